From an optimization exercise on the open Yosys and OpenROAD flow, aimed at small area; shortcuts taken in it are not production practice. At most, simulation tests tie the RTL to the original design; equivalence was not proved. Runs are listed by start time; runs that overlapped did not see each other's results, and the first one shown may already differ from the original design. Some runs may be left out. An edit can pass the tests and still lose a function that they never use. The RTL of run 1 was laid out without a check of its function. Power is estimated from default activity; no workload was simulated.

==> flow/design.v <==
module xy_engine (
    input  wire         clk,
    input  wire         rst,           
    input  wire         cmd_valid,
    input  wire [3:0]   cmd_op,
    input  wire [7:0]   cmd_idx,       
    input  wire [15:0]  cmd_val,       
    input  wire [3:0]   cmd_nr,        
    input  wire [31:0]  cmd_time,      
    input  wire [223:0] cmd_words,     
    input  wire         rx_valid,
    input  wire [7:0]   rx_data,
    output reg          resp_valid,
    output reg          resp_ok,
    output reg  [31:0]  resp_val,
    output reg  [223:0] resp_words,
    output reg          tx_valid,
    output reg  [5:0]   tx_len,
    output reg  [295:0] tx_frame,
    output wire         st_await,
    output wire         st_redirect,
    output wire [1:0]   st_rclass,
    output wire         st_rx_ours,
    output wire         st_errflag,
    output wire         st_exc_valid,
    output wire [7:0]   st_exc_code,
    output wire [4:0]   st_wq_size,
    output wire         st_tx_pending,
    output wire         st_pp_wait,
    output wire         st_preq_pending
);
    localparam N_REGS        = 31;
    localparam WQ_CAP        = 16;
    localparam BANK_WORDS    = 14;
    localparam MAX_PAYLOAD   = 62;
    localparam RXBUF_CAP     = 67;
    localparam TXBUF_CAP     = 37;
    localparam TIMEOUT_TICKS = 3'd4;
    localparam COARSE_MS     = 32'd10;
    localparam PACING_RESET  = 32'd50;
    localparam DEV_ADDR_RST  = 8'h01;
    localparam PRESET_BASE   = 16'h0050;
    localparam PRESET_STRIDE = 16'h0010;
    localparam OP_RDC = 4'h1, OP_ENQ = 4'h2, OP_PRQ = 4'h3, OP_PPL = 4'h4,
               OP_PPS = 4'h5, OP_RCT = 4'h6, OP_FRS = 4'h7, OP_SDA = 4'h8,
               OP_SPI = 4'h9, OP_SFL = 4'hA, OP_ADV = 4'hB, OP_RST = 4'hF;
    localparam RC_NONE = 2'd0, RC_CONFIRM = 2'd1, RC_DATA = 2'd2;
    function [15:0] crc16_byte(input [15:0] c_in, input [7:0] b);
        integer k;
        reg [15:0] c;
        begin
            c = c_in ^ {8'h00, b};
            for (k = 0; k < 8; k = k + 1)
                c = c[0] ? ((c >> 1) ^ 16'hA001) : (c >> 1);
            crc16_byte = c;
        end
    endfunction
    function [63:0] frame8(input [47:0] body);
        integer k;
        reg [15:0] c;
        begin
            c = 16'hFFFF;
            for (k = 0; k < 6; k = k + 1)
                c = crc16_byte(c, body[8*k +: 8]);
            frame8 = {c[15:8], c[7:0], body};
        end
    endfunction
    function [63:0] enc_read(input [7:0] addr, input [15:0] start, input [15:0] count);
        enc_read = frame8({count[7:0], count[15:8], start[7:0], start[15:8], 8'h03, addr});
    endfunction
    function [63:0] enc_write_single(input [7:0] addr, input [7:0] idx, input [15:0] val);
        enc_write_single = frame8({val[7:0], val[15:8], idx, 8'h00, 8'h06, addr});
    endfunction
    function [295:0] enc_write_multiple(input [7:0] addr, input [15:0] start, input [223:0] w);
        integer k;
        reg [279:0] body;    
        reg [15:0] c;
        begin
            body[7:0]   = addr;
            body[15:8]  = 8'h10;
            body[23:16] = start[15:8];
            body[31:24] = start[7:0];
            body[39:32] = 8'h00;
            body[47:40] = BANK_WORDS;
            body[55:48] = 2 * BANK_WORDS;
            for (k = 0; k < BANK_WORDS; k = k + 1) begin
                body[56 + 16*k +: 8] = w[16*k + 8 +: 8];
                body[64 + 16*k +: 8] = w[16*k +: 8];
            end
            c = 16'hFFFF;
            for (k = 0; k < 35; k = k + 1)
                c = crc16_byte(c, body[8*k +: 8]);
            enc_write_multiple = {c[15:8], c[7:0], body};
        end
    endfunction
    function [15:0] bank_addr(input [3:0] nr);
        bank_addr = PRESET_BASE + {12'd0, nr} * PRESET_STRIDE;
    endfunction
    reg [16*N_REGS-1:0]     hreg;
    reg [16*BANK_WORDS-1:0] pbuf;
    reg [24*WQ_CAP-1:0]     wq_mem;      
    reg [3:0]               wq_head;
    reg [4:0]               wq_size;
    reg [8*TXBUF_CAP-1:0]   txbuf;
    reg                     tx_pending;  
    reg [8*RXBUF_CAP-1:0]   rxbuf;
    reg [6:0]               rxlen;
    reg                     await_r, redirect, rx_ours, errflag, exc_valid;
    reg [1:0]               rclass;
    reg [7:0]               exc_code, dev_addr;
    reg [31:0]              pacing, reply_ctr, t_lasttx, t_coarse, pp_snap;
    reg                     skip_unch, refresh_dis;
    reg [2:0]               retry;
    reg                     pp_wait, preq;
    reg [3:0]               pp_nr;
    assign st_await        = await_r;
    assign st_redirect     = redirect;
    assign st_rclass       = rclass;
    assign st_rx_ours      = rx_ours;
    assign st_errflag      = errflag;
    assign st_exc_valid    = exc_valid;
    assign st_exc_code     = exc_code;
    assign st_wq_size      = wq_size;
    assign st_tx_pending   = tx_pending;
    assign st_pp_wait      = pp_wait;
    assign st_preq_pending = preq;
    reg [16*N_REGS-1:0]     n_hreg;
    reg [16*BANK_WORDS-1:0] n_pbuf;
    reg [24*WQ_CAP-1:0]     n_wq_mem;
    reg [3:0]               n_wq_head;
    reg [4:0]               n_wq_size;
    reg [8*TXBUF_CAP-1:0]   n_txbuf;
    reg                     n_tx_pending;
    reg [8*RXBUF_CAP-1:0]   n_rxbuf;
    reg [6:0]               n_rxlen;
    reg                     n_await, n_redirect, n_rx_ours, n_errflag, n_exc_valid;
    reg [1:0]               n_rclass;
    reg [7:0]               n_exc_code, n_dev_addr;
    reg [31:0]              n_pacing, n_reply_ctr, n_t_lasttx, n_t_coarse, n_pp_snap;
    reg                     n_skip_unch, n_refresh_dis;
    reg [2:0]               n_retry;
    reg                     n_pp_wait, n_preq;
    reg [3:0]               n_pp_nr;
    reg                     n_resp_valid, n_resp_ok;
    reg [31:0]              n_resp_val;
    reg [223:0]             n_resp_words;
    reg                     n_tx_valid;
    reg [5:0]               n_tx_len;
    reg [295:0]             n_tx_frame;
    reg [7:0]  fc, bc;
    reg [15:0] w_idx, w_val, rd_val;
    reg        accepted;
    reg [3:0]  slot;
    reg [23:0] entry;
    reg        do_tx;
    reg [63:0] f8;
    integer    i;
    always @* begin
        n_hreg = hreg; n_pbuf = pbuf;
        n_wq_mem = wq_mem; n_wq_head = wq_head; n_wq_size = wq_size;
        n_txbuf = txbuf; n_tx_pending = tx_pending;
        n_rxbuf = rxbuf; n_rxlen = rxlen;
        n_await = await_r; n_redirect = redirect; n_rx_ours = rx_ours;
        n_errflag = errflag; n_exc_valid = exc_valid; n_rclass = rclass;
        n_exc_code = exc_code; n_dev_addr = dev_addr;
        n_pacing = pacing; n_reply_ctr = reply_ctr;
        n_t_lasttx = t_lasttx; n_t_coarse = t_coarse; n_pp_snap = pp_snap;
        n_skip_unch = skip_unch; n_refresh_dis = refresh_dis;
        n_retry = retry; n_pp_wait = pp_wait; n_preq = preq; n_pp_nr = pp_nr;
        n_resp_valid = 1'b0; n_resp_ok = 1'b0; n_resp_val = 32'd0; n_resp_words = 224'd0;
        n_tx_valid = 1'b0; n_tx_len = 6'd0; n_tx_frame = 296'd0;
        fc = 8'd0; bc = 8'd0; w_idx = 16'd0; w_val = 16'd0; rd_val = 16'd0;
        accepted = 1'b0; slot = 4'd0; entry = 24'd0; do_tx = 1'b0; f8 = 64'd0;
        if (cmd_valid) begin
            case (cmd_op)
            OP_RDC: begin
                n_resp_valid = 1'b1;
                n_resp_ok    = 1'b1;
                for (i = 0; i < N_REGS; i = i + 1)
                    if (cmd_idx == i) n_resp_val = {16'd0, hreg[16*i +: 16]};
            end
            OP_ENQ: begin
                n_resp_valid = 1'b1;
                if (wq_size != WQ_CAP) begin
                    slot = wq_head + wq_size[3:0];
                    for (i = 0; i < WQ_CAP; i = i + 1)
                        if (slot == i) n_wq_mem[24*i +: 24] = {cmd_idx, cmd_val};
                    n_wq_size = wq_size + 5'd1;
                    n_resp_ok = 1'b1;
                end
            end
            OP_PRQ: begin
                n_resp_valid = 1'b1;
                if (!pp_wait && cmd_nr <= 4'd9) begin
                    n_pp_nr   = cmd_nr;
                    n_pp_snap = reply_ctr;
                    n_preq    = 1'b1;
                    n_pp_wait = 1'b1;
                    n_resp_ok = 1'b1;
                end
            end
            OP_PPL: begin
                n_resp_valid = 1'b1;
                if (pp_wait && reply_ctr != pp_snap) begin
                    n_resp_ok    = 1'b1;
                    n_resp_val   = {28'd0, pp_nr};
                    n_resp_words = pbuf;
                    n_redirect   = 1'b0;
                    n_preq       = 1'b0;
                    n_pp_wait    = 1'b0;
                end
            end
            OP_PPS: begin
                n_resp_valid = 1'b1;
                if (cmd_nr <= 4'd9) begin
                    n_txbuf      = enc_write_multiple(dev_addr, bank_addr(cmd_nr), cmd_words);
                    n_tx_pending = 1'b1;
                    n_resp_ok    = 1'b1;
                end
            end
            OP_RCT: begin
                n_resp_valid = 1'b1;
                n_resp_ok    = 1'b1;
                n_resp_val   = reply_ctr;
            end
            OP_FRS: begin
                n_resp_valid = 1'b1;
                n_resp_ok    = (reply_ctr != cmd_time);
            end
            OP_SDA: n_dev_addr = cmd_idx;
            OP_SPI: n_pacing   = cmd_time;
            OP_SFL: begin
                n_skip_unch   = cmd_val[0];
                n_refresh_dis = cmd_val[1];
            end
            OP_ADV: begin
                n_rclass  = RC_NONE;
                n_rx_ours = 1'b0;
                if (rxlen >= 7'd5) begin
                    fc = rxbuf[15:8];
                    bc = rxbuf[23:16];
                    if (fc[7]) begin
                        n_exc_valid = 1'b1;
                        n_exc_code  = bc;
                        accepted    = 1'b1;
                    end else if (fc == 8'h03) begin
                        if (bc > MAX_PAYLOAD || bc[0]) begin
                            n_errflag = 1'b1;
                            n_rxlen   = 7'd0;
                        end else if ({1'b0, rxlen} >= 8'd5 + bc) begin
                            for (i = 0; i < BANK_WORDS; i = i + 1)
                                if (redirect && 2*i < bc)
                                    n_pbuf[16*i +: 16] = {rxbuf[8*(3+2*i) +: 8], rxbuf[8*(4+2*i) +: 8]};
                            for (i = 0; i < N_REGS; i = i + 1)
                                if (!redirect && 2*i < bc)
                                    n_hreg[16*i +: 16] = {rxbuf[8*(3+2*i) +: 8], rxbuf[8*(4+2*i) +: 8]};
                            n_redirect = 1'b0;
                            n_rclass   = RC_DATA;
                            accepted   = 1'b1;
                        end
                    end else if (fc == 8'h06) begin
                        if (rxlen >= 7'd8) begin
                            w_idx = {rxbuf[23:16], rxbuf[31:24]};
                            w_val = {rxbuf[39:32], rxbuf[47:40]};
                            for (i = 0; i < N_REGS; i = i + 1)
                                if (w_idx == i) n_hreg[16*i +: 16] = w_val;
                            n_rclass = RC_CONFIRM;
                            accepted = 1'b1;
                        end
                    end else if (fc == 8'h10) begin
                        if (rxlen >= 7'd8) begin
                            n_rclass = RC_CONFIRM;
                            accepted = 1'b1;
                        end
                    end else begin
                        n_errflag = 1'b1;
                        n_rxlen   = 7'd0;
                    end
                    if (accepted) begin
                        n_rx_ours   = (rxbuf[7:0] == dev_addr);
                        n_errflag   = 1'b0;
                        n_await     = 1'b0;
                        n_reply_ctr = reply_ctr + 32'd1;
                        n_rxlen     = 7'd0;
                    end
                end
                if (!n_await) n_retry = TIMEOUT_TICKS;
                if (cmd_time - t_coarse >= COARSE_MS) begin
                    n_t_coarse = cmd_time;
                    if (n_await) begin
                        n_retry = n_retry - 3'd1;
                        if (n_retry == 3'd0) begin
                            n_await     = 1'b0;
                            n_redirect  = 1'b0;
                            n_reply_ctr = n_reply_ctr + 32'd1;
                            n_retry     = TIMEOUT_TICKS;
                            n_rxlen     = 7'd0;
                        end
                    end
                end
                if (!n_await && (cmd_time - t_lasttx >= pacing)) begin
                    if (tx_pending) begin
                        n_tx_pending = 1'b0;
                        n_tx_frame   = txbuf;
                        n_tx_len     = TXBUF_CAP;
                        do_tx        = 1'b1;
                    end else if (wq_size != 5'd0) begin
                        entry = wq_mem[24*wq_head +: 24];
                        n_wq_head = wq_head + 4'd1;
                        n_wq_size = wq_size - 5'd1;
                        for (i = 0; i < N_REGS; i = i + 1)
                            if (entry[23:16] == i) rd_val = n_hreg[16*i +: 16];
                        if (!(skip_unch && rd_val == entry[15:0])) begin
                            f8         = enc_write_single(dev_addr, entry[23:16], entry[15:0]);
                            n_tx_frame = {232'd0, f8};
                            n_tx_len   = 6'd8;
                            do_tx      = 1'b1;
                        end
                    end else if (preq) begin
                        n_preq     = 1'b0;
                        n_redirect = 1'b1;
                        f8         = enc_read(dev_addr, bank_addr(pp_nr), BANK_WORDS);
                        n_tx_frame = {232'd0, f8};
                        n_tx_len   = 6'd8;
                        do_tx      = 1'b1;
                    end else if (!refresh_dis) begin
                        f8         = enc_read(dev_addr, 16'd0, N_REGS);
                        n_tx_frame = {232'd0, f8};
                        n_tx_len   = 6'd8;
                        do_tx      = 1'b1;
                    end
                    if (do_tx) begin
                        n_tx_valid = 1'b1;
                        n_await    = 1'b1;
                        n_t_lasttx = cmd_time;
                        n_rxlen    = 7'd0;
                    end
                end
            end
            OP_RST: begin
                n_hreg = 0; n_pbuf = 0;
                n_wq_head = 4'd0; n_wq_size = 5'd0;
                n_tx_pending = 1'b0; n_rxlen = 7'd0;
                n_await = 1'b0; n_redirect = 1'b0; n_rx_ours = 1'b0;
                n_errflag = 1'b0; n_exc_valid = 1'b0; n_rclass = RC_NONE;
                n_exc_code = 8'h00; n_dev_addr = DEV_ADDR_RST;
                n_pacing = PACING_RESET; n_reply_ctr = 32'd0;
                n_t_lasttx = cmd_time; n_t_coarse = cmd_time; n_pp_snap = 32'd0;
                n_skip_unch = 1'b0; n_refresh_dis = 1'b0;
                n_retry = TIMEOUT_TICKS; n_pp_wait = 1'b0; n_preq = 1'b0; n_pp_nr = 4'd0;
            end
            default: ;
            endcase
        end
        if (rx_valid && n_rxlen < RXBUF_CAP) begin
            for (i = 0; i < RXBUF_CAP; i = i + 1)
                if (n_rxlen == i) n_rxbuf[8*i +: 8] = rx_data;
            n_rxlen = n_rxlen + 7'd1;
        end
    end
    always @(posedge clk) begin
        if (rst) begin
            hreg <= 0; pbuf <= 0;
            wq_head <= 4'd0; wq_size <= 5'd0;
            tx_pending <= 1'b0; rxlen <= 7'd0;
            await_r <= 1'b0; redirect <= 1'b0; rx_ours <= 1'b0;
            errflag <= 1'b0; exc_valid <= 1'b0; rclass <= RC_NONE;
            exc_code <= 8'h00; dev_addr <= DEV_ADDR_RST;
            pacing <= PACING_RESET; reply_ctr <= 32'd0;
            t_lasttx <= 32'd0; t_coarse <= 32'd0; pp_snap <= 32'd0;
            skip_unch <= 1'b0; refresh_dis <= 1'b0;
            retry <= TIMEOUT_TICKS; pp_wait <= 1'b0; preq <= 1'b0; pp_nr <= 4'd0;
            resp_valid <= 1'b0; resp_ok <= 1'b0; resp_val <= 32'd0; resp_words <= 224'd0;
            tx_valid <= 1'b0; tx_len <= 6'd0; tx_frame <= 296'd0;
        end else begin
            hreg <= n_hreg; pbuf <= n_pbuf;
            wq_head <= n_wq_head; wq_size <= n_wq_size;
            tx_pending <= n_tx_pending; rxlen <= n_rxlen;
            await_r <= n_await; redirect <= n_redirect; rx_ours <= n_rx_ours;
            errflag <= n_errflag; exc_valid <= n_exc_valid; rclass <= n_rclass;
            exc_code <= n_exc_code; dev_addr <= n_dev_addr;
            pacing <= n_pacing; reply_ctr <= n_reply_ctr;
            t_lasttx <= n_t_lasttx; t_coarse <= n_t_coarse; pp_snap <= n_pp_snap;
            skip_unch <= n_skip_unch; refresh_dis <= n_refresh_dis;
            retry <= n_retry; pp_wait <= n_pp_wait; preq <= n_preq; pp_nr <= n_pp_nr;
            resp_valid <= n_resp_valid; resp_ok <= n_resp_ok;
            resp_val <= n_resp_val; resp_words <= n_resp_words;
            tx_valid <= n_tx_valid; tx_len <= n_tx_len; tx_frame <= n_tx_frame;
        end
    end
    always @(posedge clk) begin
        wq_mem <= n_wq_mem;
        txbuf  <= n_txbuf;
        rxbuf  <= n_rxbuf;
    end
endmodule
==> flow/run.sh <==
#!/bin/bash
# synth_recipe.tcl (not shown) runs the flow's synth.tcl, then flattens the netlist and writes it again
# the make line also repeats each setting of config.mk as NAME=value (left out here)
make -C /OpenROAD-flow-scripts/flow DESIGN_CONFIG=/design/flow/config.mk WORK_HOME=/design/flow/orfs CLKGATE_MAP_FILE= SYNTH_SCRIPT=/design/flow/synth_recipe.tcl finish
==> flow/config.mk <==
export PLATFORM = sky130hd
export DESIGN_NAME = xy_engine
export DESIGN_NICKNAME = xy_engine
export VERILOG_FILES = /design/flow/design.v
export SDC_FILE = /design/flow/constraint.sdc
export NUM_CORES = 8
export LEC_CHECK = 0
export CAP_MARGIN = 20
export CORE_MARGIN = 2
export CORE_UTILIZATION = 40
export SLEW_MARGIN = 20
==> flow/constraint.sdc <==
create_clock -name core_clock -period 20.0 [get_ports {clk}]
set_input_delay 4.0000 -clock core_clock [delete_from_list [all_inputs] [get_ports {clk}]]
set_output_delay 4.0000 -clock core_clock [all_outputs]
set_load 0.01 [all_outputs]
==> results of run 1 <==
[layer usage]
metal	GRT usage (%)	wire [um]	share of wire, %
met1	48.7	236000	37
met2	52.7	253000	40
met5	0.437	549	0.087
met3	15.7	91800	15
met4	25.1	50700	8.0
[worst paths after layout]
path                                   from           end  slack (ns)
worst max register to register   wq_head[0]    rxbuf[173]        6.33
worst min-delay path              txbuf[90]  tx_frame[90]        0.40
worst min register to register    txbuf[90]  tx_frame[90]        0.40
worst max-delay path            cmd_time[1]    rxbuf[173]        4.58
[final cells by class]
cell class | instances | area, sq um | share of cell area [%]
Antenna cell | 104 | 260 | 0.174
Clock buffer | 396 | 8270 | 5.52
Timing Repair Buffer | 1324 | 12200 | 8.13
Inverter | 191 | 717 | 0.479
Multi-Input combinational cell | 8898 | 57400 | 38.3
Sequential cell | 2633 | 64300 | 42.9
Tap cell | 4140 | 5180 | 3.46
Clock inverter | 149 | 1460 | 0.976
[worst register-to-register path, stage by stage, from the launching register on]
cell and delay, ns:
dfxtp_4 0.86, buf_4 0.84, mux4_2 0.64, mux4_2 0.61, ha_1 0.25, nand2b_1 0.08, buf_4 0.36, nor2_1 0.11
nand2_1 0.68, o21ai_0 0.28, a211oi_1 1.04, o21ai_0 0.50, a311oi_1 1.02, o211ai_1 0.64, mux2_2 0.39, and4_1 0.19
and4bb_1 0.21, nand4bb_1 0.67, o21ai_1 0.41, a21oi_1 0.30, nand2b_1 0.30, inv_1 0.10, ha_1 0.69, nand2_1 0.93
nor3_1 1.19
[cell usage in the layout, fill, tap and decap left out, drive strengths merged, types with 131 or more instances in the layout]
cell	count
clkdlybuf4s50	858
inv	204
mux2i	288
nor3	157
buf	465
xor2	209
edfxtp	1157
nand2	1382
o22ai	187
xnor2	575
a31oi	131
a22oi	359
a21oi	1013
and2	531
dfxtp	1476
nand3	527
nor2	961
a22o	134
clkbuf	397
o21ai	760
[report_power, final]
| part | total (mW) | internal (mW) | switching (mW) |
|---|---|---|---|
| clock network | 5.55 | 3.11 | 2.43 |
| registers | 6.74 | 6.68 | 0.0604 |
| logic | 23.5 | 10.6 | 12.9 |
| total | 35.8 | 20.4 | 15.4 |
[cells by family (layout without fill, tap and decap cells)]
group                    after synthesis  count (layout)  share of synthesized area [%]
buffers and inverters               1085            2060                           3.34
multiplexers                         461             461                           4.98
XOR/XNOR                             815             815                           6.42
other                                  1             117                        0.00300
adder cells (fa/ha/maj)              131             131                           1.33
AND/OR/NAND/NOR                     3987            3987                           14.7
AO/OA/AOI/OAI                       3491            3491                           17.9
flip-flops                          2633            2633                           51.4
[through the flow]
stage / total power, mW / util [%] / worst slack (ns)
floorplan: 28.4 / - / 8.07
global placement: 30.3 / 44.8 / 4.43
detailed placement: 30.4 / 44.8 / 4.26
CTS: 36.0 / 47.9 / 5.09
global route: 36.5 / 48.0 / 4.09
finish: 35.8 / 48.1 / 4.58
[registers in the layout, summed over array words and instances (netlist names), 2 cells and up]
name,count
exc_code,8
reply_ctr,32
tx_frame,284
wq_mem,384
dev_addr,8
rclass,2
rxbuf,520
resp_val,32
t_coarse,32
resp_words,224
wq_head,4
t_lasttx,32
tx_len,2
hreg,496
pp_snap,32
wq_size,5
pacing,32
rxlen,7
pbuf,224
pp_nr,4
retry,3
txbuf,253
==> impl_metrics.py, run 1 <==
metrics = {
    "floorplanning": {
        "start_util_pct": 40.1,
        "fp.dieW_um": 563,
        "die_height_um": 563,
        "num_io_pins": 884,
        "core_sq_um": 312000,
        "die-area_sq_um": 317000,
        "rows": 205,
    },
    "clock_tree": {
        "clock_sinks": 2633,
        "cts_buffers": 299,
        "cts.repair_timing.setup_buffer_count": 0,
        "root_buffer": "clkbuf_16",
        "cts.clk_slew.worst_paths_ns": 0.06,
        "htreeDepth": 5,
        "cts_resized": 0,
        "clk_latency_ns": 0.96,
        "hold_buffers": 0,
        "cts_tree": "built",
        "cts.path.max_buffers": 4,
    },
    "synth": {
        "ys_seq_area_share_pct": 51.4,
        "synth_area_leaders": "edfxtp_1, dfxtp_1, nand2_1",
        "yosys_warnings": 1,
        "async_reset_ff_share_pct": 0,
        "yosysMostFrequentCell": "dfxtp_1",
        "yosys.area.top_type": "edfxtp_1",
        "netlist_instances": 12604,
        "synthesis.area_sq_um": 125000,
        "synth_common_cells": "dfxtp_1, nand2_1, edfxtp_1",
        "synth-edff-count": 1157,
        "avgSynthCellArea_sq_um": 9.93,
        "yosysTopAreaCellShare_pct": 27.8,
        "synth_seq_cells": 2633,
        "yosys.cell_types.count": 95,
        "synthFlopType": "dfxtp_1",
    },
    "setup_path": {
        "cp.arrival_ns": 15.99,
        "criticalPathCategory": "in2reg",
        "cp.depth": 39,
        "critPathSlowestCell": "nor3_1",
        "worstPathRequired_ns": 20.57,
        "path_max_fanout": 10,
        "cp-start-kind": "input pin",
        "crit_top_cell": "o21ai_0",
        "cp_num_buf_inv": 2,
        "path_delay_family": "compound AO/OA/AOI/OAI gates",
        "crit_path_end_kind": "flop",
        "reg2reg_depth": 24,
        "critPathMaxStageDelay_ns": 1.18,
    },
    "timing": {
        "tns_ns": 0,
        "period_share_pct": 77.1,
        "report.final.slew_viol_count": 0,
        "worst_slew_pin_slew_ns": 1.37,
        "worst_hold_slack_ns": 0.404,
        "min_period_ns": 15.42,
        "rsz0062_at_grt": "no",
        "maxSlewHeadroom_pct": 8.72,
        "setup_violations": 0,
        "hold_viol_final": 0,
        "worst_clock_skew_ns": 0.0850,
        "max_freq_mhz": 64.9,
    },
    "worst_hold_path": {
        "hold-path-cell-count": 1,
        "hp-class": "reg2reg",
    },
    "global_routing": {
        "grt_pass1_wl_mm": 856,
        "grt_max_degree": 251,
        "grt_use_total_pct": 38.2,
        "grt_pass1_vias": 104218,
        "antenna_found_initial": 93,
        "grt_overflow": 0,
    },
    "finish": {
        "nFillCells": 29248,
        "area_delta_synth_final_pct": 19.7,
        "layout.cells.non_filler": 17835,
        "stdcell_area_sq_um": 150000,
        "drive_above_1_share_pct": 9.79,
        "nets": 13778,
    },
    "power": {
        "ir_drop_uv": 2250,
        "p_leak_nw": 51.3,
        "p_per_area_nw_per_um2": 239,
    },
    "job": {
        "maxCapViolations": 0,
    },
    "drt": {
        "route.vias.total": 115563,
        "drtIter0Drc": 19953,
        "drc": 0,
        "postRouteAntennaNets": 0,
        "vias_per_cell": 6.48,
        "post_drt_wl_per_cell_um": 35.5,
        "drtPass1Iterations": 8,
        "wl_mm": 632,
    },
    "place": {
        "place_area_sq_um": 140000,
        "dp_cells": 17183,
        "port_buffers": 870,
        "gp_congestion": 1.09,
        "dp_hpwl_mm": 448,
    },
    "run_status": {
        "outcome": "no timing/DRC/antenna violations",
    },
}
==> inputs of run 2 (changes only) <==
==> flow/design.v (replaced) <==
module xy_engine (
    input  wire         clk,
    input  wire         rst,           
    input  wire         cmd_valid,
    input  wire [3:0]   cmd_op,
    input  wire [7:0]   cmd_idx,       
    input  wire [15:0]  cmd_val,       
    input  wire [3:0]   cmd_nr,        
    input  wire [31:0]  cmd_time,      
    input  wire [223:0] cmd_words,     
    input  wire         rx_valid,
    input  wire [7:0]   rx_data,
    output reg          resp_valid,
    output reg          resp_ok,
    output wire [31:0]  resp_val,
    output wire [223:0] resp_words,
    output reg          tx_valid,
    output wire [5:0]   tx_len,
    output wire [295:0] tx_frame,
    output wire         st_await,
    output wire         st_redirect,
    output wire [1:0]   st_rclass,
    output wire         st_rx_ours,
    output wire         st_errflag,
    output wire         st_exc_valid,
    output wire [7:0]   st_exc_code,
    output wire [4:0]   st_wq_size,
    output wire         st_tx_pending,
    output wire         st_pp_wait,
    output wire         st_preq_pending
);
    localparam N_REGS        = 31;
    localparam BANK_WORDS    = 14;
    localparam RXSTORE       = 65;       
    localparam RXBUF_CAP     = 67;
    localparam OP_RDC = 4'h1, OP_ENQ = 4'h2, OP_PRQ = 4'h3, OP_PPL = 4'h4,
               OP_PPS = 4'h5, OP_RCT = 4'h6, OP_FRS = 4'h7, OP_SDA = 4'h8,
               OP_SPI = 4'h9, OP_SFL = 4'hA, OP_ADV = 4'hB, OP_RST = 4'hF;
    localparam TK_WM = 2'd0, TK_WS = 2'd1, TK_PRE = 2'd2, TK_REF = 2'd3;
    function [15:0] crc16_byte(input [15:0] c_in, input [7:0] b);
        integer k;
        reg [15:0] c;
        begin
            c = c_in ^ {8'h00, b};
            for (k = 0; k < 8; k = k + 1)
                c = c[0] ? ((c >> 1) ^ 16'hA001) : (c >> 1);
            crc16_byte = c;
        end
    endfunction
    reg [15:0]  hd [0:N_REGS-1];         
    reg [N_REGS-1:0] hv;                 
    reg [15:0]  pd [0:BANK_WORDS-1];     
    reg [BANK_WORDS-1:0] pv;
    reg [23:0]  wq [0:15];               
    reg [3:0]   wq_head;
    reg [4:0]   wq_size;
    reg [223:0] tb_words;                
    reg [7:0]   tb_addr;
    reg [3:0]   tb_sl;                   
    reg         tx_pending;
    reg [7:0]   rb [0:RXSTORE-1];
    reg [6:0]   rxlen;
    reg         await_r, redirect, rx_ours, errflag, exc_valid;
    reg [1:0]   rclass;
    reg [7:0]   exc_code, dev_addr;
    reg [31:0]  pacing, reply_ctr, t_lasttx, t_coarse, pp_snap;
    reg         skip_unch, refresh_dis;
    reg [2:0]   retry;
    reg         pp_wait, preq;
    reg [3:0]   pp_nr;
    reg [15:0]  rdc_val;
    reg         rk_rct, rk_ppl;
    reg [1:0]   tkind;
    assign st_await        = await_r;
    assign st_redirect     = redirect;
    assign st_rclass       = rclass;
    assign st_rx_ours      = rx_ours;
    assign st_errflag      = errflag;
    assign st_exc_valid    = exc_valid;
    assign st_exc_code     = exc_code;
    assign st_wq_size      = wq_size;
    assign st_tx_pending   = tx_pending;
    assign st_pp_wait      = pp_wait;
    assign st_preq_pending = preq;
    integer i;
    wire c_adv = cmd_valid && cmd_op == OP_ADV;
    wire c_rst = cmd_valid && cmd_op == OP_RST;
    wire [31:0] now = cmd_time;
    wire [7:0] fc = rb[1];
    wire [7:0] bc = rb[2];
    wire dec      = rxlen >= 7'd5;
    wire is_exc   = fc[7];
    wire is_rd    = !fc[7] && fc == 8'h03;
    wire is_ws    = fc == 8'h06;
    wire is_wm    = fc == 8'h10;
    wire rd_bad   = bc > 8'd62 || bc[0];
    wire rd_full  = {1'b0, rxlen} >= 8'd5 + bc;
    wire len8     = rxlen >= 7'd8;
    wire acc_rd   = dec && is_rd && !rd_bad && rd_full;
    wire acc_ws   = dec && is_ws && len8;
    wire acc_wm   = dec && is_wm && len8;
    wire acc_exc  = dec && is_exc;
    wire acc      = acc_rd || acc_ws || acc_wm || acc_exc;
    wire mal      = dec && ((is_rd && rd_bad) || !(is_exc || is_rd || is_ws || is_wm));
    wire [5:0] nw = bc[6:1];
    wire [15:0] w_idx = {rb[2], rb[3]};
    wire [15:0] w_val = {rb[4], rb[5]};
    reg [N_REGS-1:0] h_rd, h_ws;
    reg [BANK_WORDS-1:0] p_rd;
    always @* begin
        for (i = 0; i < N_REGS; i = i + 1) begin
            h_rd[i] = c_adv && acc_rd && !redirect && i < nw;
            h_ws[i] = c_adv && acc_ws && w_idx == i;
        end
        for (i = 0; i < BANK_WORDS; i = i + 1)
            p_rd[i] = c_adv && acc_rd && redirect && i < nw;
    end
    reg [15:0] nh [0:N_REGS-1];
    always @* begin
        for (i = 0; i < N_REGS; i = i + 1)
            nh[i] = ({16{h_rd[i]}} & {rb[3+2*i], rb[4+2*i]})
                  | ({16{h_ws[i]}} & w_val)
                  | ({16{!(h_rd[i] || h_ws[i])}} & hd[i]);
    end
    wire [N_REGS-1:0] nhv = hv | h_rd | h_ws;
    wire show_ws = tx_valid && tkind == TK_WS;
    wire [3:0] q_slot = show_ws ? wq_head - 4'd1 : wq_head;
    wire [23:0] q_ent = wq[q_slot];
    wire [7:0]  e_idx = q_ent[23:16];
    wire [15:0] e_val = q_ent[15:0];
    wire c_rdc = cmd_valid && cmd_op == OP_RDC;
    wire [7:0] r_idx = c_rdc ? cmd_idx : e_idx;
    reg [15:0] r_val;
    always @* begin
        r_val = 16'd0;
        for (i = 0; i < N_REGS; i = i + 1)
            if (r_idx == i && nhv[i]) r_val = nh[i];
    end
    wire aw1      = await_r && !acc;
    wire coarse   = (now - t_coarse) >= 32'd10;
    wire [2:0] rt_dec = retry - 3'd1;
    wire tmo      = coarse && aw1 && rt_dec == 3'd0;
    wire aw2      = aw1 && !tmo;
    wire gate     = !aw2 && (now - t_lasttx) >= pacing;
    wire q_ne     = wq_size != 5'd0;
    wire skip     = skip_unch && r_val == e_val;
    wire s_wm     = gate && tx_pending;
    wire s_pop    = gate && !tx_pending && q_ne;
    wire s_ws     = s_pop && !skip;
    wire s_pre    = gate && !tx_pending && !q_ne && preq;
    wire s_ref    = gate && !tx_pending && !q_ne && !preq && !refresh_dis;
    wire send     = s_wm || s_ws || s_pre || s_ref;
    wire c_enq = cmd_valid && cmd_op == OP_ENQ;
    wire c_prq = cmd_valid && cmd_op == OP_PRQ;
    wire c_ppl = cmd_valid && cmd_op == OP_PPL;
    wire c_pps = cmd_valid && cmd_op == OP_PPS;
    wire c_rct = cmd_valid && cmd_op == OP_RCT;
    wire c_frs = cmd_valid && cmd_op == OP_FRS;
    wire c_sda = cmd_valid && cmd_op == OP_SDA;
    wire c_spi = cmd_valid && cmd_op == OP_SPI;
    wire c_sfl = cmd_valid && cmd_op == OP_SFL;
    wire nr_ok   = cmd_nr <= 4'd9;
    wire enq_ok  = wq_size != 5'd16;
    wire prq_ok  = !pp_wait && nr_ok;
    wire ppl_ok  = pp_wait && reply_ctr != pp_snap;
    wire a_enq   = c_enq && enq_ok;
    wire a_adv   = c_adv;
    wire [3:0] wq_tail = wq_head + wq_size[3:0];
    wire rx_clr  = c_rst || (a_adv && (acc || mal || tmo || send));
    wire [6:0] rxl_c = rx_clr ? 7'd0 : rxlen;
    wire rx_put  = rx_valid && rxl_c != RXBUF_CAP;
    always @(posedge clk) begin
        for (i = 0; i < N_REGS; i = i + 1)
            hd[i] <= nh[i];
        for (i = 0; i < BANK_WORDS; i = i + 1)
            if (p_rd[i]) pd[i] <= {rb[3+2*i], rb[4+2*i]};
        if (a_enq) wq[wq_tail] <= {cmd_idx, cmd_val};
        if (c_pps && nr_ok) begin
            tb_words <= cmd_words;
            tb_addr  <= dev_addr;
            tb_sl    <= cmd_nr + 4'd5;
        end
        if (!rst && rx_put)
            for (i = 0; i < RXSTORE; i = i + 1)
                if (rxl_c == i) rb[i] <= rx_data;
        if (c_rdc) rdc_val <= r_val;
        else       rdc_val <= 16'd0;
        rk_rct <= c_rct;
        rk_ppl <= c_ppl && ppl_ok;
        if (a_adv && send)
            tkind <= s_wm ? TK_WM : s_ws ? TK_WS : s_pre ? TK_PRE : TK_REF;
        if (rst || c_rst) begin
            hv <= 0; pv <= 0;
            wq_head <= 4'd0; wq_size <= 5'd0;
            tx_pending <= 1'b0;
            await_r <= 1'b0; redirect <= 1'b0; rx_ours <= 1'b0;
            errflag <= 1'b0; exc_valid <= 1'b0; rclass <= 2'd0;
            exc_code <= 8'h00; dev_addr <= 8'h01;
            pacing <= 32'd50; reply_ctr <= 32'd0;
            t_lasttx <= rst ? 32'd0 : now; t_coarse <= rst ? 32'd0 : now;
            pp_snap <= 32'd0;
            skip_unch <= 1'b0; refresh_dis <= 1'b0;
            retry <= 3'd4; pp_wait <= 1'b0; preq <= 1'b0; pp_nr <= 4'd0;
        end else begin
            hv <= nhv;
            pv <= pv | p_rd;
            if (a_enq) wq_size <= wq_size + 5'd1;
            if (a_adv && s_pop) begin
                wq_head <= wq_head + 4'd1;
                wq_size <= wq_size - 5'd1;
            end
            if (c_pps && nr_ok) tx_pending <= 1'b1;
            if (a_adv && s_wm)  tx_pending <= 1'b0;
            if (c_prq && prq_ok) begin
                pp_nr   <= cmd_nr;
                pp_snap <= reply_ctr;
                preq    <= 1'b1;
                pp_wait <= 1'b1;
            end
            if (c_ppl && ppl_ok) begin
                redirect <= 1'b0;
                preq     <= 1'b0;
                pp_wait  <= 1'b0;
            end
            if (c_sda) dev_addr <= cmd_idx;
            if (c_spi) pacing   <= cmd_time;
            if (c_sfl) begin
                skip_unch   <= cmd_val[0];
                refresh_dis <= cmd_val[1];
            end
            if (a_adv) begin
                rclass  <= acc_rd ? 2'd2 : (acc_ws || acc_wm) ? 2'd1 : 2'd0;
                rx_ours <= acc && rb[0] == dev_addr;
                if (acc_exc) begin
                    exc_valid <= 1'b1;
                    exc_code  <= bc;
                end
                if (acc) errflag <= 1'b0;
                else if (mal) errflag <= 1'b1;
                if (acc || tmo) reply_ctr <= reply_ctr + 32'd1;
                if (acc_rd || tmo) redirect <= 1'b0;
                if (s_pre) begin
                    preq     <= 1'b0;
                    redirect <= 1'b1;
                end
                await_r <= send ? 1'b1 : aw2;
                if (!aw1 || tmo) retry <= 3'd4;
                else if (coarse) retry <= rt_dec;
                if (coarse) t_coarse <= now;
                if (send) t_lasttx <= now;
            end
        end
        if (rst) rxlen <= 7'd0;
        else     rxlen <= rx_put ? rxl_c + 7'd1 : rxl_c;
        resp_valid <= !rst && cmd_valid &&
                      (cmd_op == OP_RDC || cmd_op == OP_ENQ || cmd_op == OP_PRQ ||
                       cmd_op == OP_PPL || cmd_op == OP_PPS || cmd_op == OP_RCT ||
                       cmd_op == OP_FRS);
        resp_ok    <= c_rdc || (c_enq && enq_ok) || (c_prq && prq_ok) ||
                      (c_ppl && ppl_ok) || (c_pps && nr_ok) || c_rct ||
                      (c_frs && reply_ctr != cmd_time);
        tx_valid   <= !rst && a_adv && send;
    end
    assign resp_val = ({32{rk_rct}} & reply_ctr)
                    | {16'd0, rdc_val}
                    | {28'd0, {4{rk_ppl}} & pp_nr};
    genvar g;
    generate
        for (g = 0; g < BANK_WORDS; g = g + 1) begin : g_rw
            assign resp_words[16*g +: 16] = {16{rk_ppl && pv[g]}} & pd[g];
        end
    endgenerate
    wire k_wm = tkind == TK_WM;
    wire k_ws = tkind == TK_WS;
    wire k_pre = tkind == TK_PRE;
    wire [7:0] f_b1 = k_ws ? 8'h06 : 8'h03;
    wire [7:0] f_b3 = k_ws ? e_idx : k_pre ? {pp_nr + 4'd5, 4'h0} : 8'h00;
    wire [7:0] f_b4 = k_ws ? e_val[15:8] : 8'h00;
    wire [7:0] f_b5 = k_ws ? e_val[7:0] : k_pre ? 8'h0E : 8'h1F;
    reg  [15:0] c8;
    always @* begin
        c8 = 16'hFFFF;
        c8 = crc16_byte(c8, dev_addr);
        c8 = crc16_byte(c8, f_b1);
        c8 = crc16_byte(c8, 8'h00);
        c8 = crc16_byte(c8, f_b3);
        c8 = crc16_byte(c8, f_b4);
        c8 = crc16_byte(c8, f_b5);
    end
    reg [279:0] wm_body;
    reg [15:0]  cw;
    always @* begin
        wm_body[7:0]   = tb_addr;
        wm_body[15:8]  = 8'h10;
        wm_body[23:16] = 8'h00;
        wm_body[31:24] = {tb_sl, 4'h0};
        wm_body[39:32] = 8'h00;
        wm_body[47:40] = BANK_WORDS;
        wm_body[55:48] = 2 * BANK_WORDS;
        for (i = 0; i < BANK_WORDS; i = i + 1) begin
            wm_body[56 + 16*i +: 8] = tb_words[16*i + 8 +: 8];
            wm_body[64 + 16*i +: 8] = tb_words[16*i +: 8];
        end
        cw = 16'hFFFF;
        for (i = 0; i < 35; i = i + 1)
            cw = crc16_byte(cw, wm_body[8*i +: 8]);
    end
    assign tx_len = k_wm ? 6'd37 : 6'd8;
    assign tx_frame[7:0]   = k_wm ? tb_addr : dev_addr;
    assign tx_frame[15:8]  = k_wm ? 8'h10 : f_b1;
    assign tx_frame[23:16] = 8'h00;
    assign tx_frame[31:24] = k_wm ? {tb_sl, 4'h0} : f_b3;
    assign tx_frame[39:32] = k_wm ? 8'h00 : f_b4;
    assign tx_frame[47:40] = k_wm ? 8'h0E : f_b5;
    assign tx_frame[55:48] = k_wm ? 8'h1C : c8[7:0];
    assign tx_frame[63:56] = k_wm ? wm_body[63:56] : c8[15:8];
    assign tx_frame[279:64] = wm_body[279:64];
    assign tx_frame[295:280] = {cw[15:8], cw[7:0]};
endmodule
==> impl_metrics.py, run 2 <==
metrics = {
    "worst_hold_path": {
        "hold-path-cell-count": 2,
        "hp-class": "reg2reg",
    },
    "finish": {
        "final_cell_mix": "edfxtp_1, nand2_1, clkdlybuf4s50_1, dfxtp_1, xnor2_1",
        "area_delta_synth_final_pct": 20.4,
        "top_regs": "rb (520), hd (496), wq (384)",
        "stdcell_area_sq_um": 115000,
        "drive_above_1_share_pct": 10.8,
        "largest_reg_flops": 520,
        "nFillCells": 21281,
        "top_register": "rb",
        "nets": 9147,
        "layout_commonest_cell": "edfxtp_1",
    },
    "drt": {
        "post_drt_wl_per_cell_um": 33.7,
        "wl_met2_mm": 182,
        "drtIter0Drc": 9347,
        "routed.top_layer": "met5",
        "drtPass1Iterations": 7,
        "vias_per_cell": 5.88,
        "met3_wirelength_mm": 38.6,
        "wl_mm": 409,
        "drt-met1-wl_mm": 163,
        "postRouteAntennaNets": 0,
        "route.vias.total": 71219,
        "drc": 0,
    },
    "clock_tree": {
        "cts_tree": "built",
        "cts.repair_timing.setup_buffer_count": 0,
        "htreeDepth": 4,
        "clock_sinks": 2139,
        "hold_buffers": 0,
        "clk_latency_ns": 0.91,
        "cts_resized": 0,
        "cts_buffers": 229,
        "cts.path.max_buffers": 3,
        "root_buffer": "clkbuf_16",
        "cts.clk_slew.worst_paths_ns": 0.06,
    },
    "timing": {
        "worst_hold_slack_ns": 0.434,
        "max_freq_mhz": 65.3,
        "layout_setup_ws_ns": 4.69,
        "worst_clock_skew_ns": 0.0884,
        "hold_viol_final": 0,
        "min_period_ns": 15.31,
        "period_share_pct": 76.5,
        "tns_ns": 0,
        "setup_violations": 0,
        "worst_slew_pin_slew_ns": 1.28,
        "report.final.slew_viol_count": 0,
        "maxSlewHeadroom_pct": 14.6,
        "rsz0062_at_grt": "no",
    },
    "synth": {
        "yosysTopAreaCellShare_pct": 45.1,
        "yosys_warnings": 5,
        "synth_area_leaders": "edfxtp_1, dfxtp_1, xnor2_1",
        "yosys.cell_types.count": 100,
        "ys_seq_area_share_pct": 60.0,
        "synth_common_cells": "edfxtp_1, nand2_1, dfxtp_1",
        "synth_seq_cells": 2139,
        "synth-edff-count": 1430,
        "netlist_instances": 8035,
        "yosysMostFrequentCell": "edfxtp_1",
        "async_reset_ff_share_pct": 0,
        "synthFlopType": "edfxtp_1",
        "yosys.area.top_type": "edfxtp_1",
        "avgSynthCellArea_sq_um": 11.9,
        "synthesis.area_sq_um": 95300,
    },
    "global_routing": {
        "grt_pass1_vias": 66957,
        "antenna_found_initial": 64,
        "grt_use_total_pct": 32.5,
        "grt_overflow": 0,
        "grt_max_degree": 177,
        "grt_pass1_wl_mm": 550,
    },
    "setup_path": {
        "crit_path_end_kind": "flop",
        "cp-start-kind": "input pin",
        "critPathMaxStageDelay_ns": 1.15,
        "crit_top_cell": "o21ai_0",
        "cp.arrival_ns": 15.80,
        "worstPathRequired_ns": 20.50,
        "r2r_setup_slack_ns": 5.81,
        "criticalPathCategory": "in2reg",
        "reg2reg_depth": 29,
        "critPathSlowestCell": "nor3_1",
        "path_max_fanout": 24,
    },
    "floorplanning": {
        "rows": 179,
        "num_io_pins": 884,
        "start_util_pct": 40.1,
        "die-area_sq_um": 242000,
        "die_height_um": 492,
        "core_sq_um": 237000,
        "fp.dieW_um": 492,
    },
    "place": {
        "gp_congestion": 1.06,
        "place_area_sq_um": 107000,
        "dp_hpwl_mm": 301,
        "port_buffers": 869,
        "dp_slack_ns": 4.21,
    },
    "power": {
        "ir_drop_uv": 3860,
        "power.total_mw": 24.4,
        "p_leak_nw": 41.8,
        "p_per_area_nw_per_um2": 212,
    },
    "job": {
        "maxCapViolations": 0,
    },
    "run_status": {
        "outcome": "no timing/DRC/antenna violations",
    },
}
[run 2: layout make-up]
cell class / count / area, sq um / share of cell area, %
multi-input cells: 4974 / 34400 / 30.0
well taps: 3167 / 3960 / 3.45
clock buffers: 309 / 6300 / 5.49
clock inverters: 120 / 1390 / 1.21
repair buffers: 1120 / 10600 / 9.19
flip-flops and latches: 2139 / 57100 / 49.8
inverters: 256 / 961 / 0.837
diodes: 29 / 72.6 / 0.0632
[run 2: cell families (layout without fill, tap and decap cells)]
group,count (synthesis),in the layout,synth area share (%)
AOI/OAI and AO/OA,1466,1466,10.7
xor gates and xnor gates,812,812,8.10
DFF,2139,2139,60.0
muxes,146,146,3.06
buffers and inverters,935,1805,4.68
and+or+nand+nor,2409,2409,11.8
adders and majority gates,127,127,1.70
other,1,43,0.00394
[run 2: worst paths after layout]
kind                     from         to
hold / removal      hd[11][8]  hd[11][8]
setup / recovery  cmd_time[1]  rb[47][0]
hold reg to reg     hd[11][8]  hd[11][8]
setup reg to reg     tx_valid  rb[47][0]
[run 2: critical path, delay by kind of cell]
kind,cells,cell delay [ns]
buffers and inverters,1,0.70
xor gates and xnor gates,1,0.14
adders and majority gates,3,0.87
AOI/OAI and AO/OA,26,6.26
and+or+nand+nor,9,3.78
[run 2: stage by stage]
stage | std cells | util, %
6_report | 12114 | 48.3
5_1_grt | 12089 | 48.3
4_1_cts | 12083 | 48.3
3_5_place_dp | 11654 | 45.0
3_3_place_gp | 11652 | 45.0
2_1_floorplan | 8048 | -
[run 2: per-layer routing]
layer | vias to the layer above | track usage, %
met5 | - | 0
met4 | 58 | 17.2
met3 | 847 | 7.61
met2 | 4074 | 49.6
met1 | 35835 | 42.9
li1 | 30405 | -
[run 2: where the power goes]
part	switching [mW]	internal [mW]	total (mW)	leakage, nW
registers	0.0198	4.73	4.75	18.6
logic	8.76	6.53	15.3	19.5
clock network	1.88	2.45	4.33	3.72
==> inputs of run 3 (changes only) <==
--- a/flow/design.v
+++ b/flow/design.v
@@ -48,7 +48,7 @@
         end
     endfunction
-    reg [15:0]  hd [0:N_REGS-1];         
+    reg [15:0]  hdn [0:N_REGS-1];        
     reg [N_REGS-1:0] hv;                 
-    reg [15:0]  pd [0:BANK_WORDS-1];     
+    reg [15:0]  pdn [0:BANK_WORDS-1];    
     reg [BANK_WORDS-1:0] pv;
     reg [23:0]  wq [0:15];               
@@ -59,5 +59,8 @@
     reg [3:0]   tb_sl;                   
     reg         tx_pending;
-    reg [7:0]   rb [0:RXSTORE-1];
+    reg [7:0]   rbn [0:RXSTORE-1];     
+    reg         f_exc, f_rd, f_ws, f_wm;   
+    reg [4:0]   wi;                        
+    reg         wi_ok;                     
     reg [6:0]   rxlen;
     reg         await_r, redirect, rx_ours, errflag, exc_valid;
@@ -84,14 +87,18 @@
     assign st_preq_pending = preq;
     integer i;
+    wire [7:0] rb [0:RXSTORE-1];
+    genvar gr;
+    generate for (gr = 0; gr < RXSTORE; gr = gr + 1) begin : g_rb
+        assign rb[gr] = ~rbn[gr];
+    end endgenerate
     wire c_adv = cmd_valid && cmd_op == OP_ADV;
     wire c_rst = cmd_valid && cmd_op == OP_RST;
     wire [31:0] now = cmd_time;
-    wire [7:0] fc = rb[1];
     wire [7:0] bc = rb[2];
     wire dec      = rxlen >= 7'd5;
-    wire is_exc   = fc[7];
-    wire is_rd    = !fc[7] && fc == 8'h03;
-    wire is_ws    = fc == 8'h06;
-    wire is_wm    = fc == 8'h10;
+    wire is_exc   = f_exc;
+    wire is_rd    = f_rd;
+    wire is_ws    = f_ws;
+    wire is_wm    = f_wm;
     wire rd_bad   = bc > 8'd62 || bc[0];
     wire rd_full  = {1'b0, rxlen} >= 8'd5 + bc;
@@ -104,6 +111,4 @@
     wire mal      = dec && ((is_rd && rd_bad) || !(is_exc || is_rd || is_ws || is_wm));
     wire [5:0] nw = bc[6:1];
-    wire [15:0] w_idx = {rb[2], rb[3]};
-    wire [15:0] w_val = {rb[4], rb[5]};
     reg [N_REGS-1:0] h_rd, h_ws;
     reg [BANK_WORDS-1:0] p_rd;
@@ -111,5 +116,5 @@
         for (i = 0; i < N_REGS; i = i + 1) begin
             h_rd[i] = c_adv && acc_rd && !redirect && i < nw;
-            h_ws[i] = c_adv && acc_ws && w_idx == i;
+            h_ws[i] = c_adv && acc_ws && wi_ok && wi == i;
         end
         for (i = 0; i < BANK_WORDS; i = i + 1)
@@ -119,7 +124,6 @@
     always @* begin
         for (i = 0; i < N_REGS; i = i + 1)
-            nh[i] = ({16{h_rd[i]}} & {rb[3+2*i], rb[4+2*i]})
-                  | ({16{h_ws[i]}} & w_val)
-                  | ({16{!(h_rd[i] || h_ws[i])}} & hd[i]);
+            nh[i] = ({16{h_rd[i] || h_ws[i]}} & {rb[3+2*i], rb[4+2*i]})
+                  | ({16{!(h_rd[i] || h_ws[i])}} & ~hdn[i]);
     end
     wire [N_REGS-1:0] nhv = hv | h_rd | h_ws;
@@ -170,9 +174,18 @@
     wire [6:0] rxl_c = rx_clr ? 7'd0 : rxlen;
     wire rx_put  = rx_valid && rxl_c != RXBUF_CAP;
+    reg [RXSTORE-1:0] rb_we;
+    always @* begin
+        for (i = 0; i < RXSTORE; i = i + 1)
+            rb_we[i] = rxl_c == i && !(f_ws && i >= 4);
+        for (i = 0; i < N_REGS; i = i + 1) begin
+            if (f_ws && wi_ok && wi == i && rxl_c == 7'd4) rb_we[3+2*i] = 1'b1;
+            if (f_ws && wi_ok && wi == i && rxl_c == 7'd5) rb_we[4+2*i] = 1'b1;
+        end
+    end
     always @(posedge clk) begin
         for (i = 0; i < N_REGS; i = i + 1)
-            hd[i] <= nh[i];
+            hdn[i] <= ~nh[i];
         for (i = 0; i < BANK_WORDS; i = i + 1)
-            if (p_rd[i]) pd[i] <= {rb[3+2*i], rb[4+2*i]};
+            if (p_rd[i]) pdn[i] <= {rbn[3+2*i], rbn[4+2*i]};
         if (a_enq) wq[wq_tail] <= {cmd_idx, cmd_val};
         if (c_pps && nr_ok) begin
@@ -181,7 +194,18 @@
             tb_sl    <= cmd_nr + 4'd5;
         end
-        if (!rst && rx_put)
+        if (!rst && rx_put) begin
             for (i = 0; i < RXSTORE; i = i + 1)
-                if (rxl_c == i) rb[i] <= rx_data;
+                if (rb_we[i]) rbn[i] <= ~rx_data;
+            if (rxl_c == 7'd1) begin
+                f_exc <= rx_data[7];
+                f_rd  <= rx_data == 8'h03;
+                f_ws  <= rx_data == 8'h06;
+                f_wm  <= rx_data == 8'h10;
+            end
+            if (rxl_c == 7'd3) begin
+                wi    <= rx_data[4:0];
+                wi_ok <= rb[2] == 8'h00 && rx_data < 8'd31;
+            end
+        end
         if (c_rdc) rdc_val <= r_val;
         else       rdc_val <= 16'd0;
@@ -268,5 +292,5 @@
     generate
         for (g = 0; g < BANK_WORDS; g = g + 1) begin : g_rw
-            assign resp_words[16*g +: 16] = {16{rk_ppl && pv[g]}} & pd[g];
+            assign resp_words[16*g +: 16] = ~({16{!(rk_ppl && pv[g])}} | pdn[g]);
         end
     endgenerate
==> flow/flow/run.sh (new file) <==
#!/bin/bash
# The standard layout (standard.sh, unchanged synthesis) with three changes:
#  - port buffers use the smallest buffer cell instead of a delay buffer,
#  - the clock tree uses larger sink clusters of clkbuf_8 and no dummy loads,
#  - after global routing, non-critical gates are downsized (power recovery).
# standard.sh's output, with every tool's log, goes to standard.log and orfs/logs/.
set -euo pipefail
export BUFFER_PORTS_ARGS="-buffer_cell sky130_fd_sc_hd__buf_1"
export CTS_ARGS="-sink_clustering_enable -repair_clock_nets -dont_use_dummy_load -sink_clustering_size 15 -sink_clustering_max_diameter 50 -buf_list sky130_fd_sc_hd__clkbuf_8"
export RECOVER_POWER=100
bash standard.sh > standard.log 2>&1
==> flow/standard.sh (new file) <==
#!/bin/bash
# synth_recipe.tcl (not shown) runs the flow's synth.tcl, then flattens the netlist and writes it again
# the make line also repeats each setting of config.mk as NAME=value (left out here)
make -C /OpenROAD-flow-scripts/flow DESIGN_CONFIG=/design/flow/config.mk WORK_HOME=/design/flow/orfs CLKGATE_MAP_FILE= SYNTH_SCRIPT=/design/flow/synth_recipe.tcl "${@:-finish}"
--- a/flow/config.mk
+++ b/flow/config.mk
@@ -8,4 +8,4 @@
 export CAP_MARGIN = 20
 export CORE_MARGIN = 2
-export CORE_UTILIZATION = 40
+export CORE_UTILIZATION = 55
 export SLEW_MARGIN = 20
removed: flow/run.sh
==> impl_metrics.py, run 3 <==
metrics = {
    "timing": {
        "max_freq_mhz": 58.6,
        "min_period_ns": 17.07,
        "layout_setup_ws_ns": 2.93,
        "setup_violations": 0,
        "worst_clock_skew_ns": 0.115,
        "tns_ns": 0,
        "period_share_pct": 85.4,
        "rsz0062_at_grt": "no",
        "maxSlewHeadroom_pct": -213,
        "worst_slew_pin_slew_ns": 4.69,
        "report.final.slew_viol_count": 1586,
        "hold_viol_final": 0,
    },
    "global_routing": {
        "grt_pass1_vias": 56958,
        "grt_max_degree": 96,
        "grt_overflow": 0,
        "grt_use_total_pct": 37.4,
        "antenna_found_initial": 31,
        "grt_pass1_wl_mm": 443,
    },
    "power": {
        "intPower_mw": 9.02,
        "p_clk_share_pct": 14.7,
        "p_per_area_nw_per_um2": 155,
        "p_leak_nw": 35.0,
        "seq_power_share_pct": 31.0,
        "comb_power_share_pct": 54.3,
        "p_sw_mw": 6.29,
        "p_sw_share_pct": 41.1,
        "ir_drop_uv": 1000,
    },
    "setup_path": {
        "reg2reg_depth": 33,
        "path_max_fanout": 72,
        "criticalPathCategory": "in2reg",
        "worstPathRequired_ns": 20.60,
        "crit_path_end_kind": "flop",
        "cp.arrival_ns": 17.67,
        "cp-start-kind": "input pin",
    },
    "finish": {
        "layout_commonest_cell": "edfxtp_1",
        "largest_reg_flops": 512,
        "nets": 8126,
        "final_cell_mix": "edfxtp_1, buf_1, dfxtp_1, nor2_1, xnor2_1",
        "top_register": "rbn",
        "top_regs": "rbn (512), hdn (496), wq (384)",
        "nFillCells": 13757,
        "drive_above_1_share_pct": 7.31,
        "area_delta_synth_final_pct": 7.48,
    },
    "floorplanning": {
        "fp.dieW_um": 413,
        "die_height_um": 413,
        "start_util_pct": 55.2,
        "num_io_pins": 884,
        "core_sq_um": 167000,
        "die-area_sq_um": 171000,
        "rows": 150,
    },
    "synth": {
        "yosys.area.top_type": "edfxtp_1",
        "synth_seq_cells": 2141,
        "synth-edff-count": 1432,
        "synth_common_cells": "edfxtp_1, dfxtp_1, nor2_1",
        "avgSynthCellArea_sq_um": 13.2,
        "synthFlopType": "edfxtp_1",
        "yosys_warnings": 5,
        "synth_area_leaders": "edfxtp_1, dfxtp_1, xnor2_1",
        "synthesis.area_sq_um": 92100,
        "ys_seq_area_share_pct": 62.1,
        "async_reset_ff_share_pct": 0,
        "yosysTopAreaCellShare_pct": 46.7,
        "yosysMostFrequentCell": "edfxtp_1",
        "yosys.cell_types.count": 106,
        "netlist_instances": 6955,
    },
    "drt": {
        "vias_per_cell": 6.28,
        "drtPass1Iterations": 6,
        "route.vias.total": 62289,
        "postRouteAntennaNets": 0,
        "drc": 0,
        "drtIter0Drc": 8228,
        "post_drt_wl_per_cell_um": 33.2,
        "wl_mm": 329,
    },
    "place": {
        "dp_hpwl_mm": 246,
        "port_buffers": 869,
        "gp_congestion": 1.04,
        "dp_slack_ns": 5.13,
    },
    "run_status": {
        "violations": "max-capacitance violations, max-slew violations",
        "outcome": "complete, but fails checks",
    },
    "clock_tree": {
        "clk_latency_ns": 1.05,
        "cts_buffers": 193,
        "clock_sinks": 2141,
        "cts.path.max_buffers": 3,
        "hold_buffers": 0,
        "root_buffer": "clkbuf_8",
        "cts_resized": 0,
        "cts_tree": "built",
        "htreeDepth": 4,
        "cts.clk_slew.worst_paths_ns": 0.10,
        "cts.repair_timing.setup_buffer_count": 0,
    },
    "worst_hold_path": {
        "hold-path-cell-count": 2,
        "hp-class": "reg2reg",
    },
    "job": {
        "maxCapViolations": 53,
    },
}
-- run 3: cell types whose count changed in the layout (fill, tap and decap cells not counted), moves of 173 or more --
cell	previous run	this run
a22oi_1	312	20
mux2_1	0	294
clkdlybuf4s50_1	860	0
and3_1	262	38
clkbuf_16	232	0
buf_1	0	804
nand2_1	1022	438
buf_4	250	63
clkbuf_8	20	193
-- run 3: logic make-up (layout without fill, tap and decap cells) --
logic type | after synthesis | in the layout | share of synthesized area (%)
XOR/XNOR | 809 | 809 | 8.79
AND/OR/NAND/NOR | 1663 | 1663 | 8.49
buffers and inverters | 772 | 1501 | 4.21
multiplexers | 563 | 563 | 8.26
adder cells (fa/ha/maj) | 127 | 127 | 1.76
flip-flops | 2141 | 2141 | 62.1
other | 1 | 34 | 0.00407
AO/OA/AOI/OAI | 879 | 879 | 6.41
-- run 3: per-layer routing --
metal	vias up	GRT usage, %	part of all wire (%)
met5	-	0	0.043
met4	22	11.6	3.4
met3	625	12.6	13
met2	3704	51.9	42
met1	31652	55.3	42
li1	26286	-	-
-- run 3: per-stage QoR --
stage	std cells	total power, mW	area [sq um]	utilization [%]	hold WS, ns
finish	9921	15.3	99000	59.3	0.437
global route	9910	15.8	99000	59.3	0.449
CTS	9897	15.4	99500	59.7	0.437
detailed placement	9704	13.2	96900	58.1	0.426
global placement	9703	13.2	96900	58.0	0.413
floorplan	6968	10.6	92200	-	0.404
-- run 3: worst paths after layout --
path	slack (ns)	end	start
hold reg to reg	0.44	hdn[16][1]	rbn[36][1]
setup reg to reg	3.73	rbn[15][6]	tkind[1]
setup / recovery	2.93	rbn[15][6]	cmd_op[1]
hold / removal	0.44	hdn[16][1]	rbn[36][1]
-- run 3: area by class of cell --
| class | instances | area, sq um | share of cell area, % |
|---|---|---|---|
| timing repair buffer | 1047 | 4180 | 4.22 |
| inverter | 261 | 980 | 0.989 |
| sequential | 2141 | 57200 | 57.8 |
| tap | 2204 | 2760 | 2.78 |
| multi-input combinational | 4055 | 31200 | 31.5 |
| antenna | 20 | 50.0 | 0.0505 |
| clock buffer | 193 | 2660 | 2.68 |
-- run 3: power groups by stage --
stage	registers (mW)	logic [mW]	clock network, mW
after global placement	4.85	8.36	0
final	4.75	8.31	2.25
after CTS	4.75	8.35	2.28
after global routing	4.75	8.65	2.42
after detailed placement	4.85	8.35	0
after floorplan	4.84	5.73	0
-- run 3: critical path: stages --
cell	delay, ns
clkbuf_1	0.16
and2_0	0.27
nand3_1	0.12
clkbuf_1	0.82
or4_2	0.26
clkbuf_1	1.93
o32ai_1	0.32
clkbuf_1	0.76
o2111ai_1	0.56
clkbuf_1	0.69
nor2_1	0.15
a2111oi_0	1.25
and4b_1	0.38
o21bai_1	0.13
a21o_1	0.24
xor2_1	0.17
nor3_1	0.07
a211o_2	0.39
o21bai_4	0.11
buf_4	0.62
nor2_1	0.21
inv_1	0.15
ha_1	0.17
clkbuf_1	0.99
nand2_1	0.29
nor2_1	0.82
or4b_1	0.51
a21oi_1	1.01
==> inputs of run 4 (changes only) <==
--- a/flow/design.v
+++ b/flow/design.v
@@ -175,10 +175,22 @@
     wire rx_put  = rx_valid && rxl_c != RXBUF_CAP;
     reg [RXSTORE-1:0] rb_we;
+    reg [7:0] len_lo;
+    reg [8:0] len_hi;
+    reg ws4, ws5;
     always @* begin
+        for (i = 0; i < 8; i = i + 1) begin
+            len_lo[i] = rxlen[2:0] == i;
+            len_hi[i] = rxlen[6:3] == i;
+        end
+        len_hi[8] = rxlen[6:3] == 4'd8;
         for (i = 0; i < RXSTORE; i = i + 1)
-            rb_we[i] = rxl_c == i && !(f_ws && i >= 4);
+            rb_we[i] = i == 0 ? (rx_clr || len_lo[0] && len_hi[0])
+                     : i < 4  ? (!rx_clr && len_lo[i % 8] && len_hi[i / 8])
+                     : (!rx_clr && !f_ws && len_lo[i % 8] && len_hi[i / 8]);
+        ws4 = !rx_clr && f_ws && wi_ok && rxlen == 7'd4;
+        ws5 = !rx_clr && f_ws && wi_ok && rxlen == 7'd5;
         for (i = 0; i < N_REGS; i = i + 1) begin
-            if (f_ws && wi_ok && wi == i && rxl_c == 7'd4) rb_we[3+2*i] = 1'b1;
-            if (f_ws && wi_ok && wi == i && rxl_c == 7'd5) rb_we[4+2*i] = 1'b1;
+            if (ws4 && wi == i) rb_we[3+2*i] = 1'b1;
+            if (ws5 && wi == i) rb_we[4+2*i] = 1'b1;
         end
     end
==> flow/flow/run.sh (replaced) <==
#!/bin/bash
# The standard layout (standard.sh, unchanged synthesis) with two changes:
#  - port buffers use the smallest buffer cell instead of a delay buffer,
#  - the clock tree uses larger sink clusters of clkbuf_8 and no dummy loads.
# standard.sh's output goes to standard.log; every tool's log is in orfs/logs/.
set -euo pipefail
export BUFFER_PORTS_ARGS="-buffer_cell sky130_fd_sc_hd__buf_1"
export CTS_ARGS="-sink_clustering_enable -repair_clock_nets -dont_use_dummy_load -sink_clustering_size 15 -sink_clustering_max_diameter 50 -buf_list sky130_fd_sc_hd__clkbuf_8"
bash standard.sh > standard.log 2>&1
==> impl_metrics.py, run 4 <==
metrics = {
    "run_status": {
        "outcome": "no timing/DRC/antenna violations",
    },
    "drt": {
        "drtPass1Iterations": 6,
        "vias_per_cell": 6.22,
        "route.vias.total": 59708,
        "postRouteAntennaNets": 0,
        "drtIter0Drc": 7582,
        "post_drt_wl_per_cell_um": 34.2,
        "drc": 0,
        "wl_mm": 328,
    },
    "finish": {
        "final_cell_mix": "edfxtp_1, buf_1, dfxtp_1, xnor2_1, nor2_1",
        "largest_reg_flops": 512,
        "seqCellArea_sq_um": 57200,
        "top_register": "rbn",
        "stdcell_area_sq_um": 97300,
        "multi_input_area_sq_um": 29600,
        "nFillCells": 13242,
        "nets": 7825,
        "drive_above_1_share_pct": 14.2,
        "layout_commonest_cell": "edfxtp_1",
        "area_delta_synth_final_pct": 8.26,
        "top_regs": "rbn (512), hdn (496), wq (384)",
    },
    "synth": {
        "netlist_instances": 6683,
        "synthesis.area_sq_um": 89900,
        "muxShareOfSynthArea_pct": 9.19,
        "yosys.area.top_type": "edfxtp_1",
        "yosys_warnings": 5,
        "yosysTopAreaCellShare_pct": 47.8,
        "ys_seq_area_share_pct": 63.6,
        "yosysMostFrequentCell": "edfxtp_1",
        "synth_xor_area_share_pct": 8.02,
        "synth_compound_area_share_pct": 5.46,
        "synthAdderAreaFrac_pct": 1.77,
        "synth_area_leaders": "edfxtp_1, dfxtp_1, xnor2_1",
        "avgSynthCellArea_sq_um": 13.5,
        "synth_common_cells": "edfxtp_1, dfxtp_1, xnor2_1",
        "synth-simple-area-share_pct": 7.98,
        "synth_seq_cells": 2141,
        "synth-edff-count": 1432,
        "yosys.cell_types.count": 95,
        "synthFlopType": "edfxtp_1",
        "async_reset_ff_share_pct": 0,
        "synth_comb_area_leader": "multiplexers",
    },
    "setup_path": {
        "critPathMaxStageDelay_ns": 0.90,
        "crit_top_cell": "o21ai_0",
        "worstPathRequired_ns": 20.59,
        "crit_path_end_kind": "flop",
        "path_max_fanout": 17,
        "criticalPathCategory": "in2reg",
        "cp.arrival_ns": 14.08,
        "cp-start-kind": "input pin",
        "critPathSlowestCell": "nor2_1",
    },
    "clock_tree": {
        "root_buffer": "clkbuf_8",
        "cts.clk_slew.worst_paths_ns": 0.09,
        "cts_buffers": 198,
        "htreeDepth": 4,
        "clk_latency_ns": 1.01,
        "cts.repair_timing.setup_buffer_count": 0,
        "clock_sinks": 2141,
        "cts_tree": "built",
        "hold_buffers": 0,
        "cts.path.max_buffers": 3,
        "cts_resized": 0,
    },
    "place": {
        "port_buffers": 869,
        "dp_hpwl_mm": 239,
        "place_area_sq_um": 94500,
        "gp_congestion": 1.12,
    },
    "timing": {
        "worst_clock_skew_ns": 0.107,
        "setup_violations": 0,
        "worst_slew_pin_slew_ns": 1.34,
        "tns_ns": 0,
        "maxSlewHeadroom_pct": 9.56,
        "hold_viol_final": 0,
        "period_share_pct": 67.4,
        "min_period_ns": 13.49,
        "max_freq_mhz": 74.2,
        "report.final.slew_viol_count": 0,
        "rsz0062_at_grt": "no",
    },
    "floorplanning": {
        "start_util_pct": 55.3,
        "die_height_um": 408,
        "fp.dieW_um": 408,
        "core_sq_um": 163000,
        "rows": 148,
        "die-area_sq_um": 167000,
        "num_io_pins": 884,
    },
    "power": {
        "p_leak_nw": 33.7,
        "p_sw_mw": 7.30,
        "ir_drop_uv": 1410,
        "seq_power_share_pct": 29.3,
        "p_clk_share_pct": 14.1,
        "p_per_area_nw_per_um2": 166,
        "comb_power_share_pct": 56.6,
        "p_sw_share_pct": 45.2,
        "intPower_mw": 8.87,
    },
    "worst_hold_path": {
        "hp-class": "reg2reg",
    },
    "global_routing": {
        "antenna_found_initial": 31,
        "grt_pass1_wl_mm": 445,
        "grt_use_total_pct": 38.4,
        "grt_overflow": 0,
        "grt_max_degree": 84,
        "grt_pass1_vias": 56142,
    },
    "job": {
        "maxCapViolations": 0,
    },
}
==> run 4: worst paths after layout <==
path / start / endpoint / slack, ns / depth (start not counted)
hold / removal: rbn[49][7] / hdn[23][15] / 0.44 / 2
setup reg to reg: tkind[1] / rbn[4][6] / 8.45 / 30
setup / recovery: cmd_time[1] / rbn[4][6] / 6.51 / 39
hold reg to reg: rbn[49][7] / hdn[23][15] / 0.44 / 2
==> run 4: worst max-delay path, delay by kind of cell <==
kind	cells	cell delay [ns]
xor gates and xnor gates	1	0.14
adders and majority gates	3	0.92
and+or+nand+nor	11	3.59
AOI/OAI and AO/OA	22	4.94
buffers and inverters	2	0.46
==> run 4: cell type report <==
cell class / count / area share, %
Multi-Input combinational cell: 3862 / 30.4
Antenna cell: 20 / 0.0514
Sequential cell: 2141 / 58.8
Inverter: 181 / 0.698
Clock buffer: 198 / 2.80
Timing Repair Buffer: 1016 / 4.49
Tap cell: 2175 / 2.80
==> run 4: cells by family after synthesis <==
kind of cell    count (synthesis)
flops                        2141
simple gates                 1525
xor+xnor                      814
compound gates                767
buf+inv                       693
mux                           617
fa+ha+maj                     125
other cells                     1
==> run 4: power groups by stage <==
stage | Sequential [mW] | Clock [mW] | Combinational, mW
after CTS | 4.74 | 2.30 | 8.99
after global placement | 4.84 | 0 | 8.97
after global routing | 4.75 | 2.45 | 9.29
final | 4.75 | 2.28 | 9.15
after detailed placement | 4.84 | 0 | 8.92
after floorplan | 4.84 | 0 | 6.20
==> run 4: routing by layer <==
layer / vias to the layer above / wire length, um / global-route usage [%]
li1: 25205 / - / -
met1: 30197 / 126000 / 50.6
met2: 3530 / 148000 / 58.9
met3: 754 / 34500 / 10.1
met4: 22 / 19300 / 19.3
met5: - / 150 / 0
==> run 4: per-stage QoR <==
stage          power, mW  utilization [%]  setup WS (ns)  hold slack (ns)  std cells
4_1_cts             16.0             59.8           6.81            0.416       9572
3_3_place_gp        13.8             58.1           5.67            0.419       9373
2_1_floorplan       11.0                -           8.52            0.404       6696
3_5_place_dp        13.8             58.1           5.80            0.425       9374
5_1_grt             16.5             59.9           5.87            0.456       9584
6_report            16.2             59.9           6.51            0.439       9593
==> inputs of run 5 (changes only) <==
==> flow/flow/run.sh (replaced) <==
#!/bin/bash
# The standard layout (standard.sh, unchanged synthesis) with these changes:
#  - port buffers use the smallest buffer cell instead of a delay buffer,
#  - the clock tree uses larger sink clusters of clkbuf_8 and no dummy loads,
#  - after global routing, non-critical gates are downsized (power recovery),
#    then flow/post_grt.tcl repairs slew and capacitance again and reroutes.
# standard.sh's output goes to standard.log; every tool's log is in orfs/logs/.
set -euo pipefail
export BUFFER_PORTS_ARGS="-buffer_cell sky130_fd_sc_hd__buf_1"
export CTS_ARGS="-sink_clustering_enable -repair_clock_nets -dont_use_dummy_load -sink_clustering_size 15 -sink_clustering_max_diameter 50 -buf_list sky130_fd_sc_hd__clkbuf_8"
export RECOVER_POWER=100
export POST_GLOBAL_ROUTE_TCL="$PWD/flow/post_grt.tcl"
bash standard.sh > standard.log 2>&1
==> flow/flow/post_grt.tcl (new file) <==
# after power recovery: restore slew and capacitance limits, then legalize and reroute
log_cmd global_route -start_incremental
log_cmd repair_design -verbose -cap_margin 20 -slew_margin 20
log_cmd detailed_placement
log_cmd global_route -end_incremental
log_cmd estimate_parasitics -global_routing
puts "post-grt slew violations [sta::max_slew_violation_count] cap [sta::max_capacitance_violation_count]"
write_guides $::env(RESULTS_DIR)/route.guide
==> impl_metrics.py, run 5 <==
metrics = {
    "synth": {
        "avgSynthCellArea_sq_um": 13.5,
        "async_reset_ff_share_pct": 0,
        "yosysTopAreaCellShare_pct": 47.8,
        "yosysMostFrequentCell": "edfxtp_1",
        "ys_seq_area_share_pct": 63.6,
        "synth_area_leaders": "edfxtp_1, dfxtp_1, xnor2_1",
        "synth_common_cells": "edfxtp_1, dfxtp_1, xnor2_1",
        "netlist_instances": 6683,
        "synth_seq_cells": 2141,
        "synth-edff-count": 1432,
        "yosys.area.top_type": "edfxtp_1",
        "yosys_warnings": 5,
        "yosys.cell_types.count": 95,
        "synthesis.area_sq_um": 89900,
        "synthFlopType": "edfxtp_1",
    },
    "clock_tree": {
        "cts.path.max_buffers": 3,
        "cts.clk_slew.worst_paths_ns": 0.09,
        "htreeDepth": 4,
        "root_buffer": "clkbuf_8",
        "clk_latency_ns": 1.02,
        "cts_tree": "built",
        "hold_buffers": 0,
        "cts_resized": 0,
        "cts.repair_timing.setup_buffer_count": 0,
        "cts_buffers": 198,
        "clock_sinks": 2141,
    },
    "global_routing": {
        "antenna_found_initial": 30,
        "grt_pass1_wl_mm": 445,
        "grt_pass1_vias": 56142,
        "grt_max_degree": 84,
        "grt_overflow": 0,
        "grt_use_total_pct": 38.4,
    },
    "drt": {
        "vias_per_cell": 6.19,
        "post_drt_wl_per_cell_um": 34.0,
        "wl_mm": 328,
        "drtIter0Drc": 7523,
        "drc": 0,
        "route.vias.total": 59613,
        "drtPass1Iterations": 17,
        "postRouteAntennaNets": 0,
    },
    "timing": {
        "worst_clock_skew_ns": 0.121,
        "maxSlewHeadroom_pct": 13.3,
        "worst_slew_pin_slew_ns": 1.29,
        "hold_viol_final": 0,
        "period_share_pct": 67.3,
        "tns_ns": 0,
        "max_freq_mhz": 74.3,
        "setup_violations": 0,
        "min_period_ns": 13.46,
        "worst_hold_slack_ns": 0.436,
        "report.final.slew_viol_count": 0,
    },
    "setup_path": {
        "cp.arrival_ns": 14.05,
        "worstPathRequired_ns": 20.59,
        "path_max_fanout": 17,
        "criticalPathCategory": "in2reg",
        "critPathMaxStageDelay_ns": 0.89,
        "crit_path_end_kind": "flop",
        "critPathSlowestCell": "nor2_1",
        "crit_top_cell": "o21ai_0",
        "cp-start-kind": "input pin",
    },
    "finish": {
        "area_delta_synth_final_pct": 8.92,
        "top_register": "rbn",
        "largest_reg_flops": 512,
        "nets": 7866,
        "final_cell_mix": "edfxtp_1, buf_1, dfxtp_1, xnor2_1, nor2_1",
        "nFillCells": 13211,
        "drive_above_1_share_pct": 9.33,
        "layout_commonest_cell": "edfxtp_1",
        "top_regs": "rbn (512), hdn (496), wq (384)",
    },
    "place": {
        "gp_congestion": 1.12,
        "port_buffers": 869,
        "dp_hpwl_mm": 239,
    },
    "floorplanning": {
        "fp.dieW_um": 408,
        "core_sq_um": 163000,
        "rows": 148,
        "num_io_pins": 884,
        "start_util_pct": 55.3,
        "die_height_um": 408,
        "die-area_sq_um": 167000,
    },
    "power": {
        "p_leak_nw": 34.4,
        "power.total_mw": 15.8,
        "ir_drop_uv": 1460,
        "p_per_area_nw_per_um2": 161,
    },
    "worst_hold_path": {
        "hp-class": "reg2reg",
    },
    "run_status": {
        "outcome": "no timing/DRC/antenna violations",
    },
    "job": {
        "maxCapViolations": 0,
    },
}
[run 5: changes by cell type in the layout (fill, tap and decap cells not counted), moves of 12 or more]
cell,change
mux2_1,+356
mux2_2,-356
clkbuf_1,+133
buf_1,-121
buf_4,-81
clkbuf_2,+55
and2_0,+24
and2_1,-24
buf_12,+21
buf_16,+19
clkbuf_4,+14
o22ai_2,-12
[run 5: cell type report]
cell class                      count  area [sq um]  share of cell area, %
Multi-Input combinational cell   3862         29400                   30.0
Antenna cell                       20          50.0                 0.0511
Clock buffer                      198          2730                   2.78
Sequential cell                  2141         57200                   58.4
Inverter                          181           679                  0.694
Timing Repair Buffer             1057          5140                   5.25
Tap cell                         2175          2720                   2.78
[run 5: logic make-up (layout without fill, tap and decap cells)]
kind of cell,after synthesis,in the layout,synth area share (%)
DFF,2141,2141,63.6
xor gates and xnor gates,814,814,8.02
buffers and inverters,693,1436,3.96
muxes,617,617,9.19
other,1,34,0.00417
adders and majority gates,125,125,1.77
AOI/OAI and AO/OA,767,767,5.46
and+or+nand+nor,1525,1525,7.98
[run 5: power breakdown]
group          internal [mW]  switching, mW
Sequential              4.72         0.0203
Combinational           3.04           5.68
Clock                  0.876           1.40
[run 5: worst paths after layout]
check	start	to	slack [ns]	depth (start not counted)
setup / recovery	cmd_time[1]	rbn[4][6]	6.54	39
hold / removal	rbn[49][7]	hdn[23][15]	0.44	2
setup reg to reg	tkind[1]	rbn[4][6]	8.25	31
hold reg to reg	rbn[49][7]	hdn[23][15]	0.44	2
[run 5: metrics by stage]
step | setup WS [ns] | instance area (sq um) | std cells | util (%)
after floorplan | 8.52 | 90000 | 6696 | -
after global placement | 5.67 | 94500 | 9373 | 58.1
after detailed placement | 5.80 | 94500 | 9374 | 58.1
after CTS | 6.81 | 97300 | 9572 | 59.8
final | 6.54 | 97900 | 9634 | 60.2
[run 5: critical path, delay by kind of cell]
family                     cells  cell delay, ns
and+or+nand+nor               11            3.57
xor gates and xnor gates       1            0.14
AOI/OAI and AO/OA             22            4.96
adders and majority gates      3            0.91
buffers and inverters          2            0.43
[run 5: layer usage]
layer  global-route usage [%]  vias up  share of wire (%)
li1                         -    25297                  -
met1                     50.6    30036                 38
met2                     58.9     3475                 45
met3                     10.1      783                 11
met4                     19.3       22                6.2
met5                        0        -              0.047
==> inputs of run 6 (changes only) <==
--- a/flow/design.v
+++ b/flow/design.v
@@ -50,5 +50,5 @@
     reg [15:0]  hdn [0:N_REGS-1];        
     reg [N_REGS-1:0] hv;                 
-    reg [15:0]  pdn [0:BANK_WORDS-1];    
+    reg [15:0]  pd [0:BANK_WORDS-1];     
     reg [BANK_WORDS-1:0] pv;
     reg [23:0]  wq [0:15];               
@@ -59,5 +59,5 @@
     reg [3:0]   tb_sl;                   
     reg         tx_pending;
-    reg [7:0]   rbn [0:RXSTORE-1];     
+    reg [7:0]   rb [0:RXSTORE-1];      
     reg         f_exc, f_rd, f_ws, f_wm;   
     reg [4:0]   wi;                        
@@ -87,9 +87,4 @@
     assign st_preq_pending = preq;
     integer i;
-    wire [7:0] rb [0:RXSTORE-1];
-    genvar gr;
-    generate for (gr = 0; gr < RXSTORE; gr = gr + 1) begin : g_rb
-        assign rb[gr] = ~rbn[gr];
-    end endgenerate
     wire c_adv = cmd_valid && cmd_op == OP_ADV;
     wire c_rst = cmd_valid && cmd_op == OP_RST;
@@ -175,22 +170,10 @@
     wire rx_put  = rx_valid && rxl_c != RXBUF_CAP;
     reg [RXSTORE-1:0] rb_we;
-    reg [7:0] len_lo;
-    reg [8:0] len_hi;
-    reg ws4, ws5;
     always @* begin
-        for (i = 0; i < 8; i = i + 1) begin
-            len_lo[i] = rxlen[2:0] == i;
-            len_hi[i] = rxlen[6:3] == i;
-        end
-        len_hi[8] = rxlen[6:3] == 4'd8;
         for (i = 0; i < RXSTORE; i = i + 1)
-            rb_we[i] = i == 0 ? (rx_clr || len_lo[0] && len_hi[0])
-                     : i < 4  ? (!rx_clr && len_lo[i % 8] && len_hi[i / 8])
-                     : (!rx_clr && !f_ws && len_lo[i % 8] && len_hi[i / 8]);
-        ws4 = !rx_clr && f_ws && wi_ok && rxlen == 7'd4;
-        ws5 = !rx_clr && f_ws && wi_ok && rxlen == 7'd5;
+            rb_we[i] = rxl_c == i && !(f_ws && i >= 4);
         for (i = 0; i < N_REGS; i = i + 1) begin
-            if (ws4 && wi == i) rb_we[3+2*i] = 1'b1;
-            if (ws5 && wi == i) rb_we[4+2*i] = 1'b1;
+            if (f_ws && wi_ok && wi == i && rxl_c == 7'd4) rb_we[3+2*i] = 1'b1;
+            if (f_ws && wi_ok && wi == i && rxl_c == 7'd5) rb_we[4+2*i] = 1'b1;
         end
     end
@@ -199,5 +182,5 @@
             hdn[i] <= ~nh[i];
         for (i = 0; i < BANK_WORDS; i = i + 1)
-            if (p_rd[i]) pdn[i] <= {rbn[3+2*i], rbn[4+2*i]};
+            if (p_rd[i]) pd[i] <= {rb[3+2*i], rb[4+2*i]};
         if (a_enq) wq[wq_tail] <= {cmd_idx, cmd_val};
         if (c_pps && nr_ok) begin
@@ -208,5 +191,5 @@
         if (!rst && rx_put) begin
             for (i = 0; i < RXSTORE; i = i + 1)
-                if (rb_we[i]) rbn[i] <= ~rx_data;
+                if (rb_we[i]) rb[i] <= rx_data;
             if (rxl_c == 7'd1) begin
                 f_exc <= rx_data[7];
@@ -304,5 +287,5 @@
     generate
         for (g = 0; g < BANK_WORDS; g = g + 1) begin : g_rw
-            assign resp_words[16*g +: 16] = ~({16{!(rk_ppl && pv[g])}} | pdn[g]);
+            assign resp_words[16*g +: 16] = {16{rk_ppl && pv[g]}} & pd[g];
         end
     endgenerate
==> flow/flow/run.sh (replaced) <==
#!/bin/bash
# The standard layout (standard.sh) with these changes:
#  - after the standard synthesis (run unchanged), flow/reopt.sh re-maps the logic between
#    the registers with a stronger ABC area script; every register keeps its name and cell,
#    and XOR/XNOR cells are left as synthesis made them,
#  - port buffers use the smallest buffer cell instead of a delay buffer,
#  - the clock tree uses larger sink clusters of clkbuf_8 and no dummy loads.
# Logs: standard_synth.log, reopt_yosys.log, reopt_check.log, standard.log and orfs/logs/.
set -euo pipefail
export BUFFER_PORTS_ARGS="-buffer_cell sky130_fd_sc_hd__buf_1"
export CTS_ARGS="-sink_clustering_enable -repair_clock_nets -dont_use_dummy_load -sink_clustering_size 15 -sink_clustering_max_diameter 50 -buf_list sky130_fd_sc_hd__clkbuf_8"
bash standard.sh synth > standard_synth.log 2>&1
R=orfs/results/$FLOW_PLATFORM/xy_engine/base
cp $R/1_2_yosys.v $R/1_2_yosys_standard.v
bash flow/reopt.sh $R/1_2_yosys_standard.v $R/1_2_yosys.v
touch $R/1_2_yosys.v
bash standard.sh > standard.log 2>&1
==> flow/flow/reopt.abc (new file) <==
&get -n
&st
&deepsyn -T 120
&dch -f
&nf -R 1000
&put
==> flow/flow/reopt.sh (new file) <==
#!/bin/bash
# Re-optimise the combinational logic of the standard synthesis netlist for area.
# Registers (dfxtp/edfxtp instances), their names and cell types are kept as they are:
# those cells are black boxes here, only the logic between them is remapped by ABC.
# XOR/XNOR cells are kept as they are too (the CRC and comparator trees), so that the
# equivalence proof of the layout against the RTL stays easy.
# usage: reopt.sh in.v out.v  (run in the flow's work folder)
set -euo pipefail
IN=$1; OUT=$2
LIB=$FLOW_HOME/platforms/sky130hd/lib/sky130_fd_sc_hd__tt_025C_1v80.lib
DU=$(sed -n '/DONT_USE_CELLS +=/,/^$/p' $FLOW_HOME/platforms/sky130hd/config.mk | tr -d '\\' | grep -o "sky130_fd_sc_hd__[a-z0-9_]*" | sed 's/^/-dont_use /' | tr '\n' ' ')
SEQ=$(grep -o "sky130_fd_sc_hd__[a-z0-9_]*" $IN | sort -u | grep -E "__(e|s|se)?df|__dl|__conb" | tr '\n' ' ')
YOSYS=$(command -v yosys || echo /OpenROAD-flow-scripts/tools/install/yosys/bin/yosys)
cat > reopt.ys <<EOS
read_liberty -ignore_miss_func $LIB
blackbox $SEQ
read_verilog $IN
hierarchy -top $FLOW_TOP
setattr -set keep_hierarchy 1 t:sky130_fd_sc_hd__xor* t:sky130_fd_sc_hd__xnor*
rename -hide w:*
flatten
opt_clean -purge
abc -script $PWD/flow/reopt.abc -liberty $LIB $DU $FLOW_TOP
opt_clean -purge
rename -hide w:*
splitnets
opt_clean -purge
hilomap -singleton -hicell sky130_fd_sc_hd__conb_1 HI -locell sky130_fd_sc_hd__conb_1 LO
insbuf -buf sky130_fd_sc_hd__buf_4 A X
opt_clean -purge
stat -liberty $LIB
select $FLOW_TOP
write_verilog -selected -noattr -nohex -nodec $OUT
EOS
$YOSYS -s reopt.ys > reopt_yosys.log 2>&1
# the result must hold the same registers as the standard synthesis
$YOSYS -p "read_liberty -lib $LIB; read_verilog $OUT; hierarchy -top $FLOW_TOP; check -assert -mapped; stat -liberty $LIB" > reopt_check.log 2>&1
a=$(grep -E "^\s+sky130_fd_sc_hd__(e)?dfxtp_1 " $IN | awk '{print $2}' | sort | md5sum)
b=$(grep -E "^\s+sky130_fd_sc_hd__(e)?dfxtp_1 " $OUT | awk '{print $2}' | sort | md5sum)
[[ "$a" == "$b" ]] || { echo "register sets differ" >&2; exit 1; }
removed: flow/flow/post_grt.tcl
==> impl_metrics.py, run 6 <==
metrics = {
    "run_status": {
        "outcome": "no timing/DRC/antenna violations",
    },
    "clock_tree": {
        "htreeDepth": 4,
        "cts_buffers": 195,
        "root_buffer": "clkbuf_8",
        "cts.path.max_buffers": 3,
        "cts.repair_timing.setup_buffer_count": 0,
        "cts_tree": "built",
        "cts_resized": 0,
        "cts.clk_slew.worst_paths_ns": 0.09,
        "hold_buffers": 0,
        "clk_latency_ns": 0.99,
        "clock_sinks": 2141,
    },
    "setup_path": {
        "crit_top_cell": "maj3_1",
        "cp_num_buf_inv": 3,
        "r2r-start": "t_lasttx[1]",
        "path_delay_family": "adder cells",
        "cp-start-kind": "input pin",
        "r2r_setup_slack_ns": 4.32,
        "worstPathRequired_ns": 20.64,
        "reg2reg_depth": 56,
        "critPathMaxStageDelay_ns": 0.78,
        "criticalPathCategory": "in2reg",
        "path_max_fanout": 15,
        "cp.arrival_ns": 19.36,
        "critPathSlowestCell": "a2111oi_2",
        "crit_path_end_kind": "flop",
        "r2r_end": "rb[14][5]",
    },
    "floorplanning": {
        "start_util_pct": 55.3,
        "num_io_pins": 884,
        "rows": 142,
        "die_height_um": 391,
        "core_sq_um": 149000,
        "die-area_sq_um": 153000,
        "fp.dieW_um": 391,
    },
    "drt": {
        "route.vias.total": 59518,
        "wl_mm": 317,
        "drtPass1Iterations": 9,
        "postRouteAntennaNets": 0,
        "drc": 0,
        "drtIter0Drc": 7696,
        "post_drt_wl_per_cell_um": 33.2,
        "vias_per_cell": 6.22,
    },
    "timing": {
        "min_period_ns": 18.72,
        "tns_ns": 0,
        "worst_clock_skew_ns": 0.100,
        "setup_violations": 0,
        "report.final.slew_viol_count": 0,
        "hold_viol_final": 0,
        "max_freq_mhz": 53.4,
        "worst_slew_pin_slew_ns": 1.36,
        "rsz0062_at_grt": "no",
        "layout_setup_ws_ns": 1.28,
        "maxSlewHeadroom_pct": 8.77,
        "period_share_pct": 93.6,
    },
    "place": {
        "dp_cells": 9361,
        "port_buffers": 869,
        "dp_hpwl_mm": 232,
        "dp_slack_ns": 0.629,
        "gp_congestion": 1.05,
    },
    "finish": {
        "final_cell_mix": "edfxtp_1, buf_1, dfxtp_1, xnor2_1, nor2_1",
        "top_regs": "rb (512), hdn (496), wq (384)",
        "layout.cells.non_filler": 9571,
        "layout_commonest_cell": "edfxtp_1",
        "nFillCells": 12068,
        "seqCellArea_sq_um": 57200,
        "largest_reg_flops": 512,
        "drive_above_1_share_pct": 6.82,
        "area_delta_synth_final_pct": 12.7,
        "multi_input_area_sq_um": 25400,
        "top_register": "rb",
        "nets": 7842,
    },
    "worst_hold_path": {
        "hold_end": "hdn[23][1]",
        "hold-path-cell-count": 1,
        "hp-class": "reg2reg",
        "worstHoldStart": "rb[50][1]",
    },
    "global_routing": {
        "grt_max_degree": 93,
        "grt_use_total_pct": 40.5,
        "grt_overflow": 0,
        "grt_pass1_wl_mm": 429,
        "antenna_found_initial": 17,
        "grt_pass1_vias": 55123,
    },
    "synth": {
        "synthesis.area_sq_um": 82600,
        "netlist_instances": 6266,
        "yosys_warnings": 5,
        "avgSynthCellArea_sq_um": 13.2,
    },
    "power": {
        "p_leak_nw": 31.6,
        "p_per_area_nw_per_um2": 145,
        "ir_drop_uv": 946,
    },
    "job": {
        "maxCapViolations": 0,
    },
}
run 6: cell type report:
class,instances,share of cell area [%]
multi-input combinational,4038,27.3
tap,2016,2.71
sequential,2141,61.5
inverter,83,0.335
timing repair buffer,1083,5.25
antenna,15,0.0404
clock buffer,195,2.89
run 6: worst max-delay path by stage:
stage / startpoint / cells past startpoint / end / slack, ns
3_3_place_gp: cmd_time[1] / 57 / rb[14][3] / 0.72
5_1_grt: cmd_time[1] / 57 / rb[14][5] / 0.46
3_5_place_dp: cmd_time[1] / 57 / rb[14][0] / 0.63
4_1_cts: cmd_time[1] / 57 / rb[14][5] / 1.60
6_report: cmd_time[1] / 57 / rb[14][5] / 1.28
2_1_floorplan: cmd_time[1] / 54 / rb[28][0] / 2.41
run 6: power breakdown:
group | internal [mW] | switching (mW)
clock network | 0.864 | 1.39
logic | 2.24 | 4.26
registers | 4.73 | 0.0281
run 6: metrics by stage:
| step | total power [mW] | hold slack (ns) | area [sq um] | utilization [%] |
|---|---|---|---|---|
| 6_report | 13.5 | 0.412 | 93000 | 62.2 |
| 3_3_place_gp | 11.1 | 0.422 | 90300 | 60.4 |
| 3_5_place_dp | 11.1 | 0.427 | 90300 | 60.4 |
| 4_1_cts | 13.4 | 0.390 | 92900 | 62.2 |
| 2_1_floorplan | 9.22 | 0.410 | 82600 | - |
| 5_1_grt | 13.9 | 0.415 | 93000 | 62.2 |
run 6: layer usage:
layer,part of all wire (%),global-route usage [%],wire length (um)
met1,37,52.7,117000
met3,13,13.3,40700
met4,6.5,22.6,20600
met5,0.14,1.75,453
met2,44,59.9,138000
==> inputs of run 7 (changes only) <==
--- a/flow/flow/run.sh
+++ b/flow/flow/run.sh
@@ -3,5 +3,5 @@
 #  - after the standard synthesis (run unchanged), flow/reopt.sh re-maps the logic between
 #    the registers with a stronger ABC area script; every register keeps its name and cell,
-#    and XOR/XNOR cells are left as synthesis made them,
+#    and the XOR/XNOR cells of the CRC trees are left as synthesis made them,
 #  - port buffers use the smallest buffer cell instead of a delay buffer,
 #  - the clock tree uses larger sink clusters of clkbuf_8 and no dummy loads.
--- a/flow/flow/reopt.sh
+++ b/flow/flow/reopt.sh
@@ -3,6 +3,6 @@
 # Registers (dfxtp/edfxtp instances), their names and cell types are kept as they are:
 # those cells are black boxes here, only the logic between them is remapped by ABC.
-# XOR/XNOR cells are kept as they are too (the CRC and comparator trees), so that the
-# equivalence proof of the layout against the RTL stays easy.
+# The XOR/XNOR cells that feed tx_frame (the CRC trees) are kept as they are too, so
+# that the equivalence proof of the layout against the RTL stays easy.
 # usage: reopt.sh in.v out.v  (run in the flow's work folder)
 set -euo pipefail
@@ -17,5 +17,7 @@
 read_verilog $IN
 hierarchy -top $FLOW_TOP
-setattr -set keep_hierarchy 1 t:sky130_fd_sc_hd__xor* t:sky130_fd_sc_hd__xnor*
+select -set crc o:tx_frame %ci*:-sky130_fd_sc_hd__dfxtp_1[Q]:-sky130_fd_sc_hd__edfxtp_1[Q] t:sky130_fd_sc_hd__xor* t:sky130_fd_sc_hd__xnor* %u %i
+setattr -set keep_hierarchy 1 @crc
+select -clear
 rename -hide w:*
 flatten
==> impl_metrics.py, run 7 <==
metrics = {
    "place": {
        "port_buffers": 869,
        "gp_congestion": 1.17,
        "dp_hpwl_mm": 239,
        "dp_cells": 9262,
    },
    "clock_tree": {
        "htreeDepth": 4,
        "cts_tree": "built",
        "clk_latency_ns": 1.00,
        "cts_resized": 0,
        "cts.clk_slew.worst_paths_ns": 0.09,
        "clock_sinks": 2141,
        "cts.repair_timing.setup_buffer_count": 0,
        "hold_buffers": 0,
        "cts_buffers": 189,
        "cts.path.max_buffers": 3,
        "root_buffer": "clkbuf_8",
    },
    "drt": {
        "post_drt_wl_per_cell_um": 34.1,
        "drtPass1Iterations": 8,
        "vias_per_cell": 6.39,
        "drtIter0Drc": 9321,
        "wl_met2_mm": 133,
        "postRouteAntennaNets": 0,
        "met3_wirelength_mm": 47.5,
        "drc": 0,
        "routed.top_layer": "met5",
        "route.vias.total": 60546,
        "wl_mm": 323,
        "drt-met1-wl_mm": 128,
    },
    "worst_hold_path": {
        "hp-class": "reg2reg",
    },
    "synth": {
        "netlist_instances": 6245,
        "avgSynthCellArea_sq_um": 13.1,
        "synthesis.area_sq_um": 81900,
        "yosys_warnings": 5,
    },
    "timing": {
        "report.final.slew_viol_count": 0,
        "setup_violations": 0,
        "max_freq_mhz": 54.2,
        "worst_clock_skew_ns": 0.117,
        "period_share_pct": 92.2,
        "worst_slew_pin_slew_ns": 1.19,
        "rsz0062_at_grt": "no",
        "maxSlewHeadroom_pct": 20.3,
        "hold_viol_final": 0,
        "tns_ns": 0,
        "min_period_ns": 18.44,
    },
    "finish": {
        "final_cell_mix": "edfxtp_1, buf_1, dfxtp_1, nor2_1, xnor2_1",
        "largest_reg_flops": 512,
        "top_regs": "rb (512), hdn (496), wq (384)",
        "nFillCells": 12009,
        "layout.cells.non_filler": 9468,
        "seqCellArea_sq_um": 57200,
        "nets": 7824,
        "layout_commonest_cell": "edfxtp_1",
        "multi_input_area_sq_um": 24600,
        "area_delta_synth_final_pct": 12.6,
        "drive_above_1_share_pct": 6.91,
        "top_register": "rb",
    },
    "floorplanning": {
        "die_height_um": 390,
        "start_util_pct": 55.4,
        "die-area_sq_um": 152000,
        "core_sq_um": 148000,
        "num_io_pins": 884,
        "fp.dieW_um": 390,
        "rows": 141,
    },
    "setup_path": {
        "path_max_fanout": 15,
        "cp.arrival_ns": 19.05,
        "worstPathRequired_ns": 20.60,
        "critPathMaxStageDelay_ns": 0.88,
        "crit_path_end_kind": "flop",
        "cp_num_buf_inv": 4,
        "path_delay_family": "adder cells",
        "criticalPathCategory": "in2reg",
        "cp-start-kind": "input pin",
        "crit_top_cell": "maj3_1",
        "critPathSlowestCell": "o22ai_1",
    },
    "global_routing": {
        "grt_max_degree": 110,
        "grt_use_total_pct": 41.7,
        "grt_pass1_wl_mm": 436,
        "grt_pass1_vias": 54866,
        "antenna_found_initial": 31,
        "grt_overflow": 0,
    },
    "power": {
        "p_leak_nw": 31.4,
        "p_per_area_nw_per_um2": 181,
        "ir_drop_uv": 1480,
    },
    "job": {
        "maxCapViolations": 0,
    },
    "run_status": {
        "outcome": "no timing/DRC/antenna violations",
    },
}
run 7: layout make-up:
| type | instances | area share (%) |
|---|---|---|
| Sequential cell | 2141 | 62.1 |
| Multi-Input combinational cell | 4007 | 26.7 |
| Timing Repair Buffer | 1092 | 5.40 |
| Clock buffer | 189 | 2.82 |
| Tap cell | 1930 | 2.62 |
| Inverter | 93 | 0.379 |
| Antenna cell | 16 | 0.0435 |
run 7: worst paths after layout:
path | from | slack [ns] | endpoint | cells past startpoint
worst max-delay path | cmd_time[0] | 1.56 | rb[56][0] | 50
worst min-delay path | rb[31][5] | 0.41 | hdn[14][13] | 1
worst max register to register | tkind[1] | 4.20 | rb[56][0] | 31
worst min register to register | rb[31][5] | 0.41 | hdn[14][13] | 1
run 7: where the power goes:
| part | leakage [nW] | internal (mW) | switching (mW) |
|---|---|---|---|
| combinational | 11.4 | 3.16 | 6.57 |
| clock | 1.36 | 0.839 | 1.38 |
| sequential | 18.7 | 4.73 | 0.0251 |
run 7: routing by layer:
metal,vias to the layer above,track usage (%)
met5,-,0
met4,20,16.2
met3,619,13.9
met2,4168,58.1
met1,30060,60.2
li1,25679,-
run 7: through the flow:
step	utilization [%]	area, sq um	hold slack [ns]	setup slack (ns)	total power, mW
final	62.4	92100	0.409	1.56	16.7
after global routing	62.4	92100	0.424	0.905	16.8
after CTS	62.3	92100	0.405	1.72	16.6
after detailed placement	60.6	89500	0.424	0.698	14.4
after global placement	60.6	89500	0.421	0.816	14.2
after floorplan	-	81900	0.408	2.15	9.17
==> inputs of run 8 (changes only) <==
--- a/flow/config.mk
+++ b/flow/config.mk
@@ -8,4 +8,4 @@
 export CAP_MARGIN = 20
 export CORE_MARGIN = 2
-export CORE_UTILIZATION = 55
+export CORE_UTILIZATION = 65
 export SLEW_MARGIN = 20
==> impl_metrics.py, run 8 <==
metrics = {
    "timing": {
        "rsz0062_at_grt": "no",
        "maxSlewHeadroom_pct": 16.8,
        "hold_viol_final": 0,
        "tns_ns": 0,
        "period_share_pct": 91.0,
        "max_freq_mhz": 55.0,
        "layout_setup_ws_ns": 1.80,
        "min_period_ns": 18.20,
        "worst_clock_skew_ns": 0.128,
        "report.final.slew_viol_count": 0,
        "worst_slew_pin_slew_ns": 1.24,
        "setup_violations": 0,
    },
    "setup_path": {
        "crit_top_cell": "maj3_1",
        "cp-start-kind": "input pin",
        "criticalPathCategory": "in2reg",
        "critPathSlowestCell": "o22ai_1",
        "path_max_fanout": 15,
        "r2r_setup_slack_ns": 4.76,
        "cp.arrival_ns": 18.78,
        "worstPathRequired_ns": 20.58,
        "critPathMaxStageDelay_ns": 0.83,
        "crit_path_end_kind": "flop",
    },
    "clock_tree": {
        "hold_buffers": 0,
        "cts_resized": 0,
        "cts.clk_slew.worst_paths_ns": 0.10,
        "cts.repair_timing.setup_buffer_count": 0,
        "cts.path.max_buffers": 3,
        "cts_buffers": 183,
        "root_buffer": "clkbuf_8",
        "cts_tree": "built",
        "clock_sinks": 2141,
        "htreeDepth": 4,
        "clk_latency_ns": 1.00,
    },
    "finish": {
        "top_regs": "rb (512), hdn (496), wq (384)",
        "nets": 7786,
        "layout_commonest_cell": "edfxtp_1",
        "final_cell_mix": "edfxtp_1, buf_1, dfxtp_1, nor2_1, xnor2_1",
        "top_register": "rb",
        "layout.cells.non_filler": 9167,
        "nFillCells": 8308,
        "largest_reg_flops": 512,
        "drive_above_1_share_pct": 6.48,
        "area_delta_synth_final_pct": 11.8,
    },
    "power": {
        "ir_drop_uv": 758,
        "p_per_area_nw_per_um2": 149,
        "p_leak_nw": 31.2,
    },
    "floorplanning": {
        "start_util_pct": 65.4,
        "core_sq_um": 125000,
        "fp.dieW_um": 359,
        "rows": 130,
        "die-area_sq_um": 129000,
        "num_io_pins": 884,
        "die_height_um": 359,
    },
    "drt": {
        "post_drt_wl_per_cell_um": 35.8,
        "drtPass1Iterations": 7,
        "vias_per_cell": 6.84,
        "wl_mm": 328,
        "drc": 0,
        "drtIter0Drc": 11503,
        "route.vias.total": 62727,
        "postRouteAntennaNets": 0,
    },
    "synth": {
        "netlist_instances": 6245,
        "avgSynthCellArea_sq_um": 13.1,
        "synthesis.area_sq_um": 81900,
        "yosys_warnings": 5,
    },
    "place": {
        "dp_hpwl_mm": 242,
        "dp_slack_ns": 0.997,
        "gp_congestion": 1.06,
        "dp_cells": 8950,
        "port_buffers": 869,
    },
    "job": {
        "maxCapViolations": 0,
    },
    "global_routing": {
        "grt_pass1_wl_mm": 448,
        "antenna_found_initial": 45,
        "grt_pass1_vias": 58244,
        "grt_overflow": 0,
        "grt_max_degree": 150,
        "grt_use_total_pct": 50.1,
    },
    "run_status": {
        "outcome": "no timing/DRC/antenna violations",
    },
    "worst_hold_path": {
        "hp-class": "reg2reg",
    },
}
## run 8: stage by stage
| step | util, % | total power, mW | hold WS (ns) | instance area [sq um] |
|---|---|---|---|---|
| 2_1_floorplan | - | 9.17 | 0.408 | 81900 |
| 3_3_place_gp | 71.0 | 11.5 | 0.420 | 88900 |
| 3_5_place_dp | 71.0 | 11.5 | 0.433 | 88900 |
| 4_1_cts | 73.0 | 13.6 | 0.431 | 91400 |
| 5_1_grt | 73.1 | 13.9 | 0.442 | 91500 |
| 6_report | 73.1 | 13.7 | 0.430 | 91500 |
## run 8: worst paths after layout
kind                    start         end  depth (start not counted)
setup / recovery  cmd_time[0]   rb[40][7]                         51
hold / removal      rb[47][0]  hdn[22][8]                          1
hold reg to reg     rb[47][0]  hdn[22][8]                          1
setup reg to reg  t_lasttx[1]   rb[40][7]                         50
## run 8: cell type report
cell class	instances	area, sq um	share of cell area (%)
flip-flops and latches	2141	57200	62.5
multi-input cells	4007	24600	26.9
repair buffers	1060	4720	5.16
clock buffers	183	2520	2.75
well taps	1650	2060	2.26
inverters	93	349	0.381
diodes	33	82.6	0.0902
## run 8: routing by layer
metal | vias to the layer above | global-route usage, % | part of all wire, %
met3 | 1235 | 15.8 | 15
met2 | 5880 | 73.4 | 43
li1 | 25592 | - | -
met5 | - | 0 | 0.041
met1 | 30000 | 61.5 | 32
met4 | 20 | 40.9 | 10
## run 8: critical path: cells and delay by family
family,cells,cell delay (ns)
XOR/XNOR,1,0.12
adder cells (fa/ha/maj),26,9.57
buffers and inverters,5,0.85
AO/OA/AOI/OAI,8,1.84
AND/OR/NAND/NOR,11,2.34
## run 8: report_power, final
group          switching (mW)  internal [mW]
Clock                    1.37          0.813
Combinational            4.26           2.46
Sequential             0.0297           4.73
Total                    5.65           8.01

re-timing with driven ports:
The results above use ideal ports. As a check the final layouts listed here were re-extracted and re-timed, cells and wires unchanged.
Step 1, drivers: a clkbuf_16 drives clk and a buf_2 each remaining input, both assumed.
Step 2 times the ports against the registers' clock, not the clock port: input delays grow and output delays shrink by t, the midpoint of the rising clock arrivals with the driver on.
Slacks: ideal / step 1 / step 2; pairs: ideal / step 1.
run	t, ns	setup WS [ns]	worst setup path after step 2	worst register clock-pin slew, ns
run 1	1.034	4.580 / 4.654 / 3.620	input to register	0.07 / 0.07
run 2	0.972	4.695 / 4.772 / 3.800	input to register	0.07 / 0.07
run 3	1.079	2.928 / 2.841 / 1.761	input to register	0.10 / 0.10
run 4	1.050	6.514 / 6.582 / 5.531	input to register	0.10 / 0.10
run 5	1.048	6.544 / 6.464 / 5.555	input to register	0.10 / 0.10
run 6	1.015	1.276 / 1.332 / 0.317	input to register	0.10 / 0.10
run 7	1.014	1.556 / 1.536 / 0.521	input to register	0.10 / 0.10
run 8	1.026	1.802 / 1.751 / 0.725	input to register	0.10 / 0.10
For run 3, which loses most, drivers alone change the setup slack by -0.087 ns; drivers and shift together by -1.167 ns.
